From an optimization exercise on the open Yosys and OpenROAD flow, aimed at small area, a short achievable clock period and few clock cycles per item; shortcuts taken in it are not production practice. The RTL was checked by simulation tests, not by an equivalence proof against the original design. The runs stand in the order in which they began. Some may have run side by side, so a run need not build on the results above it, and the first need not be the original design. Some runs may be left out. An edit can pass the tests and still lose a function that they never use.

===== flow/config.mk =====
export PLATFORM = sky130hd
export DESIGN_NAME = qam_engine
export DESIGN_NICKNAME = qam_engine
export VERILOG_FILES = /design/flow/design.v
export SDC_FILE = /design/flow/constraint.sdc
export NUM_CORES = 8
export LEC_CHECK = 0
export CAP_MARGIN = 20
export CORE_MARGIN = 2
export CORE_UTILIZATION = 30
export SETUP_SLACK_MARGIN = 3
export SLEW_MARGIN = 20

===== flow/constraint.sdc =====
create_clock -name core_clock -period 50.0 [get_ports {clk}]
set_input_delay 10.0000 -clock core_clock [delete_from_list [all_inputs] [get_ports {clk}]]
set_output_delay 10.0000 -clock core_clock [all_outputs]
set_load 0.01 [all_outputs]

===== flow/run.sh =====
#!/bin/bash
# synth_recipe.tcl (not shown) runs the flow's synth.tcl, then flattens the netlist and writes it again
# the make line also repeats each setting of config.mk as NAME=value (left out here)
make -C /OpenROAD-flow-scripts/flow DESIGN_CONFIG=/design/flow/config.mk WORK_HOME=/design/flow/orfs CLKGATE_MAP_FILE= SYNTH_SCRIPT=/design/flow/synth_recipe.tcl finish

===== flow/design.v =====
module qam_fmul (
    input  wire [63:0] a,
    input  wire [63:0] b,
    output reg  [63:0] y
);
    localparam [63:0] QNAN = 64'h7FF8000000000000;
    wire        sa = a[63], sb = b[63];
    wire [10:0] ea = a[62:52], eb = b[62:52];
    wire [51:0] fa = a[51:0],  fb = b[51:0];
    wire        sy = sa ^ sb;
    wire a_nan  = (ea == 11'h7FF) && (fa != 0);
    wire b_nan  = (eb == 11'h7FF) && (fb != 0);
    wire a_inf  = (ea == 11'h7FF) && (fa == 0);
    wire b_inf  = (eb == 11'h7FF) && (fb == 0);
    wire a_zero = (ea == 0) && (fa == 0);
    wire b_zero = (eb == 0) && (fb == 0);
    wire [52:0] ma = {ea != 0, fa};
    wire [52:0] mb = {eb != 0, fb};
    wire [11:0] xa = (ea == 0) ? 12'd1 : {1'b0, ea};
    wire [11:0] xb = (eb == 0) ? 12'd1 : {1'b0, eb};
    wire [105:0] prod = ma * mb;
    reg  [6:0]   lz;
    reg  [105:0] pn;
    reg  signed [13:0] be;
    reg  [7:0]   sh;
    reg  [233:0] wide;
    reg  [52:0]  m53;
    reg          g, st, inc;
    reg  [53:0]  m;
    reg  [11:0]  efield;
    reg  [64:0]  pk;
    integer k;
    always @* begin
        lz = 7'd0;
        for (k = 0; k <= 105; k = k + 1)
            if (prod[k]) lz = 7'd105 - k[6:0];
        pn = prod << lz;
        be = $signed({2'b0, xa}) + $signed({2'b0, xb}) - 14'sd1022 - $signed({7'b0, lz});
        if (be >= 1)
            sh = 8'd0;
        else if (be < -120)
            sh = 8'd127;
        else
            sh = 8'd1 - be[7:0];
        wide = {pn, 128'b0} >> sh;
        m53 = wide[233:181];
        g   = wide[180];
        st  = |wide[179:0];
        inc = g & (st | m53[0]);
        m   = {1'b0, m53} + {53'b0, inc};
        efield = (be >= 1) ? (be[11:0] - 12'd1) : 12'd0;
        pk = {1'b0, efield, 52'b0} + {11'b0, m};
        if (a_nan || b_nan || (a_inf && b_zero) || (b_inf && a_zero))
            y = QNAN;
        else if (a_inf || b_inf)
            y = {sy, 11'h7FF, 52'b0};
        else if (a_zero || b_zero)
            y = {sy, 63'b0};
        else if (be > 2046 || pk[64:52] >= 13'd2047)
            y = {sy, 11'h7FF, 52'b0};
        else
            y = {sy, pk[62:0]};
    end
endmodule
module qam_fadd (
    input  wire [63:0] a,
    input  wire [63:0] b_in,
    input  wire        sub,
    output reg  [63:0] y
);
    localparam [63:0] QNAN = 64'h7FF8000000000000;
    wire [63:0] b = {b_in[63] ^ sub, b_in[62:0]};
    wire a_nan = (a[62:52] == 11'h7FF) && (a[51:0] != 0);
    wire b_nan = (b[62:52] == 11'h7FF) && (b[51:0] != 0);
    wire a_inf = (a[62:52] == 11'h7FF) && (a[51:0] == 0);
    wire b_inf = (b[62:52] == 11'h7FF) && (b[51:0] == 0);
    wire        swap = b[62:0] > a[62:0];
    wire [63:0] p = swap ? b : a;
    wire [63:0] q = swap ? a : b;
    wire        sp = p[63], sq = q[63];
    wire [52:0] mp = {p[62:52] != 0, p[51:0]};
    wire [52:0] mq = {q[62:52] != 0, q[51:0]};
    wire [11:0] xp = (p[62:52] == 0) ? 12'd1 : {1'b0, p[62:52]};
    wire [11:0] xq = (q[62:52] == 0) ? 12'd1 : {1'b0, q[62:52]};
    wire [11:0] d  = xp - xq;
    reg  [5:0]   dsh;
    reg  [119:0] qwide;
    reg  [55:0]  qal;
    reg  [56:0]  s;
    reg  [5:0]   lz;
    reg  [5:0]   k;
    reg  [56:0]  sn;
    reg  [52:0]  m53;
    reg          g, st, inc;
    reg  [53:0]  m;
    reg  [11:0]  efield;
    reg  [64:0]  pk;
    integer j;
    always @* begin
        dsh   = (d > 12'd63) ? 6'd63 : d[5:0];
        qwide = {mq, 3'b000, 64'b0} >> dsh;
        qal   = qwide[119:64] | {55'b0, |qwide[63:0]};
        if (sp == sq)
            s = {1'b0, mp, 3'b000} + {1'b0, qal};
        else
            s = {1'b0, mp, 3'b000} - {1'b0, qal};
        lz = 6'd57;
        for (j = 0; j <= 56; j = j + 1)
            if (s[j]) lz = 6'd56 - j[5:0];
        if ({6'b0, lz} <= xp) begin
            k = lz;
            efield = xp - {6'b0, lz};
        end else begin
            k = xp[5:0];
            efield = 12'd0;
        end
        sn  = s << k;
        m53 = sn[56:4];
        g   = sn[3];
        st  = |sn[2:0];
        inc = g & (st | m53[0]);
        m   = {1'b0, m53} + {53'b0, inc};
        pk = {1'b0, efield, 52'b0} + {11'b0, m};
        if (a_nan || b_nan || (a_inf && b_inf && (a[63] != b[63])))
            y = QNAN;
        else if (a_inf)
            y = a;
        else if (b_inf)
            y = b;
        else if (s == 0)
            y = {(sp == sq) ? sp : 1'b0, 63'b0};
        else if (pk[64:52] >= 13'd2047)
            y = {sp, 11'h7FF, 52'b0};
        else
            y = {sp, pk[62:0]};
    end
endmodule
module qam_engine (
    input  wire        clk,
    input  wire        rst,
    input  wire        in_valid,
    output wire        in_ready,
    input  wire        in_op,        
    input  wire [4:0]  in_bps,       
    input  wire        in_clamp,     
    input  wire [63:0] in_a,         
    input  wire [63:0] in_b,         
    input  wire [63:0] in_cos,       
    input  wire [63:0] in_sin,       
    output reg         out_valid,
    input  wire        out_ready,
    output reg  [63:0] out_x,        
    output reg  [63:0] out_y,        
    output reg  [31:0] out_word      
);
    localparam [63:0] F_HALF = 64'h3FE0000000000000;
    localparam [1:0] ST_IDLE = 2'd0, ST_RUN = 2'd1, ST_DONE = 2'd2;
    reg [1:0]  state;
    reg [3:0]  step;
    reg        op;
    reg [4:0]  bps;
    reg        clamp;
    reg [63:0] ra, rb, rc, rs;
    reg [63:0] t0, t1, t2, t3;
    assign in_ready = (state == ST_IDLE);
    reg [8:0] s;
    always @* begin
        case (bps)
            5'd1:  s = 9'd1;
            5'd3:  s = 9'd2;
            5'd5:  s = 9'd5;
            5'd7:  s = 9'd11;
            5'd9:  s = 9'd22;
            5'd11: s = 9'd45;
            5'd13: s = 9'd90;
            5'd15: s = 9'd181;
            default: s = 9'd1 << bps[4:1];
        endcase
    end
    function [63:0] half_to_f64;
        input signed [18:0] kv;
        reg    [18:0] mag;
        reg    [4:0]  p;
        reg    [51:0] frac;
        integer i;
        begin
            mag = kv[18] ? -kv : kv;
            p = 5'd0;
            for (i = 0; i < 19; i = i + 1)
                if (mag[i]) p = i[4:0];
            frac = ({33'b0, mag} << (6'd52 - {1'b0, p}));
            if (mag == 0)
                half_to_f64 = 64'd0;
            else
                half_to_f64 = {kv[18], 11'd1022 + {6'b0, p}, frac};
        end
    endfunction
    wire [15:0] v    = ra[15:0];
    wire [15:0] vdiv = v / {7'b0, s};
    wire [15:0] vmod = v % {7'b0, s};
    wire signed [18:0] k_re = $signed({2'b0, vmod, 1'b0}) - $signed({10'b0, s}) + 19'sd1;
    wire signed [18:0] k_im = $signed({2'b0, vdiv, 1'b0}) - $signed({10'b0, s}) + 19'sd1;
    wire [63:0] f_re0 = half_to_f64(k_re);
    wire [63:0] f_im0 = half_to_f64(k_im);
    wire [63:0] f_h   = half_to_f64({10'b0, s});
    reg  [63:0] mul_a, mul_b, add_a, add_b;
    reg         add_sub;
    wire [63:0] mul_y, add_y;
    qam_fmul u_mul (.a(mul_a), .b(mul_b), .y(mul_y));
    qam_fadd u_add (.a(add_a), .b_in(add_b), .sub(add_sub), .y(add_y));
    always @* begin
        mul_a = 64'd0; mul_b = 64'd0;
        add_a = 64'd0; add_b = 64'd0; add_sub = 1'b0;
        if (op) begin
            case (step)
                4'd0: begin mul_a = ra; mul_b = rc; end                  
                4'd1: begin mul_a = rb; mul_b = rs; end                  
                4'd2: begin add_a = t0; add_b = t1; end                  
                4'd3: begin mul_a = rb; mul_b = rc; end                  
                4'd4: begin mul_a = ra; mul_b = rs; end                  
                4'd5: begin add_a = t1; add_b = t2; add_sub = 1'b1; end  
                4'd6: begin add_a = t0; add_b = f_h; end                 
                4'd7: begin add_a = t0; add_b = F_HALF; add_sub = 1'b1; end  
                4'd8: begin add_a = t1; add_b = f_h; end                 
                4'd9: begin add_a = t1; add_b = F_HALF; add_sub = 1'b1; end  
                default: ;
            endcase
        end else begin
            case (step)
                4'd1: begin mul_a = t2; mul_b = rc; end                  
                4'd2: begin mul_a = t3; mul_b = rs; end                  
                4'd3: begin add_a = t0; add_b = t1; add_sub = 1'b1; end  
                4'd4: begin mul_a = t2; mul_b = rs; end                  
                4'd5: begin mul_a = t3; mul_b = rc; end                  
                4'd6: begin add_a = t1; add_b = t2; end                  
                default: ;
            endcase
        end
    end
    function [34:0] round_away;
        input [63:0] t;
        reg    [10:0] e;
        reg    [52:0] mt;
        reg    [53:0] q;
        reg    [15:0] lo;
        reg           big, neg;
        reg    [5:0]  sh;
        begin
            e  = t[62:52];
            mt = {1'b1, t[51:0]};
            if (e < 11'd1022) begin
                q = 54'd0; big = 1'b0; lo = 16'd0;
            end else if (e >= 11'd1075) begin
                q = 54'd0;
                big = 1'b1;
                lo = (e - 11'd1075 >= 11'd16) ? 16'd0 : (mt[15:0] << (e - 11'd1075));
            end else begin
                sh = 11'd1075 - e;
                q = ({1'b0, mt} + (54'd1 << (sh - 6'd1))) >> sh;
                big = (q >= 54'd131072);
                lo = q[15:0];
            end
            neg = t[63] && (big || q != 0);
            round_away = {neg, big, q[16:0], neg ? (16'd0 - lo) : lo};
        end
    endfunction
    wire [34:0] rr = round_away(t0);
    wire [34:0] ri = round_away(t1);
    wire        r_neg = rr[34], r_big = rr[33];
    wire [16:0] r_mag = rr[32:16];
    wire [15:0] r_lo  = rr[15:0];
    wire        i_neg = ri[34], i_big = ri[33];
    wire [16:0] i_mag = ri[32:16];
    wire [15:0] i_lo  = ri[15:0];
    wire nf = (t0[62:52] == 11'h7FF) || (t1[62:52] == 11'h7FF);
    wire [26:0] v_full = i_mag * s + r_mag;
    wire [16:0] two_n  = 17'd1 << bps;
    wire oor = r_neg || r_big || (r_mag >= {8'b0, s}) ||
               i_neg || i_big || (v_full >= {10'b0, two_n});
    wire [15:0] mask_n   = two_n[15:0] - 16'd1;
    wire [15:0] val_wrap = (i_lo * {7'b0, s} + r_lo) & mask_n;
    wire [8:0]  r_cl = r_neg ? 9'd0 : (r_big || r_mag >= {8'b0, s}) ? s - 9'd1 : r_mag[8:0];
    wire [8:0]  i_cl = i_neg ? 9'd0 : (i_big || i_mag >= {8'b0, s}) ? s - 9'd1 : i_mag[8:0];
    wire [15:0] val_clamp = i_cl * s + {7'b0, r_cl};
    wire [31:0] slice_word = nf ? 32'h80000000
                                : {1'b0, oor, 14'b0, clamp ? val_clamp : val_wrap};
    wire [3:0] last_step = op ? 4'd10 : 4'd6;
    always @(posedge clk) begin
        if (rst) begin
            state     <= ST_IDLE;
            step      <= 4'd0;
            out_valid <= 1'b0;
        end else begin
            case (state)
                ST_IDLE: if (in_valid) begin
                    op    <= in_op;
                    bps   <= in_bps;
                    clamp <= in_clamp;
                    ra    <= in_a;
                    rb    <= in_b;
                    rc    <= in_cos;
                    rs    <= in_sin;
                    step  <= 4'd0;
                    state <= ST_RUN;
                end
                ST_RUN: begin
                    step <= step + 4'd1;
                    if (op) begin
                        case (step)
                            4'd0: t0 <= mul_y;
                            4'd1: t1 <= mul_y;
                            4'd2: t0 <= add_y;
                            4'd3: t1 <= mul_y;
                            4'd4: t2 <= mul_y;
                            4'd5: t1 <= add_y;
                            4'd6: t0 <= add_y;
                            4'd7: t0 <= add_y;
                            4'd8: t1 <= add_y;
                            4'd9: t1 <= add_y;
                            default: ;
                        endcase
                    end else begin
                        case (step)
                            4'd0: begin t2 <= f_re0; t3 <= f_im0; end
                            4'd1: t0 <= mul_y;
                            4'd2: t1 <= mul_y;
                            4'd3: t0 <= add_y;
                            4'd4: t1 <= mul_y;
                            4'd5: t2 <= mul_y;
                            4'd6: t1 <= add_y;
                            default: ;
                        endcase
                    end
                    if (step == last_step) begin
                        if (op)
                            out_word <= slice_word;
                        else begin
                            out_x <= t0;
                            out_y <= add_y;
                        end
                        out_valid <= 1'b1;
                        state     <= ST_DONE;
                    end
                end
                ST_DONE: if (out_ready) begin
                    out_valid <= 1'b0;
                    state     <= ST_IDLE;
                end
                default: state <= ST_IDLE;
            endcase
        end
    end
endmodule

==> results.yml, run 1 <==
routing:
  wire_per_inst_um: 31.7
  wl_mm: 1100
  drcViolationCount: 0
  vias: 208000
  dr.first_iter.drc_count: 27200
  drtPass1Iterations: 7
  avgViaCountPerCell: 6.00
  ant_nets: 0
cts:
  clock_sinks: 670
  root_buffer: "clkbuf_16"
  cts_buffer_depth: 4
  cts_htree_levels: 3
  clk_pin_slew_ns: 0.07
  cts_tree: "done"
  cts_buffers: 95
  clk_latency_ns: 0.97
final_layout:
  final_common_cell: "nor2_1"
  drive_gt1_share_pct: 7.87
  final_cell_mix: "nor2_1, inv_1, fa_1"
  final_area_mm2: 0.225
  layout.nets: 29900
  post-route-util_pct: 33.3
  syn2layout_area_growth_pct: 10.7
  fin_cells: 34700
yosys:
  ys.flop_type: "edfxtp_1"
  synth-edff-count: 663
  syn_area_mm2: 0.203
  synthMuxAreaShare_pct: 3.53
  synth_fa_ha_area_share_pct: 35.4
  synth-xor-area-share_pct: 2.69
  synth_compound_area_share_pct: 19.4
  postSynthAreaPerCell_um2: 7.92
  yosys.area_share.simple_pct: 20.1
  synthCells: 25600
  synthDistinctLibCells: 137
  yosys_warnings: 3
  synth_comb_area_leader: "adder cells"
  synthArstFlopShare_pct: 0
  ys_seq_elements: 670
  synth_seq_area_share_pct: 9.88
placement:
  postPlaceCellArea_mm2: 0.221
  numPortBuffers: 414
  dp.cells: 34400
  place.gp.congestion: 1.05
  dp_hpwl_mm: 880
floorplan:
  die_w_um: 827
  die_area_mm2: 0.683
  core_area_mm2: 0.675
  ioPinCount: 429
  rows: 302
  initial_utilization_pct: 30.1
  dieHeight_um: 827
worst_hold_path:
  hold_class: "register to register"
setup_path:
  cp_max_fo: 16
  cp_common_cell: "o21a_1"
  crit_path_end_kind: "register"
  path_class: "register to register"
  arrival_ns: 44.30
  cpPeakStageDelay_ns: 0.61
  worst_ep_required_time_ns: 50.59
  slowest_stage: "or4_1"
  startpoint_type: "register"
timing:
  setup_violations: 0
  tightest_slew_ns: 1.35
  slew-limit-headroom_pct: 9.21
  hold_viol: 0
  rsz0062_at_grt: "no"
  tns_ns: 0
  slew_viol_final: 0
  max_freq_ghz: 0.0229
  finalClockSkew_ns: 0.128
  fin_crit_sh_pct: 87.4
  period_needed_ns: 43.71
job:
  drv_cap: 0
global_route:
  grt_max_degree: 139
  grt_pass1_vias: 201000
  antenna_found_initial: 87
  grt_overflow: 0
  grtUsageTotal_pct: 31.3
  grt_pass1_wl_mm: 1550
run_status:
  status: "no timing/DRC/antenna violations"
[cell type report]
class                      instances  area [um^2]
fill                           71400       451000
multi-input combinational      20300       166000
sequential                       670        20100
timing repair buffer            1541        12800
tap                             8968        11200
inverter                        2979        11200
clock buffer                     106         2420
clock inverter                    63          623
antenna                           57          143
[synthesized netlist by cell type (all sizes together) (135+ instances only)]
cell type	count	area (um^2)
or3	178	1120
nand4	241	1530
and3	135	845
and2	227	1420
mux2i	481	4830
a211oi	370	2800
xor2	198	1740
ha	1159	14500
nand2	2080	7810
a21oi	1199	6040
o21a	206	1550
nand3	580	2910
inv	2970	11100
xnor2	421	3690
nor2	4268	16000
edfxtp	663	19900
mux2	143	1610
nand2b	144	901
o21ai	952	4790
fa	2864	57300
buf	446	2250
o211ai	240	1830
a31oi	179	1130
a22oi	440	3310
nor4	240	1560
nor3	614	3140
o31ai	135	1040
o22ai	316	1980
a21o	259	1940
clkbuf	1294	4860
a221oi	175	1560
[state kept, by name (all words and copies together), names as in the netlist, 62 cells and up]
register,flops
t2,64
rc,64
out_x,64
t3,62
t0,64
ra,64
out_y,64
rs,64
t1,64
rb,64
[metal layers]
metal	wire [um]	track usage [%]	share of wire, %
met3	130000	9.95	12
met2	443000	44.2	40
met1	453000	42.1	41
met5	565	0.238	0.051
met4	74800	17.2	6.8
[path summary, 6_finish.rpt]
| path | startpoint | to | slack, ns | depth (start not counted) |
|---|---|---|---|---|
| max | bps[2]$_DFFE_PP_ | t3[51]$_SDFFCE_PN0P_ | 6.29 | 195 |
| min | out_valid$_SDFFE_PP0P_ | out_valid$_SDFFE_PP0P_ | 0.49 | 2 |
| max reg2reg | bps[2]$_DFFE_PP_ | t3[51]$_SDFFCE_PN0P_ | 6.29 | 195 |
| min reg2reg | out_valid$_SDFFE_PP0P_ | out_valid$_SDFFE_PP0P_ | 0.49 | 2 |
[cell families (layout without fill, tap and decap cells)]
kind of cell	count (synthesis)	count (layout)
flops	670	670
buf+inv	4720	4689
xor+xnor	620	620
fa+ha+maj	4024	4024
compound gates	5732	5732
mux	656	656
simple gates	9198	9198
other cells	1	103
[worst max-delay path: cells and delay by family (launching register included)]
family                     cells  cell delay [ns]
muxes                          7             2.20
xor gates and xnor gates       2             0.40
buffers and inverters         20             3.28
DFF                            1             0.59
and+or+nand+nor               29             5.82
adders and majority gates     18             5.48
AOI/OAI and AO/OA            119            25.51
[metrics by stage]
stage	hold slack (ns)	worst slack, ns
floorplan	0.424	7.62
global placement	0.460	3.38
finish	0.491	6.29
detailed placement	0.481	3.96
global route	0.521	3.03
CTS	0.489	3.66
[repair_timing]
action / CTS / global route
hold endpoints to repair: 0 / 0
gates resized for setup: 0 / 16
hold buffers: 0 / 0
setup buffers: 0 / 12
endpoints found under the setup margin: 0 / 62
Testbench counts, summed over its fixed seeds: cycles 175,932, items 16,000.
Power of run 1 is not shown: default switching activity piles up to over one toggle a cycle in this logic, so the estimate is an artifact.
## Run 2: large edit since run 1, in outline
flow/design.v: 353 -> 2864 lines; modules unchanged: 0
  qam_kround: new, 17 lines
  qam_kmul8: new, 412 lines, not shown
  qam_sdot: new, 1831 lines, shown in part
  qam_fadd_a: new, 47 lines
  qam_fadd_b: new, 41 lines
  qam_engine: edited, 216 -> 516 lines
  removed: qam_fmul, qam_fadd
==> module qam_kround as of run 2 <==
module qam_kround (
    input  wire [60:0] q,
    input  wire [2:0]  l,
    input  wire [10:0] e,
    input  wire        sgn,
    output wire [63:0] y
);
    wire        top = q[60];
    wire [52:0] m53 = top ? q[60:8] : q[59:7];
    wire        g   = top ? q[7] : q[6];
    wire        st  = top ? (|q[6:0]) : (|q[5:0]);
    wire        inc = g & (st | m53[0]);
    wire [53:0] m   = {1'b0, m53} + {53'b0, inc};
    wire [11:0] ef  = {1'b0, e} + {9'b0, l} - {11'b0, ~top} - 12'd1;
    wire [63:0] pk  = {ef[10:0], 52'b0} + {10'b0, m};
    assign y = {sgn, pk[62:0]};
endmodule
==> module qam_sdot as of run 2, first 36 of 1831 lines <==
module qam_sdot (
    input  wire [26:0] a1, b1, a2, b2,
    input  wire        n1, n2,
    input  wire [7:0]  hv,
    output wire [31:0] v0, v1    
);
    wire xo1 = b1[0] ^ 1'b0;
    wire xw2 = (b1[1] & ~b1[0] & ~1'b0) | (~b1[1] & b1[0] & 1'b0);
    wire xn3 = b1[1] ^ n1;
    wire xp4 = ((xo1 & a1[0])) ^ xn3;
    wire xp5 = ((xo1 & a1[1]) | (xw2 & a1[0])) ^ xn3;
    wire xp6 = ((xo1 & a1[2]) | (xw2 & a1[1])) ^ xn3;
    wire xp7 = ((xo1 & a1[3]) | (xw2 & a1[2])) ^ xn3;
    wire xp8 = ((xo1 & a1[4]) | (xw2 & a1[3])) ^ xn3;
    wire xp9 = ((xo1 & a1[5]) | (xw2 & a1[4])) ^ xn3;
    wire xp10 = ((xo1 & a1[6]) | (xw2 & a1[5])) ^ xn3;
    wire xp11 = ((xo1 & a1[7]) | (xw2 & a1[6])) ^ xn3;
    wire xp12 = ((xo1 & a1[8]) | (xw2 & a1[7])) ^ xn3;
    wire xp13 = ((xo1 & a1[9]) | (xw2 & a1[8])) ^ xn3;
    wire xp14 = ((xo1 & a1[10]) | (xw2 & a1[9])) ^ xn3;
    wire xp15 = ((xo1 & a1[11]) | (xw2 & a1[10])) ^ xn3;
    wire xp16 = ((xo1 & a1[12]) | (xw2 & a1[11])) ^ xn3;
    wire xp17 = ((xo1 & a1[13]) | (xw2 & a1[12])) ^ xn3;
    wire xp18 = ((xo1 & a1[14]) | (xw2 & a1[13])) ^ xn3;
    wire xp19 = ((xo1 & a1[15]) | (xw2 & a1[14])) ^ xn3;
    wire xp20 = ((xo1 & a1[16]) | (xw2 & a1[15])) ^ xn3;
    wire xp21 = ((xo1 & a1[17]) | (xw2 & a1[16])) ^ xn3;
    wire xp22 = ((xo1 & a1[18]) | (xw2 & a1[17])) ^ xn3;
    wire xp23 = ((xo1 & a1[19]) | (xw2 & a1[18])) ^ xn3;
    wire xp24 = ((xo1 & a1[20]) | (xw2 & a1[19])) ^ xn3;
    wire xp25 = ((xo1 & a1[21]) | (xw2 & a1[20])) ^ xn3;
    wire xp26 = ((xo1 & a1[22]) | (xw2 & a1[21])) ^ xn3;
    wire xp27 = ((xo1 & a1[23]) | (xw2 & a1[22])) ^ xn3;
    wire xp28 = ((xo1 & a1[24]) | (xw2 & a1[23])) ^ xn3;
    wire xp29 = ((xo1 & a1[25]) | (xw2 & a1[24])) ^ xn3;
    wire xp30 = ((xo1 & a1[26]) | (xw2 & a1[25])) ^ xn3;
==> module qam_fadd_a as of run 2 <==
module qam_fadd_a (
    input  wire [63:0] a,
    input  wire [63:0] b_in,
    input  wire        sub,
    output wire [72:0] st
);
    wire [63:0] b = {b_in[63] ^ sub, b_in[62:0]};
    wire a_max = &a[62:52];
    wire b_max = &b[62:52];
    wire a_nan = a_max && (a[51:0] != 0);
    wire b_nan = b_max && (b[51:0] != 0);
    wire a_inf = a_max && (a[51:0] == 0);
    wire b_inf = b_max && (b[51:0] == 0);
    wire [1:0] spc = (a_nan || b_nan || (a_inf && b_inf && (a[63] != b[63]))) ? 2'd1
                   : (a_inf || b_inf) ? 2'd2 : 2'd0;
    wire       sinf = a_inf ? a[63] : b[63];
    wire        swap = b[62:0] > a[62:0];
    wire [63:0] p = swap ? b : a;
    wire [63:0] q = swap ? a : b;
    wire        sp = p[63];
    wire        eff_sub = p[63] ^ q[63];
    wire        p_nz = p[62:52] != 0;
    wire        q_nz = q[62:52] != 0;
    wire [52:0] mp = {p_nz, p[51:0]};
    wire [52:0] mq = {q_nz, q[51:0]};
    wire [10:0] xp = p_nz ? p[62:52] : 11'd1;
    wire [10:0] xq = q_nz ? q[62:52] : 11'd1;
    wire [10:0] d  = xp - xq;
    wire        dbig = (d[10:6] != 0);
    wire [5:0]  dsh  = dbig ? 6'd63 : d[5:0];
    reg  [55:0] al;
    reg         stk;
    always @* begin
        al  = {mq, 3'b000};
        stk = 1'b0;
        if (dsh[5]) begin stk = stk | (|al[31:0]); al = al >> 32; end
        if (dsh[4]) begin stk = stk | (|al[15:0]); al = al >> 16; end
        if (dsh[3]) begin stk = stk | (|al[7:0]);  al = al >> 8;  end
        if (dsh[2]) begin stk = stk | (|al[3:0]);  al = al >> 4;  end
        if (dsh[1]) begin stk = stk | (|al[1:0]);  al = al >> 2;  end
        if (dsh[0]) begin stk = stk | al[0];       al = al >> 1;  end
    end
    wire [55:0] qal = {al[55:1], al[0] | stk};
    wire [56:0] s = eff_sub ? ({1'b0, mp, 3'b000} - {1'b0, qal})
                            : ({1'b0, mp, 3'b000} + {1'b0, qal});
    assign st = {spc, sinf, sp, eff_sub, xp, s};
endmodule
==> module qam_fadd_b as of run 2 <==
module qam_fadd_b (
    input  wire [72:0] st,
    output reg  [63:0] y
);
    localparam [63:0] QNAN = 64'h7FF8000000000000;
    wire [1:0]  spc     = st[72:71];
    wire        sinf    = st[70];
    wire        sp      = st[69];
    wire        eff_sub = st[68];
    wire [10:0] xp      = st[67:57];
    wire [56:0] s       = st[56:0];
    wire [63:0] lim = (xp > 11'd56) ? 64'd0 : (64'd1 << (7'd56 - xp[6:0]));
    wire [56:0] sl  = s | lim[56:0];
    reg [5:0] lz;
    integer j;
    always @* begin
        lz = 6'd0;
        for (j = 0; j <= 56; j = j + 1)
            if (sl[j]) lz = 6'd56 - j[5:0];
    end
    wire [56:0] snn = s << lz;
    wire [52:0] m53 = snn[56:4];
    wire        g   = snn[3];
    wire        stk = |snn[2:0];
    wire        inc = g & (stk | m53[0]);
    wire [53:0] m   = {1'b0, m53} + {53'b0, inc};
    wire [11:0] efield = {1'b0, xp} - {6'b0, lz};
    wire [12:0] pk_e = {1'b0, efield} + {11'b0, m[53:52]};
    always @* begin
        if (spc == 2'd1)
            y = QNAN;
        else if (spc == 2'd2)
            y = {sinf, 11'h7FF, 52'b0};
        else if (s == 0)
            y = {eff_sub ? 1'b0 : sp, 63'b0};
        else if (pk_e >= 13'd2047)
            y = {sp, 11'h7FF, 52'b0};
        else
            y = {sp, pk_e[10:0], m[51:0]};
    end
endmodule
==> module qam_engine as of run 2 <==
module qam_engine (
    input  wire        clk,
    input  wire        rst,
    input  wire        in_valid,
    output wire        in_ready,
    input  wire        in_op,
    input  wire [4:0]  in_bps,
    input  wire        in_clamp,
    input  wire [63:0] in_a,
    input  wire [63:0] in_b,
    input  wire [63:0] in_cos,
    input  wire [63:0] in_sin,
    output wire        out_valid,
    input  wire        out_ready,
    output wire [63:0] out_x,
    output wire [63:0] out_y,
    output wire [31:0] out_word
);
    localparam integer W  = 27;             
    localparam integer DM = W - 14;         
    localparam integer CW = 32;             
    localparam [1:0] K_SE = 2'd0, K_MAP = 2'd1, K_SLF = 2'd2, K_SLS = 2'd3;
    reg         in_ready_r;
    reg         ir_v;
    reg         ir_op, ir_clamp;
    reg  [4:0]  ir_bps;
    reg  [63:0] ir_a, ir_b, ir_c, ir_s;
    reg  [8:0]  ir_kre, ir_kim;       
    reg         ir_vin;               
    reg         r1_v, r1_op, r1_clamp;
    reg  [1:0]  r1_kind;
    reg  [4:0]  r1_bps;
    reg  [63:0] r1_w0, r1_w1, r1_w2, r1_w3;    
    reg  [57:0] r1_sl;                         
    reg         r2_v, r2_op;
    reg  [72:0] r2_s1, r2_s2;                  
    reg  [31:0] r2_word;
    reg         or_v;
    reg  [63:0] or_x, or_y;
    reg         sk_v;
    reg  [63:0] sk_x, sk_y;
    assign in_ready  = in_ready_r;
    assign out_valid = or_v;
    assign out_x     = or_x;
    assign out_y     = or_y;
    assign out_word  = or_x[31:0];
    wire        ir_even = ~ir_bps[0];
    wire [3:0]  ir_half = ir_bps[4:1];
    function [8:0] kof;
        input [15:0] vv;
        input [3:0]  h;
        input        hi;         
        reg   [7:0]  t;
        reg   [7:0]  lo;
        begin
            t  = hi ? (vv >> h) : vv[7:0];
            t  = t & ((8'd1 << h) - 8'd1);
            lo = t[h - 1] ? t : ~t;
            lo = lo & ((8'd1 << (h - 1)) - 8'd1);
            kof = {~t[h - 1], lo[6:0], 1'b1};
        end
    endfunction
    wire [8:0] in_kre = kof(in_a[15:0], in_bps[4:1], 1'b0);
    wire [8:0] in_kim = kof(in_a[15:0], in_bps[4:1], 1'b1);
    wire [16:0] in_mask = (17'd1 << in_bps) - 17'd1;
    wire        in_vin  = ({1'b0, in_a[15:0]} & ~in_mask) == 17'd0;
    function [2:0] msb8;
        input [7:0] x;
        integer i;
        begin
            msb8 = 3'd0;
            for (i = 0; i < 8; i = i + 1)
                if (x[i]) msb8 = i[2:0];
        end
    endfunction
    wire [2:0] lre = msb8(ir_kre[7:0]), lim = msb8(ir_kim[7:0]);
    wire [7:0] kre_q = ir_kre[7:0] << (3'd7 - lre);
    wire [7:0] kim_q = ir_kim[7:0] << (3'd7 - lim);
    wire [10:0] ec = ir_c[62:52], es = ir_s[62:52];
    wire [52:0] mc = {1'b1, ir_c[51:0]};
    wire [52:0] ms = {1'b1, ir_s[51:0]};
    wire        ec_ok = (ec >= 11'd16) && (ec <= 11'd2030);
    wire        es_ok = (es >= 11'd16) && (es <= 11'd2030);
    wire        map_fast = ir_even && ir_vin && ec_ok && es_ok;
    wire        se_arr;
    wire [7:0]  se_k;
    wire [52:0] se_m;
    wire [7:0]  k1  = se_arr ? se_k : kre_q;
    wire [52:0] m1  = se_arr ? se_m : mc;
    wire [54:0] m3c = {2'b0, m1} + {1'b0, m1, 1'b0};
    wire [54:0] m3s = {2'b0, ms} + {1'b0, ms, 1'b0};
    wire [60:0] q1, q2, q3, q4;
    qam_kmul8 u_k1 (.k(k1),    .m(m1), .m3(m3c), .p(q1));    
    qam_kmul8 u_k2 (.k(kim_q), .m(ms), .m3(m3s), .p(q2));    
    qam_kmul8 u_k3 (.k(kre_q), .m(ms), .m3(m3s), .p(q3));    
    qam_kmul8 u_k4 (.k(kim_q), .m(m1), .m3(m3c), .p(q4));    
    wire [63:0] p1, p2, p3, p4;
    qam_kround u_r1 (.q(q1), .l(lre), .e(ec), .sgn(ir_kre[8] ^ ir_c[63]), .y(p1));
    qam_kround u_r2 (.q(q2), .l(lim), .e(es), .sgn(ir_kim[8] ^ ir_s[63]), .y(p2));
    qam_kround u_r3 (.q(q3), .l(lre), .e(es), .sgn(ir_kre[8] ^ ir_s[63]), .y(p3));
    qam_kround u_r4 (.q(q4), .l(lim), .e(ec), .sgn(ir_kim[8] ^ ir_c[63]), .y(p4));
    wire [10:0] ex = ir_a[62:52], ey = ir_b[62:52];
    wire [W-1:0] mxt = {ex != 11'd0, ir_a[51:53-W]};
    wire [W-1:0] myt = {ey != 11'd0, ir_b[51:53-W]};
    wire [W-1:0] mct = {ec != 11'd0, ir_c[51:53-W]};
    wire [W-1:0] mst = {es != 11'd0, ir_s[51:53-W]};
    wire [10:0] shx = 11'd1032 - ex, shy = 11'd1032 - ey;
    wire [10:0] shc = 11'd1023 - ec, shs = 11'd1023 - es;
    wire [W-1:0] xf = (shx >= W) ? {W{1'b0}} : (mxt >> shx[4:0]);
    wire [W-1:0] yf = (shy >= W) ? {W{1'b0}} : (myt >> shy[4:0]);
    wire [W-1:0] cf = (shc >= W) ? {W{1'b0}} : (mct >> shc[4:0]);
    wire [W-1:0] sf = (shs >= W) ? {W{1'b0}} : (mst >> shs[4:0]);
    wire sl_range = ir_even && (ex <= 11'd1032) && (ey <= 11'd1032) &&
                    (ec <= 11'd1023) && (es <= 11'd1023);
    wire sxc = ir_a[63] ^ ir_c[63], sys_ = ir_b[63] ^ ir_s[63];
    wire syc = ir_b[63] ^ ir_c[63], sxs = ir_a[63] ^ ir_s[63];
    wire [7:0] hv = 8'd1 << (ir_half - 4'd1);       
    wire [CW-1:0] xv0, xv1, yv0, yv1;
    qam_sdot u_dx (.a1(xf), .b1(cf), .n1(sxc), .a2(yf), .b2(sf), .n2(sys_), .hv(hv),
                   .v0(xv0), .v1(xv1));
    qam_sdot u_dy (.a1(yf), .b1(cf), .n1(syc), .a2(xf), .b2(sf), .n2(~sxs), .hv(hv),
                   .v0(yv0), .v1(yv1));
    wire [18:0] xlo = {1'b0, xv0[17:0]} + {1'b0, xv1[17:0]};
    wire [18:0] ylo = {1'b0, yv0[17:0]} + {1'b0, yv1[17:0]};
    wire [DM-1:0] xfr = xlo[17:5], yfr = ylo[17:5];
    wire sl_marg = (xfr != {DM{1'b0}}) && (xfr != {DM{1'b1}}) &&
                   (yfr != {DM{1'b0}}) && (yfr != {DM{1'b1}});
    wire s1_fast = ir_op ? (sl_range && sl_marg) : map_fast;
    wire [72:0] as1, as2;
    qam_fadd_a u_a1 (.a(r1_w0), .b_in(r1_w1), .sub(1'b1), .st(as1));    
    qam_fadd_a u_a2 (.a(r1_w2), .b_in(r1_w3), .sub(1'b0), .st(as2));    
    wire [13:0] rq = r1_sl[13:0] + r1_sl[27:14] + {13'd0, r1_sl[28]};
    wire [13:0] iq = r1_sl[42:29] + r1_sl[56:43] + {13'd0, r1_sl[57]};
    wire [3:0]  r1_half = r1_bps[4:1];
    wire [7:0]  r1_hm   = (8'd1 << r1_half) - 8'd1;
    wire [15:0] r1_mask = (16'd1 << r1_bps) - 16'd1;
    wire        slf     = (r1_kind == K_SLF);
    wire [15:0] w_rlo  = slf ? {{2{rq[13]}}, rq} : r1_sl[15:0];
    wire        w_rneg = slf ? rq[13] : r1_sl[16];
    wire        w_rout = slf ? (rq[13] | (|(rq[12:0] & ~{5'b0, r1_hm}))) : r1_sl[17];
    wire [15:0] w_ilo  = slf ? {{2{iq[13]}}, iq} : r1_sl[33:18];
    wire        w_ineg = slf ? iq[13] : r1_sl[34];
    wire        w_iout = slf ? (iq[13] | (|(iq[12:0] & ~{5'b0, r1_hm}))) : r1_sl[35];
    wire        w_nf   = ~slf & r1_sl[36];
    wire [7:0]  w_rc = w_rneg ? 8'd0 : w_rout ? r1_hm : w_rlo[7:0];
    wire [7:0]  w_ic = w_ineg ? 8'd0 : w_iout ? r1_hm : w_ilo[7:0];
    wire [15:0] w_val = r1_clamp ? (({8'd0, w_ic} << r1_half) | {8'd0, w_rc})
                                 : (((w_ilo << r1_half) + w_rlo) & r1_mask);
    wire [31:0] word = w_nf ? 32'h80000000 : {1'b0, w_rout | w_iout, 14'b0, w_val};
    wire [63:0] ax, ay;
    qam_fadd_b u_b1 (.st(r2_s1), .y(ax));
    qam_fadd_b u_b2 (.st(r2_s2), .y(ay));
    wire [63:0] res_x = r2_op ? {ax[63:32], r2_word} : ax;
    wire [63:0] res_y = ay;
    wire se_fin;
    wire [1:0] se_kind;
    wire go       = ~sk_v;
    wire r2_adv   = go && r2_v;
    wire r1_done  = r1_v && (r1_kind != K_SE);
    wire r1_adv   = r1_done && (~r2_v || r2_adv);
    wire ir_adv   = ir_v && (~r1_v || r1_adv);
    wire out_take = or_v && out_ready;
    wire to_or    = r2_adv && (~or_v || out_take);
    wire       ir_v_n   = in_ready_r ? in_valid : (ir_v && ~ir_adv);
    wire       r1_v_n   = ir_adv || (r1_v && ~r1_adv);
    wire       r2_v_n   = r1_adv || (r2_v && ~r2_adv);
    wire       sk_v_n   = (r2_adv && ~to_or) || (sk_v && ~out_take);
    wire [1:0] s1_kind  = s1_fast ? (ir_op ? K_SLF : K_MAP) : K_SE;
    wire [1:0] r1_kind_n = ir_adv ? s1_kind : se_fin ? se_kind : r1_kind;
    always @(posedge clk) begin
        if (rst) begin
            in_ready_r <= 1'b1;
            ir_v <= 1'b0;
            r1_v <= 1'b0;
            r2_v <= 1'b0;
            or_v <= 1'b0;
            sk_v <= 1'b0;
            r1_kind <= K_MAP;
        end else begin
            ir_v <= ir_v_n;
            r1_v <= r1_v_n;
            r2_v <= r2_v_n;
            sk_v <= sk_v_n;
            or_v <= (or_v && ~out_take) || r2_adv || (out_take && sk_v);
            r1_kind <= r1_kind_n;
            in_ready_r <= ~ir_v_n || ~r1_v_n ||
                          ((r1_kind_n != K_SE) && (~r2_v_n || ~sk_v_n));
        end
    end
    always @(posedge clk) begin
        if (in_ready_r) begin
            ir_op <= in_op; ir_bps <= in_bps; ir_clamp <= in_clamp;
            ir_a <= in_a; ir_b <= in_b; ir_c <= in_cos; ir_s <= in_sin;
            ir_kre <= in_kre; ir_kim <= in_kim; ir_vin <= in_vin;
        end
    end
    always @(posedge clk) begin
        if (to_or) begin
            or_x <= res_x; or_y <= res_y;
        end else if (out_take && sk_v) begin
            or_x <= sk_x; or_y <= sk_y;
        end
        if (r2_adv && ~to_or) begin
            sk_x <= res_x; sk_y <= res_y;
        end
    end
    localparam [3:0] PH_MI = 4'd0, PH_MA = 4'd1, PH_MN = 4'd2, PH_MD = 4'd3,
                     PH_FI = 4'd4, PH_FC = 4'd5, PH_AI = 4'd6, PH_AC = 4'd7,
                     PH_RI = 4'd8, PH_RS = 4'd9, PH_RL = 4'd10, PH_RW = 4'd11,
                     PH_DV = 4'd12, PH_VM = 4'd13, PH_MV = 4'd14, PH_END = 4'd15;
    reg  [3:0]   ph;
    reg  [3:0]   stp;
    reg  [6:0]   cnt;
    reg  [109:0] pr;
    reg  signed [12:0] se_e;
    reg          se_sg, se_st, se_lm, se_nan, se_inf, se_zr;
    reg  [63:0]  tq;
    wire se_on = r1_v && (r1_kind == K_SE);
    wire r1_slice = r1_op;
    reg [8:0] s_r1;
    always @* begin
        case (r1_bps)
            5'd1:  s_r1 = 9'd1;
            5'd3:  s_r1 = 9'd2;
            5'd5:  s_r1 = 9'd5;
            5'd7:  s_r1 = 9'd11;
            5'd9:  s_r1 = 9'd22;
            5'd11: s_r1 = 9'd45;
            5'd13: s_r1 = 9'd90;
            5'd15: s_r1 = 9'd181;
            default: s_r1 = 9'd1 << r1_bps[4:1];
        endcase
    end
    reg [63:0] h_f64;       
    always @* begin
        case (r1_bps)
            5'd1:  h_f64 = 64'h3FE0000000000000;
            5'd3:  h_f64 = 64'h3FF0000000000000;
            5'd5:  h_f64 = 64'h4004000000000000;
            5'd7:  h_f64 = 64'h4016000000000000;
            5'd9:  h_f64 = 64'h4026000000000000;
            5'd11: h_f64 = 64'h4036800000000000;
            5'd13: h_f64 = 64'h4046800000000000;
            5'd15: h_f64 = 64'h4056A00000000000;
            default: h_f64 = {12'h3FE + {8'd0, r1_bps[4:1]}, 52'b0};
        endcase
    end
    reg [1:0] asel;     
    reg       bsel;     
    reg [2:0] dst;      
    reg       dneg;
    always @* begin
        asel = 2'd0; bsel = 1'b0; dst = 3'd0; dneg = 1'b0;
        if (r1_slice) begin
            case (stp)
                4'd0: begin asel = 2'd0; bsel = 1'b0; dst = 3'd0; end
                4'd1: begin asel = 2'd0; bsel = 1'b1; dst = 3'd4; dneg = 1'b1; end
                4'd2: begin asel = 2'd1; bsel = 1'b1; dst = 3'd2; dneg = 1'b1; end
                default: begin asel = 2'd1; bsel = 1'b0; dst = 3'd3; end
            endcase
        end else begin
            case (stp)
                4'd1: begin asel = 2'd2; bsel = 1'b1; dst = 3'd3; end
                4'd2: begin asel = 2'd3; bsel = 1'b1; dst = 3'd2; end
                4'd3: begin asel = 2'd3; bsel = 1'b0; dst = 3'd4; end
                default: begin asel = 2'd2; bsel = 1'b0; dst = 3'd1; end
            endcase
        end
    end
    function [3:0] first_ph;
        input op;
        input [3:0] s;
        begin
            if (op) begin
                case (s)
                    4'd0, 4'd1, 4'd2, 4'd3: first_ph = PH_MI;
                    4'd4: first_ph = PH_MV;
                    4'd5, 4'd6, 4'd7: first_ph = PH_AI;
                    4'd8, 4'd9: first_ph = PH_RI;
                    default: first_ph = PH_END;
                endcase
            end else begin
                case (s)
                    4'd0: first_ph = PH_DV;
                    4'd1, 4'd2, 4'd3, 4'd4: first_ph = PH_MI;
                    default: first_ph = PH_END;
                endcase
            end
        end
    endfunction
    wire [3:0] stp1 = stp + 4'd1;
    wire [17:0] kk    = asel[0] ? tq[35:18] : tq[17:0];      
    wire [17:0] kmag  = kk[17] ? (18'd0 - kk) : kk;
    wire        a_int = asel[1];
    wire [63:0] fa64  = asel[0] ? r1_w2 : r1_w3;
    wire [63:0] fb64  = bsel ? r1_w1 : r1_w0;
    wire [10:0] ea = fa64[62:52], eb = fb64[62:52];
    wire a_nan  = ~a_int && (ea == 11'h7FF) && (fa64[51:0] != 0);
    wire b_nan  = (eb == 11'h7FF) && (fb64[51:0] != 0);
    wire a_inf  = ~a_int && (ea == 11'h7FF) && (fa64[51:0] == 0);
    wire b_inf  = (eb == 11'h7FF) && (fb64[51:0] == 0);
    wire a_zero = a_int ? (kk == 18'd0) : ((ea == 0) && (fa64[51:0] == 0));
    wire b_zero = (eb == 0) && (fb64[51:0] == 0);
    wire [52:0] sma = a_int ? {36'd0, kmag[16:0]} : {ea != 0, fa64[51:0]};
    wire [52:0] smb = {eb != 0, fb64[51:0]};
    wire [11:0] xa_ = a_int ? 12'd1074 : (ea == 0) ? 12'd1 : {1'b0, ea};
    wire [11:0] xb_ = (eb == 0) ? 12'd1 : {1'b0, eb};
    wire        sa_ = a_int ? kk[17] : fa64[63];
    wire        sy_ = sa_ ^ fb64[63];
    wire signed [12:0] me0 = $signed({1'b0, xa_}) + $signed({1'b0, xb_}) - 13'sd1023;
    wire        mul_nan = a_nan || b_nan || (a_inf && b_zero) || (b_inf && a_zero);
    wire        mul_sp  = a_nan || b_nan || a_inf || b_inf || a_zero || b_zero ||
                          (me0 < -13'sd60);
    wire [55:0] sma56 = {3'b0, sma};
    assign se_arr = se_on && (ph == PH_MA) && (cnt != 7'd7);
    assign se_k   = sma56[cnt[2:0]*8 +: 8];
    assign se_m   = smb;
    reg  [60:0] qa;     
    wire [61:0] acc_sum = pr[109:48] + {1'b0, qa};
    wire [10:0] fb_xp = (se_e > 13'sd2047) ? 11'd2047 : se_e[10:0];
    wire [56:0] fb_s  = se_zr ? 57'd0 : {pr[105:50], (|pr[49:0]) | se_st};
    wire [1:0]  fb_spc = se_nan ? 2'd1 : se_inf ? 2'd2 : 2'd0;
    wire [72:0] fb_st = {fb_spc, se_sg, se_sg, 1'b0, fb_xp, fb_s};
    wire        fb_iss = se_on && (ph == PH_FI) && ~r2_v;      
    wire        ad_iss = se_on && (ph == PH_AI) && ~r2_v;      
    wire [63:0] rsrc = (stp == 4'd8) ? r1_w0 : r1_w2;
    wire [10:0] re_  = rsrc[62:52];
    wire [53:0] rq_mag  = se_lm ? {1'b0, pr[105:53]} : ({1'b0, pr[105:53]} + {53'b0, pr[52]});
    wire        rha_big = se_lm || (rq_mag[53:16] != 0);
    wire        rha_nz  = rha_big || (rq_mag[15:0] != 0);
    wire        rha_neg = rsrc[63] && rha_nz;
    wire [15:0] rha_lo  = rha_neg ? (16'd0 - rq_mag[15:0]) : rq_mag[15:0];
    wire        rha_out = rha_neg || rha_big ||
                          ((stp == 4'd8 || ~r1_bps[0]) && (rq_mag[15:0] >= {7'd0, s_r1}));
    wire [24:0] vm_sum = {pr[23:0], 1'b0} + (s_r1[7 - cnt[2:0]] ? {9'd0, r1_sl[33:18]} : 25'd0);
    wire [24:0] vm_v   = pr[24:0] + {9'd0, r1_sl[15:0]};
    wire [24:0] vm_lim = 25'd1 << r1_bps;
    wire [9:0]  div_t  = {pr[24:16], pr[15]};
    wire [9:0]  div_d  = div_t - {1'b0, s_r1};
    wire        div_ge = ~div_d[9];
    wire signed [17:0] k_re = $signed({8'd0, pr[24:16], 1'b0}) - $signed({9'd0, s_r1}) + 18'sd1;
    wire signed [17:0] k_im = $signed({1'b0, pr[15:0], 1'b0}) - $signed({9'd0, s_r1}) + 18'sd1;
    assign se_fin  = se_on && (ph == PH_END);
    assign se_kind = r1_slice ? K_SLS : K_MAP;
    wire [63:0] prod = {ax[63] ^ dneg, ax[62:0]};
    wire        cap  = se_on && (ph == PH_FC);
    always @(posedge clk) begin
        if (se_arr) qa <= q1;
        if (rst) begin
            ph <= PH_MI;
            stp <= 4'd0;
        end else if (ir_adv) begin
            stp <= 4'd0;
            cnt <= 7'd0;
            ph <= ir_op ? PH_MI : PH_DV;
            pr[24:0] <= {9'd0, ir_a[15:0]};
        end else if (se_on) begin
            case (ph)
                PH_MI: begin
                    se_sg  <= sy_;
                    se_st  <= 1'b0;
                    se_nan <= mul_nan;
                    se_inf <= ~mul_nan && (a_inf || b_inf);
                    se_zr  <= mul_sp;
                    se_e   <= me0;
                    pr     <= 110'd0;
                    cnt    <= 7'd0;
                    ph     <= mul_sp ? PH_FI : PH_MA;
                end
                PH_MA: begin
                    if (cnt == 7'd7) begin
                        pr[109:48] <= acc_sum;
                        ph <= PH_MN;
                    end else if (cnt != 7'd0)
                        pr <= {8'b0, acc_sum, pr[47:8]};
                    cnt <= cnt + 7'd1;
                end
                PH_MN: begin
                    if (pr[105])
                        ph <= (se_e < 0) ? PH_MD : PH_FI;
                    else if (pr[105:98] == 8'd0) begin
                        pr <= pr << 8; se_e <= se_e - 13'sd8;
                    end else begin
                        pr <= pr << 1; se_e <= se_e - 13'sd1;
                    end
                end
                PH_MD: begin
                    if (se_e >= 0)
                        ph <= PH_FI;
                    else if (se_e < -13'sd60) begin
                        pr <= 110'd0; se_st <= 1'b1; se_e <= 13'sd0;
                    end else if (se_e <= -13'sd8) begin
                        se_st <= se_st | (|pr[7:0]); pr <= pr >> 8; se_e <= se_e + 13'sd8;
                    end else begin
                        se_st <= se_st | pr[0]; pr <= pr >> 1; se_e <= se_e + 13'sd1;
                    end
                end
                PH_FI: if (~r2_v) ph <= PH_FC;
                PH_FC: begin stp <= stp1; cnt <= 7'd0; ph <= first_ph(r1_slice, stp1); end
                PH_MV: begin stp <= stp1; cnt <= 7'd0; ph <= first_ph(r1_slice, stp1); end
                PH_AI: if (~r2_v) ph <= PH_AC;
                PH_AC: begin stp <= stp1; cnt <= 7'd0; ph <= first_ph(r1_slice, stp1); end
                PH_RI: begin
                    pr <= {4'b0, re_ != 11'd0, rsrc[51:0], 53'b0};
                    se_lm <= 1'b0;
                    if (re_ == 11'h7FF) begin
                        ph <= PH_RW;                       
                    end else if (re_ < 11'd1022) begin
                        pr <= 110'd0;
                        ph <= PH_RW;
                    end else if (re_ >= 11'd1075) begin
                        se_lm <= 1'b1;
                        cnt <= (re_ - 11'd1075 >= 11'd16) ? 7'd16 : re_ - 11'd1075;
                        ph <= PH_RL;
                    end else begin
                        cnt <= 11'd1075 - re_;
                        ph <= PH_RS;
                    end
                end
                PH_RS: begin
                    if (cnt == 7'd0) ph <= PH_RW;
                    else if (cnt >= 7'd8) begin pr <= pr >> 8; cnt <= cnt - 7'd8; end
                    else begin pr <= pr >> 1; cnt <= cnt - 7'd1; end
                end
                PH_RL: begin
                    if (cnt == 7'd0) ph <= PH_RW;
                    else if (cnt == 7'd16) begin pr <= 110'd0; cnt <= 7'd0; ph <= PH_RW; end
                    else if (cnt >= 7'd8) begin pr <= pr << 8; cnt <= cnt - 7'd8; end
                    else begin pr <= pr << 1; cnt <= cnt - 7'd1; end
                end
                PH_RW: begin
                    if (stp == 4'd9 && r1_bps[0]) begin
                        cnt <= 7'd0;
                        pr[24:0] <= 25'd0;
                        ph <= PH_VM;
                    end else begin
                        stp <= stp1; cnt <= 7'd0; ph <= first_ph(r1_slice, stp1);
                    end
                end
                PH_DV: begin
                    if (cnt[4]) begin
                        stp <= stp1; cnt <= 7'd0; ph <= first_ph(r1_slice, stp1);
                    end else begin
                        pr[24:16] <= div_ge ? div_d[8:0] : div_t[8:0];
                        pr[15:0]  <= {pr[14:0], div_ge};
                        cnt <= cnt + 7'd1;
                    end
                end
                PH_VM: begin
                    if (cnt[3]) ph <= PH_END;
                    else begin
                        pr[24:0] <= vm_sum;
                        cnt <= cnt + 7'd1;
                    end
                end
                default: ;
            endcase
        end
    end
    always @(posedge clk) begin
        if (se_on && ph == PH_DV && cnt[4])
            tq <= {28'd0, k_im, k_re};
        else if (cap && dst == 3'd0)
            tq <= prod;
    end
    wire [63:0] neg_h = {~h_f64[63], h_f64[62:0]};
    wire        ad_cap = se_on && (ph == PH_AC);
    always @(posedge clk) begin
        if (ir_adv) begin
            r1_op <= ir_op; r1_bps <= ir_bps; r1_clamp <= ir_clamp;
            if (ir_op || ~map_fast) begin
                r1_w0 <= ir_c; r1_w1 <= ir_s; r1_w2 <= ir_b; r1_w3 <= ir_a;
            end else begin
                r1_w0 <= p1; r1_w1 <= p2; r1_w2 <= p3; r1_w3 <= p4;
            end
            r1_sl <= {ylo[18], yv1[31:18], yv0[31:18], xlo[18], xv1[31:18], xv0[31:18]};
        end else if (se_on) begin
            if (cap) begin
                case (dst)
                    3'd1: r1_w0 <= prod;
                    3'd2: r1_w1 <= prod;
                    3'd3: r1_w2 <= prod;
                    3'd4: r1_w3 <= prod;
                    default: ;
                endcase
            end
            if (ph == PH_MV) r1_w0 <= tq;
            if (ad_cap) begin
                r1_w0 <= ax; r1_w2 <= ay;
                if (stp == 4'd5) begin r1_w1 <= neg_h; r1_w3 <= h_f64; end
                if (stp == 4'd6) begin r1_w1 <= 64'h3FE0000000000000; r1_w3 <= 64'hBFE0000000000000; end
            end
            if (ph == PH_RI && stp == 4'd8)
                r1_sl[36] <= 1'b0;
            if (ph == PH_RW) begin
                if (re_ == 11'h7FF) r1_sl[36] <= 1'b1;
                if (stp == 4'd8) r1_sl[17:0]  <= {rha_out, rha_neg, rha_lo};
                else             r1_sl[35:18] <= {rha_out, rha_neg, rha_lo};
            end
            if (ph == PH_VM && cnt[3]) begin
                r1_sl[15:0]  <= vm_v[15:0];
                r1_sl[33:18] <= 16'd0;
                if (vm_v >= vm_lim) r1_sl[35] <= 1'b1;
            end
        end
    end
    always @(posedge clk) begin
        if (r1_adv || ad_iss) begin
            r2_op <= r1_op;
            r2_s1 <= as1;
            r2_s2 <= as2;
            r2_word <= word;
        end else if (fb_iss)
            r2_s1 <= fb_st;
    end
endmodule
removed: flow/run.sh
==> flow/flow/run.sh (new file) <==
#!/bin/bash
set -euo pipefail
bash standard.sh SETUP_SLACK_MARGIN=37.5 finish > standard_flow.log 2>&1
==> flow/standard.sh (new file) <==
#!/bin/bash
# synth_recipe.tcl (not shown) runs the flow's synth.tcl, then flattens the netlist and writes it again
# the make line also repeats each setting of config.mk as NAME=value (left out here)
make -C /OpenROAD-flow-scripts/flow DESIGN_CONFIG=/design/flow/config.mk WORK_HOME=/design/flow/orfs CLKGATE_MAP_FILE= SYNTH_SCRIPT=/design/flow/synth_recipe.tcl "${@:-finish}"
--- a/flow/config.mk
+++ b/flow/config.mk
@@ -7,6 +7,8 @@
 export LEC_CHECK = 0
-export CAP_MARGIN = 20
+export ABC_AREA = 1
+export CAP_MARGIN = 30
+export CELL_PAD_IN_SITES_DETAIL_PLACEMENT = 1
+export CELL_PAD_IN_SITES_GLOBAL_PLACEMENT = 2
 export CORE_MARGIN = 2
-export CORE_UTILIZATION = 30
-export SETUP_SLACK_MARGIN = 3
-export SLEW_MARGIN = 20
+export CORE_UTILIZATION = 35
+export SLEW_MARGIN = 30
==> run 2 against run 1 <==
  * Via count rose by 26%
  * Non-clock buffer count up 693
  * Critical path type unchanged
  * Global-route usage grew 17 points
  * Cell count up 20%
  * Critical endpoint is now r2_s1[54]$_DFFE_PP_
  * Die area fell by 7.7%
  * Still clean on timing, DRC and antenna
  * Fmax grew to 3.3 times the previous value
  * First-iteration DRC count increased by 21%
  * Sequential cell count grew 627
  * Core utilization rose by 8.6 points
  * Worst setup slack better by 31 ns
==> results.yml, run 2 <==
setup_path:
  rr_endpoint: "r2_s1[54]$_DFFE_PP_"
  cpPeakStageDelay_ns: 0.43
  path_class: "register to register"
  worst_ep_required_time_ns: 50.76
  rr_startpoint: "r1_w0[1]$_DFFE_PP_"
  startpoint_type: "register"
  slowest_stage: "or3_4"
  arrival_ns: 13.81
  crit_path_end_kind: "register"
  reg2regPathDepth: 96
  cp_max_fo: 12
  regToRegSetupSlack_ns: 36.95
job:
  drv_cap: 0
floorplan:
  die_area_mm2: 0.631
  rows: 290
  ioPinCount: 429
  dieHeight_um: 794
  core_area_mm2: 0.623
  die_w_um: 794
  initial_utilization_pct: 35.1
timing:
  tightest_slew_ns: 1.27
  slew_viol_final: 0
  fin_crit_sh_pct: 26.1
  period_needed_ns: 13.05
  tns_ns: 0
  hold_viol: 0
  setup_violations: 0
  slew-limit-headroom_pct: 15.2
  rsz0062_at_grt: "yes"
  worst_slack_ns: 36.95
  finalClockSkew_ns: 0.113
  max_freq_ghz: 0.0766
yosys:
  synthDistinctLibCells: 100
  synthArstFlopShare_pct: 0
  ys_seq_elements: 1297
  yosys_warnings: 3
  yosysMostFrequentCell: "nand2_1"
  syn_area_mm2: 0.219
  yosys.area.top_type: "edfxtp_1"
  ys_top_cells_by_area: "edfxtp_1, nand2_1, fa_1"
  ys.flop_type: "edfxtp_1"
  postSynthAreaPerCell_um2: 6.79
  synthCells: 32200
  synth_seq_area_share_pct: 17.6
  synth_top_area_share_pct: 17.2
  netlist_top_cells_count: "nand2_1, inv_1, o21ai_0"
  synth-edff-count: 1251
cts:
  cts_buffer_depth: 4
  clk_pin_slew_ns: 0.06
  root_buffer: "clkbuf_16"
  cts_hold_buf: 0
  clock_sinks: 1297
  cts_htree_levels: 4
  cts_tree: "done"
  clk_latency_ns: 1.06
  cts_buffers: 176
worst_hold_path:
  hp-start: "ir_clamp$_DFFE_PP_"
  hold_depth: 0
  whs_endpoint: "r1_clamp$_DFFE_PP_"
  hold_class: "register to register"
routing:
  vias: 263000
  dr.first_iter.drc_count: 32800
  ant_nets: 0
  wire_per_inst_um: 38.3
  drtPass1Iterations: 8
  drcViolationCount: 0
  wl_mm: 1600
  avgViaCountPerCell: 6.30
final_layout:
  syn2layout_area_growth_pct: 19.3
  layout.nets: 35700
  largest_register_ffs: 110
  regMostFlops: "pr"
  final_common_cell: "nand2_1"
  reg_top3: "pr x110, r2_s1 x73, r2_s2 x73"
  final_cell_mix: "nand2_1, inv_1, o21ai_0"
  drive_gt1_share_pct: 12.7
  fillers: 78000
global_route:
  antenna_found_initial: 252
  grt_overflow: 0
  grtUsageTotal_pct: 48.0
  grt_max_degree: 172
  grt_pass1_vias: 253000
  grt_pass1_wl_mm: 2130
placement:
  place.gp.congestion: 1.15
  numPortBuffers: 428
  dp_hpwl_mm: 1280
  dp_slack_ns: 32.50
run_status:
  status: "no timing/DRC/antenna violations"
run 2: cell types whose count changed in the layout (fill, tap and decap cells not counted), moves of 347 or more:
cell,before,now
nor2_1,4234,2057
a22oi_1,437,56
fa_1,2864,1062
inv_1,2956,4463
buf_4,1105,1454
o21ai_1,83,430
nand3_1,576,1479
o21ai_0,854,2415
mux2i_1,478,82
a21oi_1,1179,1979
edfxtp_1,663,1251
xor2_1,191,1881
o22ai_1,280,1331
nand2_1,2076,6106
run 2: how the worst max path moves through the flow:
| stage | to | startpoint |
|---|---|---|
| 6_report | r2_s1[54]$_DFFE_PP_ | r1_w0[1]$_DFFE_PP_ |
| 5_1_grt | r2_s1[54]$_DFFE_PP_ | r1_w0[2]$_DFFE_PP_ |
| 4_1_cts | r2_s1[54]$_DFFE_PP_ | r1_w1[60]$_DFFE_PN_ |
| 3_5_place_dp | r2_s1[54]$_DFFE_PP_ | r1_w0[49]$_DFFE_PP_ |
| 3_3_place_gp | r1_w0[61]$_DFFE_PP_ | r1_op$_DFFE_PP_ |
| 2_1_floorplan | in_ready_r$_SDFF_PP1_ | out_ready |
run 2: cell families (layout without fill, tap and decap cells):
group,Yosys count,after routing,synth area share [%]
multiplexers,86,86,0.395
AO/OA/AOI/OAI,8161,8161,21.7
other,0,325,0
flip-flops,1297,1297,17.6
AND/OR/NAND/NOR,11400,11400,21.7
buffers and inverters,6502,7317,11.4
XOR/XNOR,2258,2258,9.05
adder cells (fa/ha/maj),2513,2513,18.1
run 2: area by class of cell:
cell class | instances | area, um^2 | share of cell area [%]
diodes | 325 | 813 | 0.312
clock buffers | 208 | 4640 | 1.78
clock inverters | 110 | 1310 | 0.503
inverters | 4757 | 18300 | 7.02
multi-input cells | 24400 | 166000 | 63.5
flip-flops and latches | 1297 | 38500 | 14.8
well taps | 8322 | 10400 | 3.99
repair buffers | 2234 | 21100 | 8.10
repair inverters | 8 | 50.0 | 0.0192
run 2: routing by layer:
metal,GRT usage [%],part of all wire [%],vias to the layer above
li1,-,-,110000
met1,56.6,37,131000
met2,68.6,40,16700
met3,18.0,12,4705
met4,40.9,10,112
met5,0.302,0.082,-
run 2: through the flow:
step	instance area (um^2)	hold WS [ns]	util, %	std cells
finish	261000	0.433	41.9	41700
global route	260000	0.447	41.8	41500
CTS	249000	0.436	40.0	40800
detailed placement	235000	0.422	37.8	40100
global placement	235000	0.406	37.7	40100
floorplan	219000	0.400	-	32200
run 2: what timing repair did:
item,in CTS,in global routing
setup buffers,349,442
pin swaps,177,468
gates cloned,36,40
gates resized for setup,1191,1430
endpoints found under the setup margin,647,587
hold endpoints to repair,0,0
run 2: worst max-delay path: cells and delay by family (launching register included):
kind                     cells  cell delay (ns)
AND/OR/NAND/NOR             46             4.80
AO/OA/AOI/OAI               28             4.73
buffers and inverters       17             1.77
adder cells (fa/ha/maj)      4             0.77
flip-flops                   1             0.40
XOR/XNOR                     1             0.26
Testbench counts for the RTL of run 2, summed over its fixed seeds: cycles 16,271, items 16,000.
Power of run 2 is left out for the same reason.
==> inputs of run 3 (changes only) <==
--- a/flow/design.v
+++ b/flow/design.v
@@ -2382,2 +2382,3 @@
     reg  [57:0] r1_sl;                         
+    reg         r1_xok, r1_yok;                
     reg         r2_v, r2_op;
@@ -2473,4 +2474,5 @@
     wire [DM-1:0] xfr = xlo[17:5], yfr = ylo[17:5];
-    wire sl_marg = (xfr != {DM{1'b0}}) && (xfr != {DM{1'b1}}) &&
-                   (yfr != {DM{1'b0}}) && (yfr != {DM{1'b1}});
+    wire x_ok = (xfr != {DM{1'b0}}) && (xfr != {DM{1'b1}});
+    wire y_ok = (yfr != {DM{1'b0}}) && (yfr != {DM{1'b1}});
+    wire sl_marg = x_ok && y_ok;
     wire s1_fast = ir_op ? (sl_range && sl_marg) : map_fast;
@@ -2487,6 +2489,8 @@
     wire        w_rneg = slf ? rq[13] : r1_sl[16];
-    wire        w_rout = slf ? (rq[13] | (|(rq[12:0] & ~{5'b0, r1_hm}))) : r1_sl[17];
+    wire        rq_out = rq[13] | (|(rq[12:0] & ~{5'b0, r1_hm}));
+    wire        iq_out = iq[13] | (|(iq[12:0] & ~{5'b0, r1_hm}));
+    wire        w_rout = slf ? rq_out : r1_sl[17];
     wire [15:0] w_ilo  = slf ? {{2{iq[13]}}, iq} : r1_sl[33:18];
     wire        w_ineg = slf ? iq[13] : r1_sl[34];
-    wire        w_iout = slf ? (iq[13] | (|(iq[12:0] & ~{5'b0, r1_hm}))) : r1_sl[35];
+    wire        w_iout = slf ? iq_out : r1_sl[35];
     wire        w_nf   = ~slf & r1_sl[36];
@@ -2554,7 +2558,8 @@
     end
-    localparam [3:0] PH_MI = 4'd0, PH_MA = 4'd1, PH_MN = 4'd2, PH_MD = 4'd3,
-                     PH_FI = 4'd4, PH_FC = 4'd5, PH_AI = 4'd6, PH_AC = 4'd7,
-                     PH_RI = 4'd8, PH_RS = 4'd9, PH_RL = 4'd10, PH_RW = 4'd11,
-                     PH_DV = 4'd12, PH_VM = 4'd13, PH_MV = 4'd14, PH_END = 4'd15;
-    reg  [3:0]   ph;
+    localparam [4:0] PH_MI = 5'd0, PH_MA = 5'd1, PH_MN = 5'd2, PH_MD = 5'd3,
+                     PH_FI = 5'd4, PH_FC = 5'd5, PH_AI = 5'd6, PH_AC = 5'd7,
+                     PH_RI = 5'd8, PH_RS = 5'd9, PH_RL = 5'd10, PH_RW = 5'd11,
+                     PH_DV = 5'd12, PH_VM = 5'd13, PH_MV = 5'd14, PH_END = 5'd15,
+                     PH_FR = 5'd16, PH_SKP = 5'd17;
+    reg  [4:0]   ph;
     reg  [3:0]   stp;
@@ -2617,3 +2622,3 @@
     end
-    function [3:0] first_ph;
+    function [4:0] first_ph;
         input op;
@@ -2623,6 +2628,8 @@
                 case (s)
-                    4'd0, 4'd1, 4'd2, 4'd3: first_ph = PH_MI;
-                    4'd4: first_ph = PH_MV;
+                    4'd0, 4'd2: first_ph = r1_xok ? PH_SKP : PH_MI;
+                    4'd1, 4'd3: first_ph = r1_yok ? PH_SKP : PH_MI;
+                    4'd4: first_ph = r1_xok ? PH_SKP : PH_MV;
                     4'd5, 4'd6, 4'd7: first_ph = PH_AI;
-                    4'd8, 4'd9: first_ph = PH_RI;
+                    4'd8: first_ph = r1_xok ? PH_SKP : PH_RI;
+                    4'd9: first_ph = r1_yok ? PH_SKP : PH_RI;
                     default: first_ph = PH_END;
@@ -2702,3 +2709,3 @@
             cnt <= 7'd0;
-            ph <= ir_op ? PH_MI : PH_DV;
+            ph <= ir_op ? PH_FR : PH_DV;
             pr[24:0] <= {9'd0, ir_a[15:0]};
@@ -2748,2 +2755,4 @@
                 PH_MV: begin stp <= stp1; cnt <= 7'd0; ph <= first_ph(r1_slice, stp1); end
+                PH_SKP: begin stp <= stp1; cnt <= 7'd0; ph <= first_ph(r1_slice, stp1); end
+                PH_FR: begin cnt <= 7'd0; ph <= first_ph(r1_slice, stp); end
                 PH_AI: if (~r2_v) ph <= PH_AC;
@@ -2824,2 +2833,4 @@
             r1_sl <= {ylo[18], yv1[31:18], yv0[31:18], xlo[18], xv1[31:18], xv0[31:18]};
+            r1_xok <= sl_range && x_ok;
+            r1_yok <= sl_range && y_ok;
         end else if (se_on) begin
@@ -2840,4 +2851,7 @@
             end
-            if (ph == PH_RI && stp == 4'd8)
+            if (ph == PH_FR) begin
                 r1_sl[36] <= 1'b0;
+                if (r1_xok) r1_sl[17:0]  <= {rq_out, rq[13], {2{rq[13]}}, rq};
+                if (r1_yok) r1_sl[35:18] <= {iq_out, iq[13], {2{iq[13]}}, iq};
+            end
             if (ph == PH_RW) begin
==> flow/config.mk (replaced) <==
export PLATFORM = sky130hd
export DESIGN_NAME = qam_engine
export DESIGN_NICKNAME = qam_engine
export VERILOG_FILES = /design/flow/design.v
export SDC_FILE = /design/flow/constraint.sdc
export NUM_CORES = 8
export LEC_CHECK = 0
export CAP_MARGIN = 30
export CORE_MARGIN = 2
export CORE_UTILIZATION = 40
export SLEW_MARGIN = 30
==> run 3 against run 2 <==
  * Worst setup slack improved by 0.051 ns
  * Sequential share of layout area is 0.16 points lower
  * Clock skew increased by 0.00088 ns
  * Clock-buffer cell count down 3
  * First-iteration DRC count is 52% higher
  * Sequential cell count up 3
  * Core utilization is 5.3 points higher
  * Critical path depth down 47
  * Synthesized cell count fell by 9.3%
  * Non-clock buffer count increased by 153
  * Register-to-register slack gained 0.05 ns
  * Final area up 1.3%
==> results.yml, run 3 <==
run_status:
  status: "no timing/DRC/antenna violations"
placement:
  place.gp.congestion: 1.21
  dp_hpwl_mm: 1170
  numPortBuffers: 428
floorplan:
  core_area_mm2: 0.561
  die_area_mm2: 0.569
  die_w_um: 754
  dieHeight_um: 754
  ioPinCount: 429
  rows: 275
  initial_utilization_pct: 40.1
timing:
  slew-limit-headroom_pct: 10.7
  rsz0062_at_grt: "yes"
  max_freq_ghz: 0.0769
  setup_violations: 0
  holdWs_ns: 0.443
  tns_ns: 0
  tightest_slew_ns: 1.33
  period_needed_ns: 13.00
  finalClockSkew_ns: 0.114
  slew_viol_final: 0
  hold_viol: 0
  fin_crit_sh_pct: 26.0
global_route:
  grt_max_degree: 165
  grt_overflow: 0
  antenna_found_initial: 270
  grtUsageMet3_pct: 26.9
  grtUsageTotal_pct: 51.6
  grt_pass1_vias: 236000
  met1_usage_pct: 61.0
  grt_pass1_wl_mm: 2050
  grt.busiest_layer: "met2"
  grtUsageMet2_pct: 67.5
routing:
  drcViolationCount: 0
  vias: 266000
  avgViaCountPerCell: 7.12
  drtPass1Iterations: 13
  ant_nets: 0
  dr.first_iter.drc_count: 49800
  wire_per_inst_um: 41.5
  wl_mm: 1550
cts:
  clk_pin_slew_ns: 0.07
  cts_tree: "done"
  cts_buffers: 177
  cts_htree_levels: 4
  clock_sinks: 1300
  root_buffer: "clkbuf_16"
  cts_buffer_depth: 4
  clk_latency_ns: 1.06
setup_path:
  worst_ep_required_time_ns: 50.77
  rr_startpoint: "stp[0]$_SDFFE_PN0P_"
  cpPeakStageDelay_ns: 0.75
  crit_family: "compound AO/OA/AOI/OAI gates"
  arrival_ns: 13.77
  regToRegSetupSlack_ns: 37.00
  startpoint: "stp[0]$_SDFFE_PN0P_"
  crit_path_end_kind: "register"
  slowest_stage: "a21oi_1"
  crit_path_end: "r1_w3[54]$_DFFE_PN_"
  startpoint_type: "register"
  path_class: "register to register"
  cp_max_fo: 43
  critPathBufInv: 10
  path_depth: 49
  rr_endpoint: "r1_w3[54]$_DFFE_PN_"
  reg2regPathDepth: 49
yosys:
  ys.flop_type: "edfxtp_1"
  syn_area_mm2: 0.225
  ys_top_cells_by_area: "edfxtp_1, fa_1, ha_1"
  synth_seq_area_share_pct: 17.1
  synthCells: 29200
  postSynthAreaPerCell_um2: 7.71
  netlist_top_cells_count: "nand2_1, nor2_1, inv_1"
  yosys_warnings: 3
  synthArstFlopShare_pct: 0
  ys_seq_elements: 1300
  synth-edff-count: 1253
  yosysMostFrequentCell: "nand2_1"
  synth_top_area_share_pct: 16.7
  synthDistinctLibCells: 143
  yosys.area.top_type: "edfxtp_1"
worst_hold_path:
  hold_class: "register to register"
  hp-start: "ir_clamp$_DFFE_PP_"
final_layout:
  syn2layout_area_growth_pct: 17.4
  reg_top3: "pr x110, r2_s1 x73, r2_s2 x73"
  layout.nets: 32400
  final_common_cell: "nand2_1"
  drive_gt1_share_pct: 14.0
  largest_register_ffs: 110
  regMostFlops: "pr"
  fillers: 56000
  final_cell_mix: "nand2_1, nor2_1, inv_1"
job:
  drv_cap: 0
## run 3: through the flow
stage / utilization (%) / instances / area [um^2] / setup slack (ns)
floorplan: - / 29200 / 226000 / 35.90
finish: 47.1 / 37400 / 264000 / 37.00
global route: 47.0 / 37300 / 264000 / 36.92
global placement: 42.9 / 36000 / 241000 / 32.61
CTS: 45.6 / 36700 / 256000 / 37.44
detailed placement: 43.0 / 36000 / 241000 / 33.04
## run 3: final cells by class
cell class	count	area [um^2]	area share [%]
Antenna cell	241	603	0.228
Inverter	2281	8880	3.36
Sequential cell	1300	38600	14.6
Timing Repair inverter	7	53.8	0.0204
Timing Repair Buffer	2387	21900	8.30
Tap cell	7479	9360	3.54
Clock inverter	119	1410	0.534
Clock buffer	205	4560	1.73
Multi-Input combinational cell	23400	179000	67.7
## run 3: how the worst min path moves through the flow
| stage | endpoint | slack (ns) | cells after the start |
|---|---|---|---|
| after floorplan | r1_clamp$_DFFE_PP_ | 0.40 | 0 |
| after global placement | tq[54]$_SDFFE_PP0P_ | 0.44 | 2 |
| after detailed placement | r1_clamp$_DFFE_PP_ | 0.41 | 0 |
| after CTS | r1_clamp$_DFFE_PP_ | 0.45 | 0 |
| after global routing | r1_clamp$_DFFE_PP_ | 0.46 | 0 |
| final | r1_clamp$_DFFE_PP_ | 0.44 | 0 |
## run 3: logic make-up after synthesis
logic type / Yosys count / share of synthesized area, %
AOI/OAI and AO/OA: 9201 / 26.6
xor gates and xnor gates: 2522 / 9.83
adders and majority gates: 2518 / 17.6
buffers and inverters: 4470 / 7.62
DFF: 1300 / 17.1
muxes: 904 / 4.46
and+or+nand+nor: 8267 / 16.8
## run 3: per-layer routing
metal	routed length (um)	share of wire [%]	vias up
met5	5720	0.37	-
met4	170000	11	189
met3	257000	17	6751
li1	-	-	106000
met1	545000	35	129000
met2	575000	37	24600
## run 3: what timing repair did
| action | 4_1_cts | 5_1_grt |
|---|---|---|
| pin swaps | 201 | 355 |
| cloned | 37 | 29 |
| endpoints found under the setup margin | 681 | 400 |
| hold buffers | 0 | 0 |
| endpoints found under the hold margin | 0 | 0 |
| setup buffers | 340 | 413 |
| gates resized for setup | 1008 | 809 |
Testbench counts for the RTL of run 3, summed over its fixed seeds: cycles 16,211, items 16,000.
Power of run 3 is left out for the same reason.
==> run 4: too many edits to list; what changed since run 3 <==
flow/design.v: 2878 -> 2850 lines; modules unchanged: 4
  qam_sdot: edited, 1831 -> 1803 lines, shown in part
  qam_engine: edited, 530 -> 530 lines
==> module qam_sdot as of run 4, first 37 of 1803 lines <==
module qam_sdot (
    input  wire [25:0] a1, b1, a2, b2,
    input  wire        n1, n2,
    input  wire [7:0]  hv,
    output wire [30:0] v0, v1    
);
    wire xo1 = b1[0] ^ 1'b0;
    wire xw2 = (b1[1] & ~b1[0] & ~1'b0) | (~b1[1] & b1[0] & 1'b0);
    wire xn3 = b1[1] ^ n1;
    wire xp4 = ((xo1 & a1[0])) ^ xn3;
    wire xp5 = ((xo1 & a1[1]) | (xw2 & a1[0])) ^ xn3;
    wire xp6 = ((xo1 & a1[2]) | (xw2 & a1[1])) ^ xn3;
    wire xp7 = ((xo1 & a1[3]) | (xw2 & a1[2])) ^ xn3;
    wire xp8 = ((xo1 & a1[4]) | (xw2 & a1[3])) ^ xn3;
    wire xp9 = ((xo1 & a1[5]) | (xw2 & a1[4])) ^ xn3;
    wire xp10 = ((xo1 & a1[6]) | (xw2 & a1[5])) ^ xn3;
    wire xp11 = ((xo1 & a1[7]) | (xw2 & a1[6])) ^ xn3;
    wire xp12 = ((xo1 & a1[8]) | (xw2 & a1[7])) ^ xn3;
    wire xp13 = ((xo1 & a1[9]) | (xw2 & a1[8])) ^ xn3;
    wire xp14 = ((xo1 & a1[10]) | (xw2 & a1[9])) ^ xn3;
    wire xp15 = ((xo1 & a1[11]) | (xw2 & a1[10])) ^ xn3;
    wire xp16 = ((xo1 & a1[12]) | (xw2 & a1[11])) ^ xn3;
    wire xp17 = ((xo1 & a1[13]) | (xw2 & a1[12])) ^ xn3;
    wire xp18 = ((xo1 & a1[14]) | (xw2 & a1[13])) ^ xn3;
    wire xp19 = ((xo1 & a1[15]) | (xw2 & a1[14])) ^ xn3;
    wire xp20 = ((xo1 & a1[16]) | (xw2 & a1[15])) ^ xn3;
    wire xp21 = ((xo1 & a1[17]) | (xw2 & a1[16])) ^ xn3;
    wire xp22 = ((xo1 & a1[18]) | (xw2 & a1[17])) ^ xn3;
    wire xp23 = ((xo1 & a1[19]) | (xw2 & a1[18])) ^ xn3;
    wire xp24 = ((xo1 & a1[20]) | (xw2 & a1[19])) ^ xn3;
    wire xp25 = ((xo1 & a1[21]) | (xw2 & a1[20])) ^ xn3;
    wire xp26 = ((xo1 & a1[22]) | (xw2 & a1[21])) ^ xn3;
    wire xp27 = ((xo1 & a1[23]) | (xw2 & a1[22])) ^ xn3;
    wire xp28 = ((xo1 & a1[24]) | (xw2 & a1[23])) ^ xn3;
    wire xp29 = ((xo1 & a1[25]) | (xw2 & a1[24])) ^ xn3;
    wire xp30 = ((xw2 & a1[25])) ^ xn3;
    wire xe31 = ~xn3;
==> module qam_engine, changes in run 4 <==
@@ -18,5 +18,5 @@
 );
-    localparam integer W  = 27;             
+    localparam integer W  = 26;             
     localparam integer DM = W - 14;         
-    localparam integer CW = 32;             
+    localparam integer CW = 31;             
     localparam [1:0] K_SE = 2'd0, K_MAP = 2'd1, K_SLF = 2'd2, K_SLS = 2'd3;
@@ -123,5 +123,5 @@
                    .v0(yv0), .v1(yv1));
-    wire [18:0] xlo = {1'b0, xv0[17:0]} + {1'b0, xv1[17:0]};
-    wire [18:0] ylo = {1'b0, yv0[17:0]} + {1'b0, yv1[17:0]};
-    wire [DM-1:0] xfr = xlo[17:5], yfr = ylo[17:5];
+    wire [17:0] xlo = {1'b0, xv0[16:0]} + {1'b0, xv1[16:0]};
+    wire [17:0] ylo = {1'b0, yv0[16:0]} + {1'b0, yv1[16:0]};
+    wire [DM-1:0] xfr = xlo[16:5], yfr = ylo[16:5];
     wire x_ok = (xfr != {DM{1'b0}}) && (xfr != {DM{1'b1}});
@@ -484,3 +484,3 @@
             end
-            r1_sl <= {ylo[18], yv1[31:18], yv0[31:18], xlo[18], xv1[31:18], xv0[31:18]};
+            r1_sl <= {ylo[17], yv1[30:17], yv0[30:17], xlo[17], xv1[30:17], xv0[30:17]};
             r1_xok <= sl_range && x_ok;
removed: flow/flow/run.sh
removed: flow/standard.sh
==> flow/run.sh (new file) <==
#!/bin/bash
# synth_recipe.tcl (not shown) runs the flow's synth.tcl, then flattens the netlist and writes it again
# the make line also repeats each setting of config.mk as NAME=value (left out here)
make -C /OpenROAD-flow-scripts/flow DESIGN_CONFIG=/design/flow/config.mk WORK_HOME=/design/flow/orfs CLKGATE_MAP_FILE= SYNTH_SCRIPT=/design/flow/synth_recipe.tcl finish
--- a/flow/config.mk
+++ b/flow/config.mk
@@ -10,2 +10,3 @@
 export CORE_UTILIZATION = 40
+export SETUP_SLACK_MARGIN = 5
 export SLEW_MARGIN = 30
==> run 4 against run 3 <==
  * Clock-buffer cell count shrank 8
  * Synthesized area is 0.50% lower
  * Register-to-register slack lost 6.1 ns
  * First-iteration DRC count down 4.5%
  * Routed wire length shrank 3.8%
  * Clock skew up 0.016 ns
  * Final area fell by 6.2%
  * Highest routed layer unchanged
==> results.yml, run 4 <==
yosys:
  ys_seq_elements: 1302
  yosys_warnings: 3
  yosys.area.top_type: "edfxtp_1"
  synthArstFlopShare_pct: 0
  syn_area_mm2: 0.224
  synth-edff-count: 1257
  ys_top_cells_by_area: "edfxtp_1, fa_1, ha_1"
  netlist_top_cells_count: "nand2_1, nor2_1, a21oi_1"
  synth_top_area_share_pct: 16.9
  postSynthAreaPerCell_um2: 7.65
  yosysMostFrequentCell: "nand2_1"
  ys.flop_type: "edfxtp_1"
  synthCells: 29300
  synth_seq_area_share_pct: 17.3
  synthDistinctLibCells: 137
routing:
  wire_per_inst_um: 40.6
  avgViaCountPerCell: 6.96
  dr.first_iter.drc_count: 47500
  vias: 256000
  ant_nets: 0
  drcViolationCount: 0
  wl_mm: 1490
  drtPass1Iterations: 14
timing:
  fin_crit_sh_pct: 38.3
  worst_slack_ns: 30.86
  max_freq_ghz: 0.0522
  tightest_slew_ns: 1.28
  setup_violations: 0
  hold_viol: 0
  slew_viol_final: 0
  slew-limit-headroom_pct: 14.2
  period_needed_ns: 19.14
  finalClockSkew_ns: 0.130
  rsz0062_at_grt: "no"
  tns_ns: 0
global_route:
  grtUsageTotal_pct: 50.4
  grt_pass1_wl_mm: 2000
  grt_overflow: 0
  grt_max_degree: 152
  grt_pass1_vias: 230000
  antenna_found_initial: 244
cts:
  cts_hold_buf: 0
  clock_sinks: 1302
  clk_latency_ns: 1.09
  root_buffer: "clkbuf_16"
  cts_setup_buffers: 0
  cts_buffer_depth: 4
  post_cts_resized: 0
  cts_tree: "done"
  clk_pin_slew_ns: 0.07
  cts_buffers: 180
  cts_htree_levels: 4
setup_path:
  crit_path_end_kind: "register"
  critPathBufInv: 8
  slowest_stage: "a2111oi_1"
  startpoint_type: "register"
  path_class: "register to register"
  worst_ep_required_time_ns: 50.70
  crit_family: "compound AO/OA/AOI/OAI gates"
  arrival_ns: 19.84
  cp_max_fo: 73
  cpPeakStageDelay_ns: 0.83
final_layout:
  syn2layout_area_growth_pct: 10.7
  layout.nets: 31700
  reg_top3: "pr x110, r2_s1 x73, r2_s2 x73"
  largest_register_ffs: 110
  fillers: 56600
  regMostFlops: "pr"
  final_common_cell: "nand2_1"
  final_cell_mix: "nand2_1, nor2_1, a21oi_1"
  drive_gt1_share_pct: 8.23
  final_area_mm2: 0.248
floorplan:
  rows: 274
  ioPinCount: 429
  die_w_um: 752
  initial_utilization_pct: 40.2
  die_area_mm2: 0.566
  core_area_mm2: 0.557
  dieHeight_um: 752
run_status:
  status: "no timing/DRC/antenna violations"
placement:
  dp_hpwl_mm: 1170
  place.gp.congestion: 1.13
  dp_slack_ns: 31.73
  postPlaceCellArea_mm2: 0.241
  numPortBuffers: 428
worst_hold_path:
  hold_class: "register to register"
job:
  drv_cap: 0
run 4: changes by cell type in the layout (fill, tap and decap cells not counted), sizes merged, moves of 47 or more:
cell	before	now
o22ai	993	934
mux2	151	102
buf	1907	1230
o21a	142	198
a22oi	356	249
nor2	2403	2506
a21oi	2137	2241
a22o	128	69
and2	170	243
a21o	459	363
nand2	2874	2978
a222oi	254	310
nand3	743	790
mux2i	691	563
run 4: path summary, 6_finish.rpt:
kind / cells after the start / end / slack [ns] / from
max: 59 / r1_w3[58]$_DFFE_PN_ / 30.86 / cnt[3]$_SDFFCE_PP0P_
min: 0 / r1_clamp$_DFFE_PP_ / 0.42 / ir_clamp$_DFFE_PP_
max reg2reg: 59 / r1_w3[58]$_DFFE_PN_ / 30.86 / cnt[3]$_SDFFCE_PP0P_
min reg2reg: 0 / r1_clamp$_DFFE_PP_ / 0.42 / ir_clamp$_DFFE_PP_
run 4: per-layer routing:
| layer | wire [um] | track usage [%] |
|---|---|---|
| met3 | 228000 | 22.4 |
| met4 | 149000 | 40.3 |
| met5 | 680 | 0.682 |
| met2 | 564000 | 66.7 |
| met1 | 553000 | 62.6 |
run 4: through the flow:
stage | std cells | hold slack [ns] | utilization (%)
after detailed placement | 36200 | 0.407 | 43.2
after CTS | 36500 | 0.422 | 44.3
after global routing | 36600 | 0.443 | 44.4
after floorplan | 29300 | 0.400 | -
after global placement | 36200 | 0.400 | 43.1
final | 36800 | 0.423 | 44.5
run 4: cell type report:
| type | count | area (um^2) | area share, % |
|---|---|---|---|
| flip-flops and latches | 1302 | 38700 | 15.6 |
| clock inverters | 135 | 1490 | 0.600 |
| repair buffers | 1659 | 13800 | 5.55 |
| well taps | 7452 | 9320 | 3.76 |
| clock buffers | 197 | 4650 | 1.88 |
| inverters | 2261 | 8510 | 3.43 |
| diodes | 224 | 561 | 0.226 |
| multi-input cells | 23500 | 171000 | 69.0 |
run 4: cells by family (layout without fill, tap and decap cells):
kind of cell | after synthesis | after routing | share of synthesized area (%)
buffers and inverters | 4434 | 4252 | 7.58
XOR/XNOR | 2487 | 2487 | 9.74
adder cells (fa/ha/maj) | 2499 | 2499 | 17.6
multiplexers | 744 | 744 | 3.82
flip-flops | 1302 | 1302 | 17.3
AO/OA/AOI/OAI | 9145 | 9145 | 26.4
other | 0 | 224 | 0
AND/OR/NAND/NOR | 8655 | 8655 | 17.7
Testbench counts for the RTL of run 4, summed over its fixed seeds: cycles 16,258, items 16,000.
Power of run 4 is left out for the same reason.
==> inputs of run 5 (changes only) <==
==> flow/flow/run.sh (new file) <==
#!/bin/bash
set -euo pipefail
bash standard.sh SETUP_SLACK_MARGIN=37.5 SKIP_PIN_SWAP=1 SKIP_GATE_CLONING=1 finish > standard_flow.log 2>&1
==> flow/standard.sh (new file) <==
#!/bin/bash
# synth_recipe.tcl (not shown) runs the flow's synth.tcl, then flattens the netlist and writes it again
# the make line also repeats each setting of config.mk as NAME=value (left out here)
make -C /OpenROAD-flow-scripts/flow DESIGN_CONFIG=/design/flow/config.mk WORK_HOME=/design/flow/orfs CLKGATE_MAP_FILE= SYNTH_SCRIPT=/design/flow/synth_recipe.tcl "${@:-finish}"
--- a/flow/config.mk
+++ b/flow/config.mk
@@ -7,2 +7,3 @@
 export LEC_CHECK = 0
+export ABC_AREA = 1
 export CAP_MARGIN = 30
@@ -10,3 +11,2 @@
 export CORE_UTILIZATION = 40
-export SETUP_SLACK_MARGIN = 5
 export SLEW_MARGIN = 30
removed: flow/run.sh
==> run 5 against run 4 <==
  * Still clean on timing, DRC and antenna
  * Worst hold slack improved by 0.016 ns
  * Critical path depth increased by 31
  * Non-clock buffer count increased by 409
  * Clock skew increased by 0.013 ns
  * Synthesized cell count increased by 10%
  * Fmax increased by 52%
  * First-iteration DRC count decreased by 13%
  * Die area decreased by 1.8%
  * Global-route usage decreased by 1.2 points
  * Register-to-register slack improved by 6.5 ns
==> results.yml, run 5 <==
run_status:
  status: "no timing/DRC/antenna violations"
yosys:
  ys_top_cells_by_area: "edfxtp_1, nand2_1, fa_1"
  postSynthAreaPerCell_um2: 6.82
  netlist_top_cells_count: "nand2_1, inv_1, o21ai_0"
  ys.flop_type: "edfxtp_1"
  yosys.area_share.simple_pct: 22.0
  synth_seq_area_share_pct: 17.6
  synth_compound_area_share_pct: 21.4
  synth-xor-area-share_pct: 8.85
  synth_comb_area_leader: "simple AND/OR/NAND/NOR gates"
  synthMuxAreaShare_pct: 0.401
  synth_fa_ha_area_share_pct: 17.8
  synth_top_area_share_pct: 17.2
  synth-edff-count: 1257
  synthCells: 32200
  yosysMostFrequentCell: "nand2_1"
  synthDistinctLibCells: 125
  ys_seq_elements: 1302
  yosys.area.top_type: "edfxtp_1"
  yosys_warnings: 3
  syn_area_mm2: 0.220
  synthArstFlopShare_pct: 0
final_layout:
  post-route-util_pct: 46.4
  final_area_mm2: 0.254
  final_common_cell: "nand2_1"
  reg_top3: "pr x110, r2_s1 x73, r2_s2 x73"
  final_cell_mix: "nand2_1, inv_1, o21ai_0"
  drive_gt1_share_pct: 11.3
  fillers: 56900
  largest_register_ffs: 110
  regMostFlops: "pr"
  syn2layout_area_growth_pct: 15.6
  layout.nets: 35600
routing:
  wire_per_inst_um: 35.7
  drcViolationCount: 0
  dr.first_iter.drc_count: 41400
  wl_mm: 1440
  vias: 259000
  ant_nets: 0
  avgViaCountPerCell: 6.41
  drtPass1Iterations: 12
global_route:
  grt_pass1_wl_mm: 1930
  grt_pass1_vias: 235000
  grt_max_degree: 175
  antenna_found_initial: 228
  grt_overflow: 0
  grtUsageTotal_pct: 49.1
timing:
  max_freq_ghz: 0.0793
  rsz0062_at_grt: "yes"
  fin_crit_sh_pct: 25.2
  tns_ns: 0
  tightest_slew_ns: 1.23
  hold_viol: 0
  slew_viol_final: 0
  setup_violations: 0
  finalClockSkew_ns: 0.143
  slew-limit-headroom_pct: 16.9
  period_needed_ns: 12.61
worst_hold_path:
  hold_class: "register to register"
  hp-start: "ir_clamp$_DFFE_PP_"
  whs_endpoint: "r1_clamp$_DFFE_PP_"
  hold_depth: 0
setup_path:
  reg2regPathDepth: 90
  cp_max_fo: 12
  slowest_stage: "edfxtp_1"
  crit_path_end_kind: "register"
  rr_startpoint: "r1_w0[1]$_DFFE_PP_"
  crit_family: "compound AO/OA/AOI/OAI gates"
  worst_ep_required_time_ns: 50.65
  cpPeakStageDelay_ns: 0.39
  rr_endpoint: "r2_s1[55]$_DFFE_PP_"
  path_class: "register to register"
  startpoint: "r1_w0[1]$_DFFE_PP_"
  arrival_ns: 13.26
  startpoint_type: "register"
  critPathBufInv: 16
  regToRegSetupSlack_ns: 37.39
floorplan:
  die_w_um: 746
  die_area_mm2: 0.556
  rows: 272
  ioPinCount: 429
  initial_utilization_pct: 40.1
  dieHeight_um: 746
  core_area_mm2: 0.548
placement:
  numPortBuffers: 428
  postPlaceCellArea_mm2: 0.234
  dp_hpwl_mm: 1150
  place.gp.congestion: 1.15
cts:
  clock_sinks: 1302
  root_buffer: "clkbuf_16"
  clk_pin_slew_ns: 0.06
  clk_latency_ns: 1.05
  cts_buffer_depth: 4
  cts_tree: "done"
  cts_hold_buf: 0
  cts_htree_levels: 4
  cts_buffers: 173
job:
  drv_cap: 0
## run 5: repair_timing
item | CTS | global route
setup endpoints to repair | 760 | 627
setup buffers | 329 | 432
resized for setup | 772 | 1173
cloned | 0 | 0
hold endpoints to repair | 0 | 0
## run 5: how the worst max path moves through the flow
| stage | to | slack [ns] | cells after the start |
|---|---|---|---|
| after floorplan | in_ready_r$_SDFF_PP1_ | 36.34 | 5 |
| final | r2_s1[55]$_DFFE_PP_ | 37.39 | 90 |
| after global routing | r2_s1[53]$_DFFE_PP_ | 36.68 | 89 |
| after detailed placement | r1_w2[32]$_DFFE_PP_ | 34.03 | 69 |
| after global placement | r1_w2[32]$_DFFE_PP_ | 33.62 | 62 |
| after CTS | r1_w0[62]$_DFFE_PP_ | 37.27 | 62 |
## run 5: layout make-up
| class | count | area [um^2] | area share, % |
|---|---|---|---|
| multi-input combinational | 24300 | 162000 | 63.9 |
| clock inverter | 109 | 1310 | 0.515 |
| antenna | 140 | 350 | 0.138 |
| timing repair buffer | 2068 | 18900 | 7.43 |
| sequential | 1302 | 38700 | 15.2 |
| inverter | 4924 | 19000 | 7.49 |
| clock buffer | 204 | 4520 | 1.78 |
| tap | 7261 | 9080 | 3.57 |
## run 5: routing by layer
metal / part of all wire [%] / routed length [um] / track usage (%) / vias up
met5: 0.10 / 1440 / 0.472 / -
li1: - / - / - / 109000
met4: 9.2 / 133000 / 35.3 / 127
met1: 37 / 533000 / 60.9 / 124000
met2: 39 / 565000 / 68.6 / 20200
met3: 14 / 208000 / 19.7 / 4898
## run 5: kinds of logic (layout without fill, tap and decap cells)
| family | count (synthesis) | after routing |
|---|---|---|
| muxes | 88 | 88 |
| buffers and inverters | 6618 | 7305 |
| DFF | 1302 | 1302 |
| adders and majority gates | 2494 | 2494 |
| xor gates and xnor gates | 2213 | 2213 |
| AOI/OAI and AO/OA | 8040 | 8040 |
| and+or+nand+nor | 11500 | 11500 |
| other | 0 | 140 |
## run 5: metrics by stage
| stage | std cells | hold WS [ns] | setup slack [ns] |
|---|---|---|---|
| finish | 40300 | 0.439 | 37.39 |
| global route | 40200 | 0.447 | 36.68 |
| CTS | 39800 | 0.441 | 37.27 |
| detailed placement | 39100 | 0.428 | 34.03 |
| global placement | 39100 | 0.439 | 33.62 |
| floorplan | 32200 | 0.400 | 36.34 |
## run 5: worst register-to-register path, delay by kind of cell, from the launching register on
family | cells | cell delay (ns)
AOI/OAI and AO/OA | 44 | 6.16
adders and majority gates | 5 | 1.40
buffers and inverters | 16 | 1.62
and+or+nand+nor | 25 | 2.73
DFF | 1 | 0.39
Power of run 5 is left out for the same reason.
==> inputs of run 6 (changes only) <==
--- a/flow/design.v
+++ b/flow/design.v
@@ -13,5 +13,7 @@
     wire [53:0] m   = {1'b0, m53} + {53'b0, inc};
-    wire [11:0] ef  = {1'b0, e} + {9'b0, l} - {11'b0, ~top} - 12'd1;
-    wire [63:0] pk  = {ef[10:0], 52'b0} + {10'b0, m};
-    assign y = {sgn, pk[62:0]};
+    wire [10:0] a0  = e + {8'b0, l} - 11'd1;
+    wire [10:0] a1  = e + {8'b0, l};
+    wire [10:0] a2  = e + {8'b0, l} + 11'd1;
+    wire [10:0] ex  = (top & m[53]) ? a2 : (top | m[53]) ? a1 : a0;
+    assign y = {sgn, ex, m[51:0]};
 endmodule
--- a/flow/config.mk
+++ b/flow/config.mk
@@ -7,3 +7,2 @@
 export LEC_CHECK = 0
-export ABC_AREA = 1
 export CAP_MARGIN = 30
==> run 6 against run 5 <==
  * Still clean
  * First-iteration DRC count grew 10%
  * Fmax shrank 3.5%
  * Routed wire length shrank 0.79%
  * Worst setup slack lost 0.46 ns
  * Core utilization shrank 0.31 points
  * Die area grew 0.86%
  * Synthesized area grew 0.86%
  * Global-route usage shrank 0.65 points
  * Sequential cell count is the same
  * Synthesized cell count shrank 10%
  * Clock-buffer cell count shrank 2
  * Highest routed layer unchanged
==> results.yml, run 6 <==
floorplan:
  core_area_mm2: 0.553
  die_area_mm2: 0.561
  die_w_um: 749
  initial_utilization_pct: 40.2
  ioPinCount: 429
  dieHeight_um: 749
  rows: 273
yosys:
  synthDistinctLibCells: 132
  synth_fa_ha_area_share_pct: 17.4
  ys_top_cells_by_area: "edfxtp_1, fa_1, ha_1"
  synth_seq_area_share_pct: 17.4
  synthCells: 28900
  yosys.area_share.simple_pct: 17.4
  yosys.area.top_type: "edfxtp_1"
  synthMuxAreaShare_pct: 4.49
  ys_seq_elements: 1302
  yosys_warnings: 3
  synth_top_area_share_pct: 17.0
  synth_comb_area_leader: "compound AO/OA/AOI/OAI gates"
  netlist_top_cells_count: "nand2_1, nor2_1, a21oi_1"
  synth-xor-area-share_pct: 9.94
  synth-edff-count: 1257
  synth_compound_area_share_pct: 25.9
  synthArstFlopShare_pct: 0
  yosysMostFrequentCell: "nand2_1"
  postSynthAreaPerCell_um2: 7.67
  ys.flop_type: "edfxtp_1"
  syn_area_mm2: 0.222
global_route:
  grt_overflow: 0
  grt_max_degree: 155
  grt_pass1_wl_mm: 1910
  antenna_found_initial: 247
  grtUsageTotal_pct: 48.5
  grt_pass1_vias: 226000
final_layout:
  syn2layout_area_growth_pct: 14.8
  final_common_cell: "nand2_1"
  reg_top3: "pr x110, r2_s1 x73, r2_s2 x73"
  drive_gt1_share_pct: 11.8
  regMostFlops: "pr"
  largest_register_ffs: 110
  final_cell_mix: "nand2_1, nor2_1, a21oi_1"
  layout.nets: 31700
setup_path:
  cp_max_fo: 29
  rr_endpoint: "r2_s1[54]$_DFFE_PP_"
  cpPeakStageDelay_ns: 0.72
  reg2regPathDepth: 52
  cp_common_cell: "a21oi_1"
  slowest_stage: "or4b_2"
  rr_startpoint: "r1_w0[52]$_DFFE_PP_"
  startpoint_type: "register"
  path_class: "register to register"
  crit_path_end_kind: "register"
  regToRegSetupSlack_ns: 36.93
  worst_ep_required_time_ns: 50.69
  arrival_ns: 13.76
routing:
  dr.first_iter.drc_count: 45700
  drtPass1Iterations: 14
  wl_mm: 1430
  ant_nets: 0
  drcViolationCount: 0
  wire_per_inst_um: 39.0
  avgViaCountPerCell: 6.92
  vias: 253000
timing:
  max_freq_ghz: 0.0765
  slew_viol_final: 0
  setup_violations: 0
  tightest_slew_ns: 1.26
  fin_crit_sh_pct: 26.1
  period_needed_ns: 13.07
  hold_viol: 0
  tns_ns: 0
  rsz0062_at_grt: "yes"
  slew-limit-headroom_pct: 15.6
  finalClockSkew_ns: 0.0828
cts:
  cts_buffers: 179
  cts_tree: "done"
  clock_sinks: 1302
  clk_pin_slew_ns: 0.06
  root_buffer: "clkbuf_16"
  clk_latency_ns: 1.06
  cts_buffer_depth: 4
  cts_htree_levels: 4
placement:
  dp_hpwl_mm: 1100
  numPortBuffers: 428
  place.gp.congestion: 1.16
worst_hold_path:
  hp-start: "ir_clamp$_DFFE_PP_"
  hold_depth: 0
  hold_class: "register to register"
  whs_endpoint: "r1_clamp$_DFFE_PP_"
job:
  drv_cap: 0
run_status:
  status: "no timing/DRC/antenna violations"
## run 6: critical path, delay by kind of cell (launching register included)
family / cells / cell delay [ns]
AOI/OAI and AO/OA: 29 / 6.36
and+or+nand+nor: 11 / 2.32
buffers and inverters: 6 / 1.56
adders and majority gates: 3 / 1.12
DFF: 1 / 0.60
muxes: 2 / 0.49
xor gates and xnor gates: 1 / 0.19
## run 6: layout make-up
cell class / instances / area (um^2)
fillers: 55400 / 298000
multi-input cells: 23300 / 173000
flip-flops and latches: 1302 / 38700
repair buffers: 2081 / 18800
well taps: 7287 / 9120
inverters: 2205 / 8530
clock buffers: 202 / 4590
clock inverters: 124 / 1510
diodes: 151 / 378
## run 6: timing repair
item / in CTS / in global routing
gates resized for setup: 605 / 609
pin swaps: 0 / 0
hold endpoints to repair: 0 / 0
setup endpoints to repair: 562 / 496
setup buffers: 284 / 262
hold buffers: 0 / 0
## run 6: cells by family after synthesis
family / count (synthesis)
fa+ha+maj: 2448
flops: 1302
buf+inv: 4362
mux: 906
xor+xnor: 2517
compound gates: 8905
simple gates: 8478
## run 6: stage by stage
stage	instances	area, um^2	hold WS [ns]	setup slack (ns)	utilization, %
global placement	35600	237000	0.404	33.11	42.9
floorplan	28900	222000	0.400	35.87	-
detailed placement	35600	238000	0.416	33.29	43.0
finish	36600	255000	0.427	36.93	46.1
global route	36500	254000	0.450	36.90	46.0
CTS	36200	249000	0.430	37.46	45.0
## run 6: how the worst max path moves through the flow
stage	start	to	slack [ns]	cells after the start
floorplan	out_ready	or_x[0]$_DFFE_PP_	35.87	2
detailed placement	stp[1]$_SDFFE_PN0P_	r1_w0[57]$_DFFE_PP_	33.29	58
CTS	r1_w0[52]$_DFFE_PP_	r2_s1[54]$_DFFE_PP_	37.46	56
global placement	stp[1]$_SDFFE_PN0P_	r1_w0[57]$_DFFE_PP_	33.11	58
global route	r1_w0[52]$_DFFE_PP_	r2_s1[54]$_DFFE_PP_	36.90	56
finish	r1_w0[52]$_DFFE_PP_	r2_s1[54]$_DFFE_PP_	36.93	52
## run 6: per-layer routing
metal  track usage [%]  up-vias  wire length (um)
li1                  -   105000                 -
met1              60.6   123000            525000
met2              65.0    20800            546000
met3              21.7     4736            222000
met4              35.7      124            135000
met5             0.799        -              1750
Testbench counts for the RTL of run 6, summed over its fixed seeds: cycles 16,258, items 16,000.
Power of run 6 is left out for the same reason.
==> inputs of run 7 (changes only) <==
--- a/flow/config.mk
+++ b/flow/config.mk
@@ -7,2 +7,3 @@
 export LEC_CHECK = 0
+export ABC_AREA = 1
 export CAP_MARGIN = 30
==> run 7 against run 6 <==
  * Final area decreased by 0.12%
  * Clock-buffer cell count is 2 higher
  * Still clean
  * Highest routed layer unchanged
  * Global-route usage increased by 0.56 points
  * Synthesized cell count rose by 13%
  * Non-clock buffer count shrank 124
  * Critical path depth increased by 28
==> results.yml, run 7 <==
yosys:
  synth_seq_area_share_pct: 17.5
  syn_area_mm2: 0.221
  postSynthAreaPerCell_um2: 6.77
  netlist_top_cells_count: "nand2_1, inv_1, o21ai_0"
  synthDistinctLibCells: 117
  ys_seq_elements: 1302
  ys_top_cells_by_area: "edfxtp_1, nand2_1, fa_1"
  synth_top_area_share_pct: 17.1
  ys.flop_type: "edfxtp_1"
  synthArstFlopShare_pct: 0
  yosysMostFrequentCell: "nand2_1"
  yosys.area.top_type: "edfxtp_1"
  synthCells: 32600
  yosys_warnings: 3
  synth-edff-count: 1257
cts:
  cts_tree: "done"
  cts_buffers: 174
  clk_latency_ns: 1.09
  clk_pin_slew_ns: 0.07
  cts_buffer_depth: 4
  cts_hold_buf: 0
  root_buffer: "clkbuf_16"
  cts_htree_levels: 4
  clock_sinks: 1302
floorplan:
  ioPinCount: 429
  rows: 273
  core_area_mm2: 0.552
  die_w_um: 747
  initial_utilization_pct: 40.1
  dieHeight_um: 747
  die_area_mm2: 0.559
routing:
  wl_mm: 1450
  wire_per_inst_um: 35.7
  drcViolationCount: 0
  vias: 261000
  ant_nets: 0
  dr.first_iter.drc_count: 42000
  drtPass1Iterations: 12
  avgViaCountPerCell: 6.41
global_route:
  grt_pass1_vias: 235000
  grt_pass1_wl_mm: 1930
  grtUsageTotal_pct: 49.1
  grt_max_degree: 128
  grt_overflow: 0
  antenna_found_initial: 223
timing:
  tightest_slew_ns: 1.37
  worst_slack_ns: 37.35
  slew_viol_final: 0
  rsz0062_at_grt: "yes"
  period_needed_ns: 12.65
  tns_ns: 0
  finalClockSkew_ns: 0.173
  slew-limit-headroom_pct: 8.52
  hold_viol: 0
  max_freq_ghz: 0.0791
  setup_violations: 0
  holdWs_ns: 0.430
  fin_crit_sh_pct: 25.3
placement:
  dp_slack_ns: 34.09
  dp.cells: 39500
  numPortBuffers: 428
  dp_hpwl_mm: 1160
  place.gp.congestion: 1.16
final_layout:
  syn2layout_area_growth_pct: 15.1
  final_cell_mix: "nand2_1, inv_1, o21ai_0"
  reg_top3: "pr x110, r2_s1 x73, r2_s2 x73"
  drive_gt1_share_pct: 10.7
  fillers: 57300
  largest_register_ffs: 110
  regMostFlops: "pr"
  fin_cells: 40600
  layout.nets: 35800
  final_common_cell: "nand2_1"
setup_path:
  cp_max_fo: 12
  path_class: "register to register"
  crit_path_end_kind: "register"
  arrival_ns: 13.34
  cp_common_cell: "o21ai_2"
  cpPeakStageDelay_ns: 0.44
  slowest_stage: "nand4_1"
  startpoint_type: "register"
  worst_ep_required_time_ns: 50.69
job:
  drv_cap: 0
worst_hold_path:
  hold_class: "register to register"
run_status:
  status: "no timing/DRC/antenna violations"
==> run 7: metrics by stage <==
stage	util [%]	instance area [um^2]
after global routing	46.1	254000
after CTS	44.6	246000
after global placement	42.5	235000
after detailed placement	42.7	235000
after floorplan	-	221000
final	46.1	254000
==> run 7: worst paths after layout <==
| kind | cells past startpoint | slack [ns] | startpoint | end |
|---|---|---|---|---|
| max | 80 | 37.35 | r1_w0[55]$_DFFE_PP_ | r2_s1[55]$_DFFE_PP_ |
| min | 0 | 0.43 | ir_clamp$_DFFE_PP_ | r1_clamp$_DFFE_PP_ |
| max reg2reg | 80 | 37.35 | r1_w0[55]$_DFFE_PP_ | r2_s1[55]$_DFFE_PP_ |
| min reg2reg | 0 | 0.43 | ir_clamp$_DFFE_PP_ | r1_clamp$_DFFE_PP_ |
==> run 7: worst max-delay path: cells and delay by family (launching register included) <==
kind                       cells  cell delay, ns
adders and majority gates      4            1.26
and+or+nand+nor               23            3.10
AOI/OAI and AO/OA             36            5.58
buffers and inverters         16            1.88
xor gates and xnor gates       1            0.10
DFF                            1            0.41
==> run 7: cell type report <==
class | count | area, um^2 | share of cell area, %
Antenna cell | 151 | 378 | 0.149
Clock buffer | 204 | 4620 | 1.82
Clock inverter | 110 | 1140 | 0.448
Inverter | 4951 | 19000 | 7.48
Multi-Input combinational cell | 24700 | 163000 | 64.2
Sequential cell | 1302 | 38700 | 15.2
Tap cell | 7287 | 9120 | 3.58
Timing Repair Buffer | 1957 | 18200 | 7.16
==> run 7: kinds of logic after synthesis <==
logic type | synth area share [%]
AND/OR/NAND/NOR | 22.4
AO/OA/AOI/OAI | 21.6
XOR/XNOR | 8.94
flip-flops | 17.5
adder cells (fa/ha/maj) | 17.5
multiplexers | 0.303
buffers and inverters | 11.8
==> run 7: repair_timing <==
item                                   CTS  global route
endpoints found under the hold margin    0             0
setup endpoints to repair              761           601
gates resized for setup                630          1129
setup buffers                          250           380
==> run 7: per-layer routing <==
layer	vias up	global-route usage, %	share of wire [%]	routed length (um)
li1	110000	-	-	-
met1	125000	61.3	37	543000
met2	20100	68.5	39	569000
met3	4720	18.9	14	203000
met4	118	35.4	9.1	132000
met5	-	0.722	0.080	1160
Power of run 7 is left out for the same reason.

## re-timing with driven ports
In the flow no input, the clock included, has a driving cell. The finished layouts below were timed again as built, in two steps. Step 1 (the two cells are an assumption about what drives the block):
set clk [get_ports {clk}]
set_driving_cell -lib_cell sky130_fd_sc_hd__clkbuf_16 $clk
set_driving_cell -lib_cell sky130_fd_sc_hd__buf_2 [delete_from_list [all_inputs] $clk]
Step 2 also shifts input and output timing later by t, the mid clock arrival at the registers, as if the neighbouring blocks saw the same clock. Three values: no drivers, after step 1, after step 2; two values: the first two.
| run | shift t [ns] | setup slack, ns | worst slew at a driven data input, ns |
|---|---|---|---|
| run 1 | 1.026 | 6.292 / 6.292 / 6.292 | 0.49 |
| run 2 | 1.155 | 36.946 / 36.946 / 36.592 | 0.23 |
| run 3 | 1.154 | 36.997 / 36.997 / 36.441 | 0.27 |
| run 4 | 1.112 | 30.856 / 30.856 / 30.856 | 0.14 |
| run 5 | 1.115 | 37.390 / 37.390 / 36.544 | 0.28 |
| run 6 | 1.167 | 36.928 / 36.928 / 36.584 | 0.26 |
| run 7 | 1.143 | 37.354 / 37.354 / 36.230 | 0.38 |
After both steps setup and hold are still met in every run listed. For run 7, which loses most, drivers alone change the setup slack by 0.000 ns; drivers and shift together by -1.124 ns.
